This is an optimization exercise on Yosys and OpenROAD, whose aim is small area, a short achievable clock period and few clock cycles per item, not a production implementation. Only simulation tests tie the RTL to the original design; equivalence was not proved. Order is by start time. A run may have started before the one above it ended, and the first run may already hold edits. Not every run is shown, and edits may drop behaviour that the tests do not exercise. Power is estimated from default activity; no workload was simulated.

### design/flow/design.v
module zemu_rom (
    input  wire [5:0] addr,
    output reg  [7:0] data
);
    always @(*) begin
        case (addr)
            6'd0: data = 8'hA5;
            6'd1: data = 8'h4D;
            6'd2: data = 8'hCA;
            6'd3: data = 8'h18;
            6'd4: data = 8'h25;
            6'd5: data = 8'h30;
            6'd6: data = 8'hBB;
            6'd7: data = 8'h1D;
            6'd8: data = 8'h6D;
            6'd9: data = 8'h13;
            6'd10: data = 8'h2C;
            6'd11: data = 8'hDE;
            6'd12: data = 8'hD6;
            6'd13: data = 8'h23;
            6'd14: data = 8'h7B;
            6'd15: data = 8'h2E;
            6'd16: data = 8'hD9;
            6'd17: data = 8'h1E;
            6'd18: data = 8'h3F;
            6'd19: data = 8'h72;
            6'd20: data = 8'h1F;
            6'd21: data = 8'hCB;
            6'd22: data = 8'h19;
            6'd23: data = 8'h71;
            6'd24: data = 8'h17;
            6'd25: data = 8'h44;
            6'd26: data = 8'h94;
            6'd27: data = 8'hD6;
            6'd28: data = 8'h49;
            6'd29: data = 8'h3C;
            6'd30: data = 8'h9D;
            6'd31: data = 8'h5C;
            6'd32: data = 8'h34;
            6'd33: data = 8'h60;
            6'd34: data = 8'hBE;
            6'd35: data = 8'h31;
            6'd36: data = 8'h20;
            6'd37: data = 8'h1E;
            6'd38: data = 8'h69;
            6'd39: data = 8'hFE;
            6'd40: data = 8'hDA;
            6'd41: data = 8'hA0;
            6'd42: data = 8'hEE;
            6'd43: data = 8'hE8;
            6'd44: data = 8'hB9;
            6'd45: data = 8'h99;
            6'd46: data = 8'h7F;
            6'd47: data = 8'h5C;
            6'd48: data = 8'h7C;
            6'd49: data = 8'h29;
            6'd50: data = 8'h99;
            6'd51: data = 8'hFD;
            6'd52: data = 8'hAF;
            6'd53: data = 8'hE5;
            6'd54: data = 8'h93;
            6'd55: data = 8'h25;
            6'd56: data = 8'h3C;
            6'd57: data = 8'hD6;
            6'd58: data = 8'h54;
            6'd59: data = 8'hAF;
            6'd60: data = 8'h4D;
            6'd61: data = 8'hFA;
            6'd62: data = 8'hD7;
            6'd63: data = 8'h14;
            default: data = 8'h00;
        endcase
    end
endmodule
module zemu_ring (
    input  wire       clk,
    input  wire       rst,
    input  wire       push,
    input  wire [7:0] push_data,
    input  wire       pop,
    output wire [7:0] head,
    output wire       empty
);
    reg [127:0] mem;
    reg [3:0]   wr;
    reg [3:0]   rd;
    reg         full;
    wire [3:0] wr_next = wr + 1'b1;
    wire [3:0] rd_next = rd + 1'b1;
    assign empty = (wr == rd) && !full;
    assign head  = mem[rd*8 +: 8];
    genvar g;
    generate
        for (g = 0; g < 16; g = g + 1) begin : row
            always @(posedge clk)
                if (push && wr == g)
                    mem[g*8 +: 8] <= push_data;
        end
    endgenerate
    always @(posedge clk) begin
        if (rst) begin
            wr   <= 4'd0;
            rd   <= 4'd0;
            full <= 1'b0;
        end else if (push) begin
            wr <= wr_next;
            if (full)
                rd <= rd_next;
            else
                full <= (wr_next == rd);
        end else if (pop && !empty) begin
            rd   <= rd_next;
            full <= 1'b0;
        end
    end
endmodule
module zemu_serial (
    input  wire       clk,
    input  wire       rst,
    input  wire       cpu_rd_in,      
    input  wire       cpu_wr_out,     
    input  wire [7:0] wdata,
    output wire [7:0] in_data,        
    output wire       td_ready,       
    input  wire       host_put,
    input  wire       host_get,
    output wire [7:0] get_data,       
    output wire       get_empty
);
    wire [7:0] td_head;
    wire       td_empty;
    wire [7:0] fd_head;
    wire       fd_empty;
    zemu_ring u_to_device (
        .clk(clk), .rst(rst),
        .push(host_put), .push_data(wdata),
        .pop(cpu_rd_in),
        .head(td_head), .empty(td_empty)
    );
    zemu_ring u_from_device (
        .clk(clk), .rst(rst),
        .push(cpu_wr_out), .push_data(wdata),
        .pop(host_get),
        .head(fd_head), .empty(fd_empty)
    );
    assign in_data   = td_empty ? 8'h00 : td_head;
    assign td_ready  = !td_empty;
    assign get_data  = fd_empty ? 8'h00 : fd_head;
    assign get_empty = fd_empty;
endmodule
module zemu_timer (
    input  wire       clk,
    input  wire       rst,
    input  wire       wr_count,
    input  wire       wr_control,
    input  wire       batch,         
    input  wire [7:0] wdata,
    output wire       batch_nmi      
);
    reg [7:0] count;
    reg       running;
    wire [8:0] diff = {1'b0, count} - {1'b0, wdata};
    assign batch_nmi = running && diff[8];
    always @(posedge clk) begin
        if (rst) begin
            count   <= 8'd0;
            running <= 1'b0;
        end else begin
            if (wr_count)
                count <= wdata;
            if (wr_control)
                running <= (wdata != 8'd0);
            if (batch && running)
                count <= diff[8] ? 8'd0 : diff[7:0];
        end
    end
endmodule
module zemu_blockdrive (
    input  wire       clk,
    input  wire       rst,
    input  wire       rd_data,       
    input  wire       wr_data,       
    input  wire       wr_lba0,       
    input  wire       wr_lba1,       
    input  wire       wr_lba2,       
    input  wire       wr_lba3,       
    input  wire       wr_cmd,        
    input  wire [7:0] wdata,
    output wire [7:0] data_out,      
    output wire       busy,          
    output wire       fault,         
    input  wire       use_state,
    input  wire       host_wr,
    input  wire [7:0] host_sector,
    input  wire [7:0] host_offset,
    output wire [7:0] host_rdata,
    output wire       host_range_err
);
    reg         z0, z1, z2, z3;      
    reg  [1:0]  sec;                 
    reg         act;                 
    reg         wmode;               
    reg  [3:0]  off;
    reg  [1:0]  rsec;                
    reg  [15:0] saved;               
    reg  [127:0] sbuf;
    reg  [511:0] store;
    wire lba_ok      = z0 && z1 && z2 && z3;
    wire read_phase  = act && !wmode;
    wire write_phase = act && wmode;
    wire last_byte   = (off == 4'd15);
    wire rd_fault  = rd_data && !read_phase;
    wire wr_fault  = wr_data && (!write_phase || (last_byte && !lba_ok));
    wire cmd_read  = wr_cmd && (wdata == 8'h20);
    wire cmd_write = wr_cmd && (wdata == 8'h30);
    assign fault   = rd_fault || wr_fault || (cmd_read && !lba_ok);
    assign busy    = act;
    wire host_ok = (host_sector[7:2] == 6'd0) && (host_offset[7:4] == 4'd0);
    assign host_range_err = !host_ok;
    wire [5:0] haddr = {host_sector[1:0], host_offset[3:0]};
    wire [5:0] raddr = use_state ? {rsec, off} : haddr;
    wire [63:0] store_sel = 64'd1 << raddr;
    reg  [7:0]  store_q;
    integer i;
    always @(*) begin
        store_q = 8'h00;
        for (i = 0; i < 64; i = i + 1)
            store_q = store_q | (store[i*8 +: 8] & {8{store_sel[i]}});
    end
    wire [7:0] sbuf_q  = sbuf[off*8 +: 8];
    assign host_rdata = host_ok ? store_q : 8'h00;
    assign data_out   = saved[off] ? sbuf_q : store_q;
    wire host_we = host_wr && host_ok;
    wire data_we = wr_data && !wr_fault;
    wire flush   = data_we && last_byte;
    wire cow     = host_we && read_phase && (host_sector[1:0] == rsec) &&
                   !saved[host_offset[3:0]];
    wire [7:0] sbuf_d = cow ? store_q : wdata;
    genvar g;
    generate
        for (g = 0; g < 16; g = g + 1) begin : brow
            always @(posedge clk)
                if ((data_we && off == g) || (cow && host_offset[3:0] == g))
                    sbuf[g*8 +: 8] <= sbuf_d;
        end
        for (g = 0; g < 64; g = g + 1) begin : srow
            wire we = (host_we && haddr == g) || (flush && sec == g / 16);
            wire [7:0] d = (flush && (g % 16) != 15) ? sbuf[(g%16)*8 +: 8] : wdata;
            always @(posedge clk)
                if (rst || we)
                    store[g*8 +: 8] <= rst ? 8'h00 : d;
        end
    endgenerate
    always @(posedge clk) begin
        if (cmd_read && lba_ok) begin
            wmode <= 1'b0;
            off   <= 4'd0;
            rsec  <= sec;
            saved <= 16'd0;
        end else begin
            if (cmd_write) begin
                wmode <= 1'b1;
                off   <= 4'd0;
            end
            if ((rd_data && read_phase) || data_we)
                off <= off + 1'b1;
            if (cow)
                saved[host_offset[3:0]] <= 1'b1;
        end
    end
    always @(posedge clk) begin
        if (rst) begin
            z0  <= 1'b1;
            z1  <= 1'b1;
            z2  <= 1'b1;
            z3  <= 1'b1;
            sec <= 2'd0;
            act <= 1'b0;
        end else begin
            if (wr_lba0) begin
                z0  <= (wdata[7:2] == 6'd0);
                sec <= wdata[1:0];
            end
            if (wr_lba1) z1 <= (wdata == 8'd0);
            if (wr_lba2) z2 <= (wdata == 8'd0);
            if (wr_lba3) z3 <= (wdata[4:0] == 5'd0);
            if ((cmd_read && lba_ok) || cmd_write)
                act <= 1'b1;
            else if (((rd_data && read_phase) || data_we) && last_byte)
                act <= 1'b0;
        end
    end
endmodule
module zemu_bus (
    input  wire        clk,
    input  wire        rst,
    input  wire        req_valid,
    output wire        req_ready,
    input  wire [3:0]  req_op,
    input  wire [15:0] req_addr,
    input  wire [7:0]  req_data,
    output reg         resp_valid,
    output reg  [7:0]  resp_data,
    output reg         resp_err
);
    localparam OP_MEM_RD   = 4'd0;
    localparam OP_MEM_WR   = 4'd1;
    localparam OP_IO_RD    = 4'd2;
    localparam OP_IO_WR    = 4'd3;
    localparam OP_CLOCK    = 4'd4;
    localparam OP_SER_PUT  = 4'd5;
    localparam OP_SER_GET  = 4'd6;
    localparam OP_BD_RBYTE = 4'd7;
    localparam OP_BD_WBYTE = 4'd8;
    localparam PORT_SER_IN    = 8'h00;
    localparam PORT_SER_OUT   = 8'h01;
    localparam PORT_SER_READY = 8'h02;
    localparam PORT_TMR_COUNT = 8'h10;
    localparam PORT_TMR_CTRL  = 8'h11;
    localparam PORT_BD_BASE   = 8'h18;
    assign req_ready = 1'b1;
    wire accept = req_valid;
    wire [7:0] port  = req_addr[7:0];
    wire       io_ok = (req_addr[15:8] == 8'h00);
    wire is_mem_wr = accept && req_op == OP_MEM_WR;
    wire is_io_rd  = accept && req_op == OP_IO_RD && io_ok;
    wire is_io_wr  = accept && req_op == OP_IO_WR && io_ok;
    wire is_clock  = accept && req_op == OP_CLOCK;
    wire is_put    = accept && req_op == OP_SER_PUT;
    wire is_get    = accept && req_op == OP_SER_GET;
    wire is_wbyte  = accept && req_op == OP_BD_WBYTE;
    wire rom_hit = (req_addr[15:6] == 10'h000);
    wire ram_hit = (req_addr[15:7] == 9'h100);
    wire [7:0] rom_data;
    zemu_rom u_rom (.addr(req_addr[5:0]), .data(rom_data));
    reg  [1023:0] ram;
    wire [7:0] ram_wd = rst ? 8'h00 : req_data;
    wire       ram_we = is_mem_wr && ram_hit;
    genvar g;
    generate
        for (g = 0; g < 128; g = g + 1) begin : rrow
            always @(posedge clk)
                if (rst || (ram_we && req_addr[6:0] == g))
                    ram[g*8 +: 8] <= ram_wd;
        end
    endgenerate
    wire [127:0] ram_sel = 128'd1 << req_addr[6:0];
    reg  [7:0]   ram_q;
    integer i;
    always @(*) begin
        ram_q = 8'h00;
        for (i = 0; i < 128; i = i + 1)
            ram_q = ram_q | (ram[i*8 +: 8] & {8{ram_sel[i]}});
    end
    wire [7:0] mem_rdata = rom_hit ? rom_data :
                           ram_hit ? ram_q : 8'h00;
    wire [7:0] ser_in_data, ser_get_data;
    wire       ser_ready, ser_get_empty;
    zemu_serial u_serial (
        .clk(clk), .rst(rst),
        .cpu_rd_in (is_io_rd && port == PORT_SER_IN),
        .cpu_wr_out(is_io_wr && port == PORT_SER_OUT),
        .wdata     (req_data),
        .in_data   (ser_in_data),
        .td_ready  (ser_ready),
        .host_put  (is_put),
        .host_get  (is_get),
        .get_data  (ser_get_data),
        .get_empty (ser_get_empty)
    );
    wire tmr_nmi;
    zemu_timer u_timer (
        .clk(clk), .rst(rst),
        .wr_count  (is_io_wr && port == PORT_TMR_COUNT),
        .wr_control(is_io_wr && port == PORT_TMR_CTRL),
        .batch     (is_clock),
        .wdata     (req_data),
        .batch_nmi (tmr_nmi)
    );
    wire [7:0] bd_data, bd_host_rdata;
    wire       bd_busy, bd_fault, bd_range_err;
    zemu_blockdrive u_bd (
        .clk(clk), .rst(rst),
        .rd_data (is_io_rd && port == PORT_BD_BASE + 8'd0),
        .wr_data (is_io_wr && port == PORT_BD_BASE + 8'd0),
        .wr_lba0 (is_io_wr && port == PORT_BD_BASE + 8'd3),
        .wr_lba1 (is_io_wr && port == PORT_BD_BASE + 8'd4),
        .wr_lba2 (is_io_wr && port == PORT_BD_BASE + 8'd5),
        .wr_lba3 (is_io_wr && port == PORT_BD_BASE + 8'd6),
        .wr_cmd  (is_io_wr && port == PORT_BD_BASE + 8'd7),
        .wdata   (req_data),
        .data_out(bd_data),
        .busy    (bd_busy),
        .fault   (bd_fault),
        .use_state(req_op[1] && !req_op[2]),
        .host_wr (is_wbyte),
        .host_sector(req_addr[15:8]),
        .host_offset(req_addr[7:0]),
        .host_rdata (bd_host_rdata),
        .host_range_err(bd_range_err)
    );
    reg [7:0] io_rdata;
    always @(*) begin
        case (port)
            PORT_SER_IN:             io_rdata = ser_in_data;
            PORT_SER_READY:          io_rdata = {7'd0, ser_ready};
            PORT_BD_BASE + 8'd0:     io_rdata = bd_data;
            PORT_BD_BASE + 8'd7:     io_rdata = bd_busy ? 8'h08 : 8'h40;
            default:                 io_rdata = 8'h00;
        endcase
    end
    reg [7:0] rdata;
    reg       rerr;
    always @(*) begin
        rdata = 8'h00;
        rerr  = 1'b0;
        case (req_op)
            OP_MEM_RD: rdata = mem_rdata;
            OP_MEM_WR: ;
            OP_IO_RD: begin
                if (!io_ok) rerr = 1'b1;
                else begin
                    rdata = bd_fault ? 8'h00 : io_rdata;
                    rerr  = bd_fault;
                end
            end
            OP_IO_WR:   rerr = !io_ok || bd_fault;
            OP_CLOCK:   rdata = {7'b0, tmr_nmi};
            OP_SER_PUT: ;
            OP_SER_GET: begin
                rdata = ser_get_data;
                rerr  = ser_get_empty;
            end
            OP_BD_RBYTE: begin
                rdata = bd_host_rdata;
                rerr  = bd_range_err;
            end
            OP_BD_WBYTE: rerr = bd_range_err;
            default:     rerr = 1'b1;
        endcase
    end
    always @(posedge clk) begin
        resp_valid <= accept && !rst;
        resp_data  <= rdata;
        resp_err   <= rerr;
    end
endmodule
### design/flow/run.sh
#!/bin/bash
# synth_recipe.tcl (not shown) runs the flow's synth.tcl, then flattens the netlist and writes it again
# the make line also repeats each setting of config.mk as NAME=value (left out here)
make -C /OpenROAD-flow-scripts/flow DESIGN_CONFIG=/design/flow/config.mk WORK_HOME=/design/flow/orfs CLKGATE_MAP_FILE= SYNTH_SCRIPT=/design/flow/synth_recipe.tcl finish
### design/flow/config.mk
export PLATFORM = sky130hd
export DESIGN_NAME = zemu_bus
export DESIGN_NICKNAME = zemu_bus
export VERILOG_FILES = /design/flow/design.v
export SDC_FILE = /design/flow/constraint.sdc
export NUM_CORES = 4
export LEC_CHECK = 0
export CAP_MARGIN = 20
export CORE_MARGIN = 2
export CORE_UTILIZATION = 30
export SLEW_MARGIN = 20
### design/flow/constraint.sdc
create_clock -name core_clock -period 8.0 [get_ports {clk}]
set_input_delay 1.6000 -clock core_clock [delete_from_list [all_inputs] [get_ports {clk}]]
set_output_delay 1.6000 -clock core_clock [all_outputs]
set_load 0.01 [all_outputs]
==> results of run 1 <==
==> worst max path at each step <==
stage	startpoint	end	slack, ps	cells past startpoint
final	req_addr[2]	resp_data[3]	990	13
after global routing	req_addr[1]	resp_data[3]	1610	14
after CTS	req_addr[0]	resp_data[3]	1580	14
after detailed placement	req_addr[0]	resp_data[3]	660	14
after global placement	req_addr[1]	resp_data[3]	490	14
after floorplan	rst	ram[1003]	1910	4
==> per-layer routing <==
metal	track usage (%)	part of all wire, %	up-vias
met2	41.3	42	4723
met4	17.8	7.7	22
met3	8.14	12	1034
met5	0	0.036	-
met1	37.1	38	29200
li1	-	-	21100
==> area by class of cell <==
class,count,area share [%]
Antenna cell,31,0.0829
Clock buffer,255,5.91
Clock inverter,133,1.36
Inverter,45,0.180
Multi-Input combinational cell,2626,21.2
Sequential cell,1987,63.1
Tap cell,3533,4.72
Timing Repair Buffer,396,3.53
==> power groups by stage <==
stage          combinational [mW]  sequential [mW]  clock (mW)
6_report                     1.47             12.4        9.84
5_1_grt                      1.45             12.4        10.2
3_3_place_gp                 1.40             12.6           0
3_5_place_dp                 1.40             12.6           0
4_1_cts                      1.40             12.4        9.84
2_1_floorplan               0.535             12.5           0
==> flip-flops by register name, indices dropped and copies added (netlist names), 2 cells and up <==
register,cells
u_bd.saved,16
u_serial.u_from_device.rd,4
u_timer.count,8
u_serial.u_from_device.mem,128
u_serial.u_to_device.rd,4
u_bd.sbuf,128
u_bd.sec,2
u_bd.rsec,2
u_serial.u_to_device.mem,128
u_bd.off,4
ram,1024
resp_data,8
u_serial.u_to_device.wr,4
u_bd.store,512
u_serial.u_from_device.wr,4
==> metrics by stage <==
step | area, um2 | hold slack (ps) | utilization (%)
after global placement | 86500 | 456 | 32.7
after detailed placement | 86700 | 463 | 32.8
final | 93600 | 478 | 35.4
after floorplan | 79700 | 436 | -
after global routing | 93500 | 492 | 35.4
after CTS | 93500 | 477 | 35.3
==> cells by family after synthesis <==
group	Yosys count	synth area share (%)
fa+ha+maj	35	0.559
compound gates	1253	11.6
xor+xnor	31	0.341
other cells	1	0.00470
mux	186	4.39
buf+inv	332	1.64
flops	1987	74.0
simple gates	1120	7.39
==> cell usage in the layout (no fill, tap or decap), drive strengths merged, types with 24 or more instances in the layout <==
cell	count
clkdlybuf4s50	34
nand4	235
o21a	126
o21ai	113
nand2	174
dfxtp	65
edfxtp	1922
a21oi	76
mux4	127
clkinv	91
diode	31
o22ai	29
a22o	81
and3	73
clkbuf	257
buf	360
nor2	301
a32oi	27
mux2i	35
mux2	24
nand2b	30
inv	56
a22oi	469
ha	34
nand3	75
a21o	130
nor4	41
a221oi	51
nor3	61
==> worst reg2reg max path, cell delays in order (launching register included) <==
cell and delay [ps]:
dfxtp_2 310, buf_4 600, or4bb_1 360, o31ai_4 270, buf_12 280, a22oi_1 650, o22ai_1 270, a2111oi_0 810
nand4_1 140, or4_1 760, mux2_2 480
==> impl_metrics.env, run 1 <==
export IMPL_final_nets=5332
export IMPL_rrSetupSlack_ps=2740
export IMPL_synthFlopType="edfxtp_1"
export IMPL_slew_headroom_pct=11.2
export IMPL_synthTopCellsByArea="edfxtp_1 (72%), a22oi_1 (4.4%), mux4_2 (3.6%), nand4_1 (1.8%), dfxtp_1 (1.6%)"
export IMPL_clock_skew_ps=63.9
export IMPL_yosys_cell_types_count=87
export IMPL_p_seq_share_pct=52.3
export IMPL_outcome="complete, no violations"
export IMPL_async_flop_share_pct=0
export IMPL_path_clk_slew_ps=70
export IMPL_num_rows=189
export IMPL_synth_area_per_cell_um2=16.1
export IMPL_hold_viol_final=0
export IMPL_place_ws_ps=660
export IMPL_p_comb_share_pct=6.2
export IMPL_ir_worst_vdd_mv=0.222
export IMPL_finalSetupViolCount=0
export IMPL_wirelength_um=394000
export IMPL_startpoint_type="input port"
export IMPL_internal_power_mw=17.9
export IMPL_core_um2=265000
export IMPL_hold_class="register to register"
export IMPL_hold_depth=1
export IMPL_grt_pass1_wl_um=509000
export IMPL_instances_no_fill=9006
export IMPL_syn_nets=5011
export IMPL_die_w_um=519
export IMPL_p_per_area_nw_per_um2=253
export IMPL_synth_top_area_share_pct=72.4
export IMPL_synth_most_common_cell="edfxtp_1"
export IMPL_r2r_end="u_bd.sbuf[13]"
export IMPL_root_buffer="clkbuf_16"
export IMPL_grt_usage_pct=28.4
export IMPL_dpl_hpwl_um=279000
export IMPL_yosysTopAreaCell="edfxtp_1"
export IMPL_crit_family="simple AND/OR/NAND/NOR gates"
export IMPL_syn_instance_count=4945
export IMPL_ys_warn_count=5
export IMPL_wire_per_inst_um=43.7
export IMPL_switchingPower_mw=5.82
export IMPL_crit_chain="buf_2 > inv_1 > ha_1 > buf_4 > nand2_1 > nor2_2 > a32oi_1 > nand4_1 > nor3_1 > nand4_1 > nor3_1 > buf_4 > o221ai_1"
export IMPL_post_cts_buffers=0
export IMPL_yosys_register_bits=1987
export IMPL_avgViaCountPerCell=6.23
export IMPL_ant_nets=0
export IMPL_drt_initial_drc_count=10800
export IMPL_post_cts_resized=0
export IMPL_grt_max_degree=133
export IMPL_overflow=0
export IMPL_synth_common_cells="edfxtp_1 (1,922), a22oi_1 (469), nor2_1 (301)"
export IMPL_arrival_ps=7740
export IMPL_gp_congestion=1.07
export IMPL_setup_worst_path_end_class="register"
export IMPL_rsz0062_at_grt="false"
export IMPL_cts_tree="done"
export IMPL_maxCapViolations=0
export IMPL_initial_core_util_pct=30.1
export IMPL_min_period_ps=7010
export IMPL_drive_gt1_share_pct=17.2
export IMPL_swShare_pct=24.6
export IMPL_antenna_found_initial=50
export IMPL_hold_end="u_bd.z0"
export IMPL_fill_cells=25000
export IMPL_cp_required_ps=8730
export IMPL_htreeDepth=4
export IMPL_first_global_vias=51100
export IMPL_clock_path_buffers=3
export IMPL_cp_max_fo=22
export IMPL_boundaryPins=42
export IMPL_worst_slack_ps=992
export IMPL_dr_pass1_iters=7
export IMPL_worst_path_buf_inv=4
export IMPL_clock_latency_ps=920
export IMPL_fin_tns_setup_ps=0
export IMPL_clock_sinks=1987
export IMPL_min_period_over_period_pct=87.6
export IMPL_drc=0
export IMPL_dpl_cell_count=8585
export IMPL_syn_to_final_growth_pct=17.4
export IMPL_fmax_mhz=143
export IMPL_min_delay_start="u_bd.z0"
export IMPL_netlist_area_um2=79700
export IMPL_die_y_um=519
export IMPL_numCtsBuffers=210
export IMPL_power_leakage_nw=30.9
export IMPL_crit_type="input port to register"
export IMPL_slew_violations=0
export IMPL_cp_slowest_cell="nor3_1"
export IMPL_cts_hold_buf=0
export IMPL_vias=56100
export IMPL_synth_edf_count=1922
export IMPL_worst_pin_slew_ps=1330
export IMPL_portBuffers=40
export IMPL_die_area_um2=270000
export IMPL_seq_area_frac_synth_pct=74.0
export IMPL_r2r_start="u_bd.off[1]"
export IMPL_multi_input_area_um2=19800
export IMPL_cp_slowest_stage_delay_ps=1000
export IMPL_finalPower_mw=23.7
export IMPL_seqCellArea_um2=59000
export IMPL_clkPwrFrac_pct=41.5
export IMPL_rr_worst_depth=10
Testbench counts, summed over its fixed seeds: cycles 48,008, items 48,000.
==> inputs of run 2 (changes only) <==
--- a/design/flow/config.mk
+++ b/design/flow/config.mk
@@ -5,7 +5,9 @@
 export SDC_FILE = /design/flow/constraint.sdc
 export NUM_CORES = 4
 export LEC_CHECK = 0
+export ABC_CLOCK_PERIOD_IN_PS = 3000
 export CAP_MARGIN = 20
 export CORE_MARGIN = 2
-export CORE_UTILIZATION = 30
+export CORE_UTILIZATION = 50
+export SETUP_SLACK_MARGIN = 4.5
 export SLEW_MARGIN = 20
==> run 2 against run 1 <==
  * Worst setup slack gained 2500 ps
  * First-iteration DRC count grew 21%
  * Cell count is 14% lower
  * Non-clock buffer count up 192
  * Fmax is 55% higher
  * Global-route usage up 21 points
  * Combinational power rose by 29%
  * Critical endpoint is now resp_data[4]
  * Largest cell class unchanged
==> impl_metrics.env, run 2 <==
export IMPL_clock_path_buffers=3
export IMPL_post_route_util_pct=63.1
export IMPL_fill_cells=11300
export IMPL_antenna_found_initial=41
export IMPL_syn_to_final_growth_pct=25.3
export IMPL_htreeDepth=4
export IMPL_crit_type="input port to register"
export IMPL_netlist_area_um2=79700
export IMPL_async_flop_share_pct=0
export IMPL_clock_skew_ps=43.4
export IMPL_ir_worst_vdd_mv=0.261
export IMPL_min_period_over_period_pct=56.3
export IMPL_yosys_cell_types_count=87
export IMPL_synth_edf_count=1922
export IMPL_hold_viol_final=0
export IMPL_final_nets=5549
export IMPL_ant_nets=0
export IMPL_final_area_um2=99900
export IMPL_place_area_um2=85700
export IMPL_drt_initial_drc_count=13100
export IMPL_wirelength_um=407000
export IMPL_arrival_ps=5230
export IMPL_synth_most_common_cell="edfxtp_1"
export IMPL_worst_slack_ps=3490
export IMPL_fin_tns_setup_ps=0
export IMPL_vias=60500
export IMPL_drive_gt1_share_pct=31.9
export IMPL_cp_required_ps=8730
export IMPL_grt_pass1_wl_um=518000
export IMPL_grt_max_degree=133
export IMPL_die_w_um=403
export IMPL_slew_headroom_pct=10.6
export IMPL_die_y_um=403
export IMPL_synthTopCellsByArea="edfxtp_1 (72%), a22oi_1 (4.4%), mux4_2 (3.6%), nand4_1 (1.8%), dfxtp_1 (1.6%)"
export IMPL_slew_violations=0
export IMPL_initial_core_util_pct=50.3
export IMPL_die_area_um2=163000
export IMPL_grt_usage_pct=49.0
export IMPL_largest_register_ffs=1024
export IMPL_yosysTopAreaCell="edfxtp_1"
export IMPL_worst_pin_slew_ps=1340
export IMPL_clock_latency_ps=900
export IMPL_largest_registers="ram: 1024 flops, u_bd.store: 512 flops"
export IMPL_syn_nets=5011
export IMPL_place_ws_ps=1010
export IMPL_regMostFlops="ram"
export IMPL_cp_max_fo=21
export IMPL_p_per_area_nw_per_um2=242
export IMPL_worst_setup_path_startpoint="req_addr[5]"
export IMPL_cts_tree="done"
export IMPL_hold_class="register to register"
export IMPL_overflow=0
export IMPL_layout_common_cells="edfxtp_1 (1,922), a22oi_1 (393), buf_4 (369)"
export IMPL_num_rows=146
export IMPL_setup_worst_path_end_class="register"
export IMPL_yosys_register_bits=1987
export IMPL_startpoint_type="input port"
export IMPL_synth_top_area_share_pct=72.4
export IMPL_ys_warn_count=5
export IMPL_wire_per_inst_um=52.5
export IMPL_syn_instance_count=4945
export IMPL_clock_sinks=1987
export IMPL_numCtsBuffers=203
export IMPL_fmax_mhz=222
export IMPL_synthFlopType="edfxtp_1"
export IMPL_finalSetupViolCount=0
export IMPL_outcome="complete, no violations"
export IMPL_core_um2=158000
export IMPL_avgViaCountPerCell=7.79
export IMPL_rsz0062_at_grt="true"
export IMPL_boundaryPins=42
export IMPL_r2r_start="u_bd.off[3]"
export IMPL_cts_hold_buf=0
export IMPL_synth_common_cells="edfxtp_1 (1,922), a22oi_1 (469), nor2_1 (301)"
export IMPL_final_common_cell="edfxtp_1"
export IMPL_maxCapViolations=0
export IMPL_root_buffer="clkbuf_16"
export IMPL_finalPower_mw=24.1
export IMPL_gp_congestion=1.19
export IMPL_seq_area_frac_synth_pct=74.0
export IMPL_min_period_ps=4510
export IMPL_min_delay_start="u_bd.z0"
export IMPL_synth_area_per_cell_um2=16.1
export IMPL_first_global_vias=53700
export IMPL_dr_pass1_iters=11
export IMPL_power_leakage_nw=33.4
export IMPL_path_clk_slew_ps=60
export IMPL_dpl_hpwl_um=275000
export IMPL_drc=0
export IMPL_portBuffers=40
## run 2: cell counts after synthesis
No cell type changed its count.
## run 2: report_power, final
group / switching (mW) / internal (mW) / total [mW]
Sequential: 0.311 / 12.1 / 12.4
Combinational: 1.38 / 0.520 / 1.90
Clock: 4.31 / 5.50 / 9.80
Total: 6.00 / 18.1 / 24.1
## run 2: logic make-up after synthesis
logic type | after synthesis | synth area share (%)
XOR/XNOR | 31 | 0.341
multiplexers | 186 | 4.39
flip-flops | 1987 | 74.0
buffers and inverters | 332 | 1.64
adder cells (fa/ha/maj) | 35 | 0.559
AND/OR/NAND/NOR | 1120 | 7.39
AO/OA/AOI/OAI | 1253 | 11.6
other | 1 | 0.00470
## run 2: path summary, 6_finish.rpt
path	slack (ps)	cells past startpoint	end
worst min-delay path	480	1	u_bd.z0
worst min register to register	480	1	u_bd.z0
worst max register to register	3630	10	u_bd.sbuf[54]
worst max-delay path	3490	13	resp_data[4]
## run 2: what timing repair did
action                      CTS  global route
pin swaps                   146            68
cloned                       40             8
setup endpoints to repair  2838          1785
gates resized for setup     732           131
setup buffers               242            68
## run 2: final cells by class
cell class              count  area [um2]  share of cell area [%]
clock inverters           125        1430                    1.43
inverters                  45         213                   0.213
flip-flops and latches   1987       59000                    59.1
repair buffers            588        6340                    6.35
clock buffers             248        5280                    5.29
multi-input cells        2658       24900                    24.9
well taps                2072        2590                    2.60
diodes                     42         105                   0.105
## run 2: worst max-delay path: stages
cell and delay [ps]:
buf_6 220, buf_8 250, nand4bb_4 260, nor2_1 60
buf_4 250, a22oi_2 220, buf_6 220, nand4_1 530
nor4_4 450, buf_4 180, nand4_1 400, o21bai_4 400
o211ai_1 130
## run 2: stage by stage
stage / std cells / hold slack, ps
after global routing: 7735 / 510
after CTS: 7647 / 473
after floorplan: 4945 / 436
after detailed placement: 6992 / 459
after global placement: 6988 / 454
final: 7765 / 476
## run 2: metal layers
layer / share of wire [%] / wire length (um) / vias to the layer above / track usage, %
met5: 0.52 / 2140 / - / 8.36
met4: 5.8 / 23500 / 52 / 21.1
met3: 20 / 82000 / 1275 / 31.6
met2: 38 / 154000 / 6524 / 62.3
met1: 36 / 145000 / 31000 / 64.5
li1: - / - / 21600 / -
==> inputs of run 3 (changes only) <==
--- a/design/flow/design.v
+++ b/design/flow/design.v
@@ -88,7 +88,7 @@
     wire [3:0] wr_next = wr + 1'b1;
     wire [3:0] rd_next = rd + 1'b1;
     assign empty = (wr == rd) && !full;
-    assign head  = mem[rd*8 +: 8];
+    zemu_andor #(.N(16)) u_rd (.sel(16'd1 << rd), .d(mem), .q(head));
     genvar g;
     generate
         for (g = 0; g < 16; g = g + 1) begin : row
@@ -114,6 +114,41 @@
         end
     end
 endmodule
+module zemu_andor #(
+    parameter N = 8
+) (
+    input  wire [N-1:0]   sel,
+    input  wire [N*8-1:0] d,
+    output reg  [7:0]     q
+);
+    integer i;
+    always @(*) begin
+        q = 8'h00;
+        for (i = 0; i < N; i = i + 1)
+            q = q | (d[i*8 +: 8] & {8{sel[i]}});
+    end
+endmodule
+module zemu_andor2 #(
+    parameter NA = 8,
+    parameter NB = 8
+) (
+    input  wire [NA-1:0]     sa,
+    input  wire [NB-1:0]     sb,
+    input  wire [NA*NB*8-1:0] d,
+    output reg  [7:0]        q
+);
+    reg [7:0] grp;
+    integer i, j;
+    always @(*) begin
+        q = 8'h00;
+        for (j = 0; j < NB; j = j + 1) begin
+            grp = 8'h00;
+            for (i = 0; i < NA; i = i + 1)
+                grp = grp | (d[(j*NA+i)*8 +: 8] & {8{sa[i]}});
+            q = q | (grp & {8{sb[j]}});
+        end
+    end
+endmodule
 module zemu_serial (
     input  wire       clk,
     input  wire       rst,
@@ -187,13 +222,14 @@
     input  wire       wr_cmd,        
     input  wire [7:0] wdata,
     output wire [7:0] data_out,      
+    output wire       rd_ok,         
     output wire       busy,          
     output wire       fault,         
     input  wire       use_state,
     input  wire       host_wr,
     input  wire [7:0] host_sector,
     input  wire [7:0] host_offset,
-    output wire [7:0] host_rdata,
+    output wire [7:0] host_rdata,    
     output wire       host_range_err
 );
     reg         z0, z1, z2, z3;      
@@ -215,24 +251,24 @@
     wire cmd_write = wr_cmd && (wdata == 8'h30);
     assign fault   = rd_fault || wr_fault || (cmd_read && !lba_ok);
     assign busy    = act;
+    assign rd_ok   = read_phase;
     wire host_ok = (host_sector[7:2] == 6'd0) && (host_offset[7:4] == 4'd0);
     assign host_range_err = !host_ok;
     wire [5:0] haddr = {host_sector[1:0], host_offset[3:0]};
     wire [5:0] raddr = use_state ? {rsec, off} : haddr;
-    wire [63:0] store_sel = 64'd1 << raddr;
-    reg  [7:0]  store_q;
-    integer i;
-    always @(*) begin
-        store_q = 8'h00;
-        for (i = 0; i < 64; i = i + 1)
-            store_q = store_q | (store[i*8 +: 8] & {8{store_sel[i]}});
-    end
-    wire [7:0] sbuf_q  = sbuf[off*8 +: 8];
-    assign host_rdata = host_ok ? store_q : 8'h00;
+    wire [7:0] sa = 8'd1 << raddr[2:0];
+    wire [7:0] sb = 8'd1 << raddr[5:3];
+    wire [7:0] store_q;
+    zemu_andor2 #(.NA(8), .NB(8)) u_store_rd (.sa(sa), .sb(sb), .d(store), .q(store_q));
+    wire [7:0] sbuf_q;
+    zemu_andor #(.N(16)) u_sbuf_rd (.sel(16'd1 << off), .d(sbuf), .q(sbuf_q));
+    assign host_rdata = store_q;
     assign data_out   = saved[off] ? sbuf_q : store_q;
     wire host_we = host_wr && host_ok;
     wire data_we = wr_data && !wr_fault;
     wire flush   = data_we && last_byte;
+    wire flush_nr = flush && !rst;
+    wire [7:0] wdata_nr = rst ? 8'h00 : wdata;
     wire cow     = host_we && read_phase && (host_sector[1:0] == rsec) &&
                    !saved[host_offset[3:0]];
     wire [7:0] sbuf_d = cow ? store_q : wdata;
@@ -243,12 +279,15 @@
                 if ((data_we && off == g) || (cow && host_offset[3:0] == g))
                     sbuf[g*8 +: 8] <= sbuf_d;
         end
-        for (g = 0; g < 64; g = g + 1) begin : srow
-            wire we = (host_we && haddr == g) || (flush && sec == g / 16);
-            wire [7:0] d = (flush && (g % 16) != 15) ? sbuf[(g%16)*8 +: 8] : wdata;
-            always @(posedge clk)
-                if (rst || we)
-                    store[g*8 +: 8] <= rst ? 8'h00 : d;
+        for (g = 0; g < 16; g = g + 1) begin : scol
+            wire [7:0] d = (flush_nr && g != 15) ? sbuf[g*8 +: 8] : wdata_nr;
+            genvar s;
+            for (s = 0; s < 4; s = s + 1) begin : srow
+                wire we = (host_we && haddr == s*16 + g) || (flush && sec == s);
+                always @(posedge clk)
+                    if (rst || we)
+                        store[(s*16+g)*8 +: 8] <= d;
+            end
         end
     endgenerate
     always @(posedge clk) begin
@@ -322,49 +361,56 @@
     wire accept = req_valid;
     wire [7:0] port  = req_addr[7:0];
     wire       io_ok = (req_addr[15:8] == 8'h00);
-    wire is_mem_wr = accept && req_op == OP_MEM_WR;
-    wire is_io_rd  = accept && req_op == OP_IO_RD && io_ok;
-    wire is_io_wr  = accept && req_op == OP_IO_WR && io_ok;
-    wire is_clock  = accept && req_op == OP_CLOCK;
-    wire is_put    = accept && req_op == OP_SER_PUT;
-    wire is_get    = accept && req_op == OP_SER_GET;
-    wire is_wbyte  = accept && req_op == OP_BD_WBYTE;
+    wire op_mem_rd = req_op == OP_MEM_RD;
+    wire op_mem_wr = req_op == OP_MEM_WR;
+    wire op_io_rd  = req_op == OP_IO_RD;
+    wire op_io_wr  = req_op == OP_IO_WR;
+    wire op_clock  = req_op == OP_CLOCK;
+    wire op_put    = req_op == OP_SER_PUT;
+    wire op_get    = req_op == OP_SER_GET;
+    wire op_rbyte  = req_op == OP_BD_RBYTE;
+    wire op_wbyte  = req_op == OP_BD_WBYTE;
+    wire op_resv   = req_op[3] && (req_op[2:0] != 3'd0);
+    wire io_rd = op_io_rd && io_ok;
+    wire io_wr = op_io_wr && io_ok;
+    wire is_io_rd = accept && io_rd;
+    wire is_io_wr = accept && io_wr;
+    wire p_ser_in  = port == PORT_SER_IN;
+    wire p_ser_out = port == PORT_SER_OUT;
+    wire p_ser_rdy = port == PORT_SER_READY;
+    wire p_bd_data = port == PORT_BD_BASE + 8'd0;
+    wire p_bd_stat = port == PORT_BD_BASE + 8'd7;
     wire rom_hit = (req_addr[15:6] == 10'h000);
     wire ram_hit = (req_addr[15:7] == 9'h100);
     wire [7:0] rom_data;
     zemu_rom u_rom (.addr(req_addr[5:0]), .data(rom_data));
+    wire [7:0]  ra = 8'd1 << req_addr[2:0];
+    wire [15:0] rb = 16'd1 << req_addr[6:3];
     reg  [1023:0] ram;
     wire [7:0] ram_wd = rst ? 8'h00 : req_data;
-    wire       ram_we = is_mem_wr && ram_hit;
+    wire       ram_we = accept && op_mem_wr && ram_hit;
     genvar g;
     generate
         for (g = 0; g < 128; g = g + 1) begin : rrow
             always @(posedge clk)
-                if (rst || (ram_we && req_addr[6:0] == g))
+                if (rst || (ram_we && rb[g/8] && ra[g%8]))
                     ram[g*8 +: 8] <= ram_wd;
         end
     endgenerate
-    wire [127:0] ram_sel = 128'd1 << req_addr[6:0];
-    reg  [7:0]   ram_q;
-    integer i;
-    always @(*) begin
-        ram_q = 8'h00;
-        for (i = 0; i < 128; i = i + 1)
-            ram_q = ram_q | (ram[i*8 +: 8] & {8{ram_sel[i]}});
-    end
-    wire [7:0] mem_rdata = rom_hit ? rom_data :
-                           ram_hit ? ram_q : 8'h00;
+    wire [15:0] rbg = rb & {16{op_mem_rd && ram_hit}};
+    wire [7:0] ram_q;
+    zemu_andor2 #(.NA(8), .NB(16)) u_ram_rd (.sa(ra), .sb(rbg), .d(ram), .q(ram_q));
     wire [7:0] ser_in_data, ser_get_data;
     wire       ser_ready, ser_get_empty;
     zemu_serial u_serial (
         .clk(clk), .rst(rst),
-        .cpu_rd_in (is_io_rd && port == PORT_SER_IN),
-        .cpu_wr_out(is_io_wr && port == PORT_SER_OUT),
+        .cpu_rd_in (is_io_rd && p_ser_in),
+        .cpu_wr_out(is_io_wr && p_ser_out),
         .wdata     (req_data),
         .in_data   (ser_in_data),
         .td_ready  (ser_ready),
-        .host_put  (is_put),
-        .host_get  (is_get),
+        .host_put  (accept && op_put),
+        .host_get  (accept && op_get),
         .get_data  (ser_get_data),
         .get_empty (ser_get_empty)
     );
@@ -373,72 +419,49 @@
         .clk(clk), .rst(rst),
         .wr_count  (is_io_wr && port == PORT_TMR_COUNT),
         .wr_control(is_io_wr && port == PORT_TMR_CTRL),
-        .batch     (is_clock),
+        .batch     (accept && op_clock),
         .wdata     (req_data),
         .batch_nmi (tmr_nmi)
     );
     wire [7:0] bd_data, bd_host_rdata;
-    wire       bd_busy, bd_fault, bd_range_err;
+    wire       bd_rd_ok, bd_busy, bd_fault, bd_range_err;
     zemu_blockdrive u_bd (
         .clk(clk), .rst(rst),
-        .rd_data (is_io_rd && port == PORT_BD_BASE + 8'd0),
-        .wr_data (is_io_wr && port == PORT_BD_BASE + 8'd0),
+        .rd_data (is_io_rd && p_bd_data),
+        .wr_data (is_io_wr && p_bd_data),
         .wr_lba0 (is_io_wr && port == PORT_BD_BASE + 8'd3),
         .wr_lba1 (is_io_wr && port == PORT_BD_BASE + 8'd4),
         .wr_lba2 (is_io_wr && port == PORT_BD_BASE + 8'd5),
         .wr_lba3 (is_io_wr && port == PORT_BD_BASE + 8'd6),
-        .wr_cmd  (is_io_wr && port == PORT_BD_BASE + 8'd7),
+        .wr_cmd  (is_io_wr && p_bd_stat),
         .wdata   (req_data),
         .data_out(bd_data),
+        .rd_ok   (bd_rd_ok),
         .busy    (bd_busy),
         .fault   (bd_fault),
         .use_state(req_op[1] && !req_op[2]),
-        .host_wr (is_wbyte),
+        .host_wr (accept && op_wbyte),
         .host_sector(req_addr[15:8]),
         .host_offset(req_addr[7:0]),
         .host_rdata (bd_host_rdata),
         .host_range_err(bd_range_err)
     );
-    reg [7:0] io_rdata;
-    always @(*) begin
-        case (port)
-            PORT_SER_IN:             io_rdata = ser_in_data;
-            PORT_SER_READY:          io_rdata = {7'd0, ser_ready};
-            PORT_BD_BASE + 8'd0:     io_rdata = bd_data;
-            PORT_BD_BASE + 8'd7:     io_rdata = bd_busy ? 8'h08 : 8'h40;
-            default:                 io_rdata = 8'h00;
-        endcase
-    end
-    reg [7:0] rdata;
-    reg       rerr;
-    always @(*) begin
-        rdata = 8'h00;
-        rerr  = 1'b0;
-        case (req_op)
-            OP_MEM_RD: rdata = mem_rdata;
-            OP_MEM_WR: ;
-            OP_IO_RD: begin
-                if (!io_ok) rerr = 1'b1;
-                else begin
-                    rdata = bd_fault ? 8'h00 : io_rdata;
-                    rerr  = bd_fault;
-                end
-            end
-            OP_IO_WR:   rerr = !io_ok || bd_fault;
-            OP_CLOCK:   rdata = {7'b0, tmr_nmi};
-            OP_SER_PUT: ;
-            OP_SER_GET: begin
-                rdata = ser_get_data;
-                rerr  = ser_get_empty;
-            end
-            OP_BD_RBYTE: begin
-                rdata = bd_host_rdata;
-                rerr  = bd_range_err;
-            end
-            OP_BD_WBYTE: rerr = bd_range_err;
-            default:     rerr = 1'b1;
-        endcase
-    end
+    wire [7:0] rdata =
+          ram_q
+        | (rom_data      & {8{op_mem_rd && rom_hit}})
+        | (bd_host_rdata & {8{op_rbyte && !bd_range_err}})
+        | (ser_get_data  & {8{op_get}})
+        | (ser_in_data   & {8{io_rd && p_ser_in}})
+        | (bd_data       & {8{io_rd && p_bd_data && bd_rd_ok}})
+        | {1'b0, io_rd && p_bd_stat && !bd_busy, 2'b00,
+           io_rd && p_bd_stat && bd_busy, 2'b00,
+           (io_rd && p_ser_rdy && ser_ready) || (op_clock && tmr_nmi)};
+    wire rerr = ((op_io_rd || op_io_wr) && !io_ok)
+              || (io_rd && p_bd_data && !bd_rd_ok)
+              || (io_wr && bd_fault)
+              || (op_get && ser_get_empty)
+              || ((op_rbyte || op_wbyte) && bd_range_err)
+              || op_resv;
     always @(posedge clk) begin
         resp_valid <= accept && !rst;
         resp_data  <= rdata;
==> design/flow/config.mk (replaced) <==
export PLATFORM = sky130hd
export DESIGN_NAME = zemu_bus
export DESIGN_NICKNAME = zemu_bus
export VERILOG_FILES = /design/flow/design.v
export SDC_FILE = /design/flow/constraint.sdc
export NUM_CORES = 4
export LEC_CHECK = 0
export CAP_MARGIN = 20
export CORE_MARGIN = 2
export CORE_UTILIZATION = 40
export SETUP_SLACK_MARGIN = 4.5
export SLEW_MARGIN = 20
==> run 3 against run 2 <==
  * Highest routed layer unchanged
  * Sequential cell count is the same
  * Fmax grew 1.4%
  * Cell area grew 1.9%
  * Cell count grew 7.7%
  * Worst setup slack gained 61 ps
  * Combinational power grew 9%
  * Clock skew shrank 10 ps
  * Clock power shrank 2.9%
  * Register-to-register slack gained 330 ps
  * Die area grew 23%
  * Critical path type unchanged
  * Worst hold slack gained 15 ps
  * Still clean
  * Utilization shrank 11 points
==> impl_metrics.env, run 3 <==
export IMPL_num_rows=163
export IMPL_synth_compound_area_share_pct=14.3
export IMPL_antenna_found_initial=8
export IMPL_core_um2=197000
export IMPL_crit_chain="buf_12 > buf_12 > ha_4 > buf_12 > buf_6 > buf_16 > a222oi_1 > nand2_1 > a222oi_1 > o22ai_1 > or4_4 > nor3_4 > buf_4 > o211ai_1"
export IMPL_largest_register_ffs=1024
export IMPL_clock_skew_ps=33.1
export IMPL_die_area_um2=201000
export IMPL_slew_headroom_pct=16.1
export IMPL_p_per_area_nw_per_um2=235
export IMPL_hold_class="register to register"
export IMPL_wirelength_um=291000
export IMPL_p_seq_share_pct=51.5
export IMPL_drive_gt1_share_pct=28.6
export IMPL_crit_type="input port to register"
export IMPL_outcome="complete, no violations"
export IMPL_yosysTopAreaCell="edfxtp_1"
export IMPL_synth_xor_area_share_pct=0.355
export IMPL_startpoint_type="input port"
export IMPL_yosys_register_bits=1987
export IMPL_finalPower_mw=23.9
export IMPL_portBuffers=40
export IMPL_htreeDepth=4
export IMPL_gp_congestion=0.979
export IMPL_synth_top_area_share_pct=73.1
export IMPL_syn_instance_count=5039
export IMPL_cp_required_ps=8690
export IMPL_grt_pass1_wl_um=397000
export IMPL_final_common_cell="edfxtp_1"
export IMPL_syn_nets=5117
export IMPL_first_global_vias=51200
export IMPL_fin_tns_setup_ps=0
export IMPL_power_leakage_nw=34.8
export IMPL_synth_simple_area_share_pct=5.56
export IMPL_worst_slack_ps=3550
export IMPL_swShare_pct=23.5
export IMPL_cp_slowest_stage_delay_ps=960
export IMPL_switchingPower_mw=5.62
export IMPL_avgViaCountPerCell=6.54
export IMPL_synthFlopType="edfxtp_1"
export IMPL_drt_initial_drc_count=9681
export IMPL_ys_warn_count=8
export IMPL_initial_core_util_pct=40.1
export IMPL_clock_sinks=1987
export IMPL_hold_depth=2
export IMPL_rsz0062_at_grt="true"
export IMPL_regMostFlops="ram"
export IMPL_cp_slowest_cell="a222oi_1"
export IMPL_min_period_over_period_pct=55.6
export IMPL_synth_area_per_cell_um2=15.7
export IMPL_dpl_cell_count=7519
export IMPL_grt_usage_pct=27.8
export IMPL_seq_area_frac_synth_pct=74.8
export IMPL_die_w_um=448
export IMPL_hold_slack_ps=491
export IMPL_finalSetupViolCount=0
export IMPL_dpl_hpwl_um=173000
export IMPL_netlist_area_um2=78900
export IMPL_cp_max_fo=5
export IMPL_overflow=0
export IMPL_internal_power_mw=18.3
export IMPL_synth_edf_count=1922
export IMPL_min_period_ps=4450
export IMPL_yosys_cell_types_count=93
export IMPL_layout_common_cells="edfxtp_1 (1,922), a222oi_1 (373), buf_4 (310)"
export IMPL_worst_pin_slew_ps=1250
export IMPL_setup_worst_path_end_class="register"
export IMPL_synth_common_cells="edfxtp_1 (1,922), nand2_1 (461), a222oi_1 (373)"
export IMPL_dr_pass1_iters=13
export IMPL_hold_viol_final=0
export IMPL_place_ws_ps=1130
export IMPL_final_nets=5634
export IMPL_clock_latency_ps=860
export IMPL_die_y_um=448
export IMPL_synthMuxAreaShare_pct=2.08
export IMPL_slew_violations=0
export IMPL_cts_tree="done"
export IMPL_root_buffer="clkbuf_16"
export IMPL_largest_registers="ram: 1024 flops, u_bd.store: 512 flops"
export IMPL_ir_worst_vdd_mv=0.217
export IMPL_rr_worst_depth=10
export IMPL_numCtsBuffers=196
export IMPL_instances_no_fill=8363
export IMPL_clock_path_buffers=3
export IMPL_arrival_ps=5130
export IMPL_async_flop_share_pct=0
export IMPL_drc=0
export IMPL_wire_per_inst_um=34.8
export IMPL_synth_most_common_cell="edfxtp_1"
export IMPL_ant_nets=0
export IMPL_fmax_mhz=225
export IMPL_path_clk_slew_ps=60
export IMPL_clkPwrFrac_pct=39.8
export IMPL_crit_top_cell="buf_12"
export IMPL_grt_max_degree=115
export IMPL_maxCapViolations=0
export IMPL_syn_to_final_growth_pct=29.0
export IMPL_boundaryPins=42
export IMPL_synth_comb_area_leader="compound AO/OA/AOI/OAI gates"
export IMPL_vias=54700
export IMPL_p_comb_share_pct=8.7
export IMPL_synth_adder_area_share_pct=0.755
export IMPL_synthTopCellsByArea="edfxtp_1 (73%), a222oi_1 (4.7%), nand2_1 (2.2%), dfxtp_1 (1.6%), a21o_1 (1.6%)"
run 3: metal layers:
layer,up-vias,global-route usage [%],share of wire (%)
li1,22000,-,-
met3,857,7.04,13
met2,4182,42.9,45
met1,27700,37.0,36
met4,4,13.1,6.0
met5,-,0,0.013
run 3: layout make-up:
class                      count  area [um2]
clock buffer                 239        5130
inverter                      48         245
multi-input combinational   2640       23800
sequential                  1987       59000
clock inverter               124        1440
antenna                        2        5.00
timing repair inverter         1        16.3
fill                       15700       94800
tap                         2640        3300
timing repair buffer         682        8810
run 3: kinds of logic after synthesis:
kind of cell    count (synthesis)
fa+ha+maj                      47
buf+inv                       424
compound gates               1465
flops                        1987
mux                           134
xor+xnor                       32
simple gates                  949
other cells                     1
run 3: power groups by stage:
stage	combinational, mW	clock, mW	sequential (mW)
final	2.08	9.52	12.3
after global routing	2.12	9.96	12.4
after CTS	1.85	9.55	12.3
after detailed placement	1.52	0	12.5
after global placement	1.52	0	12.5
after floorplan	0.888	0	12.4
run 3: path summary, 6_finish.rpt:
kind,startpoint,to,slack [ps]
worst max-delay path,req_addr[0],resp_data[1],3550
worst min register to register,u_timer.count[0],u_timer.count[0],490
worst min-delay path,u_timer.count[0],u_timer.count[0],490
worst max register to register,u_bd.off[1],resp_data[0],3960
run 3: through the flow:
| stage | area [um2] | util (%) |
|---|---|---|
| floorplan | 82200 | - |
| global placement | 85200 | 43.3 |
| detailed placement | 85200 | 43.3 |
| CTS | 98000 | 49.9 |
| global route | 102000 | 51.8 |
| finish | 102000 | 51.8 |
run 3: repair_timing:
item | in CTS | in global routing
setup endpoints to repair | 3004 | 2144
hold buffers | 0 | 0
setup buffers | 278 | 161
gates resized for setup | 559 | 314
pin swaps | 224 | 180
gates cloned | 29 | 11
run 3: worst max-delay path, delay by kind of cell:
kind | cells | cell delay [ps]
AOI/OAI and AO/OA | 4 | 1570
adders and majority gates | 1 | 170
and+or+nand+nor | 3 | 930
buffers and inverters | 6 | 830
Testbench counts for the RTL of run 3, summed over its fixed seeds: cycles 48,008, items 48,000.
==> inputs of run 4 (changes only) <==
--- a/design/flow/design.v
+++ b/design/flow/design.v
@@ -225,7 +225,6 @@
     output wire       rd_ok,         
     output wire       busy,          
     output wire       fault,         
-    input  wire       use_state,
     input  wire       host_wr,
     input  wire [7:0] host_sector,
     input  wire [7:0] host_offset,
@@ -237,8 +236,6 @@
     reg         act;                 
     reg         wmode;               
     reg  [3:0]  off;
-    reg  [1:0]  rsec;                
-    reg  [15:0] saved;               
     reg  [127:0] sbuf;
     reg  [511:0] store;
     wire lba_ok      = z0 && z1 && z2 && z3;
@@ -255,29 +252,27 @@
     wire host_ok = (host_sector[7:2] == 6'd0) && (host_offset[7:4] == 4'd0);
     assign host_range_err = !host_ok;
     wire [5:0] haddr = {host_sector[1:0], host_offset[3:0]};
-    wire [5:0] raddr = use_state ? {rsec, off} : haddr;
-    wire [7:0] sa = 8'd1 << raddr[2:0];
-    wire [7:0] sb = 8'd1 << raddr[5:3];
+    wire [7:0] sa = 8'd1 << haddr[2:0];
+    wire [7:0] sb = 8'd1 << haddr[5:3];
     wire [7:0] store_q;
     zemu_andor2 #(.NA(8), .NB(8)) u_store_rd (.sa(sa), .sb(sb), .d(store), .q(store_q));
     wire [7:0] sbuf_q;
     zemu_andor #(.N(16)) u_sbuf_rd (.sel(16'd1 << off), .d(sbuf), .q(sbuf_q));
     assign host_rdata = store_q;
-    assign data_out   = saved[off] ? sbuf_q : store_q;
-    wire host_we = host_wr && host_ok;
-    wire data_we = wr_data && !wr_fault;
-    wire flush   = data_we && last_byte;
+    assign data_out   = sbuf_q;
+    wire host_we  = host_wr && host_ok;
+    wire data_we  = wr_data && !wr_fault;
+    wire flush    = data_we && last_byte;
     wire flush_nr = flush && !rst;
     wire [7:0] wdata_nr = rst ? 8'h00 : wdata;
-    wire cow     = host_we && read_phase && (host_sector[1:0] == rsec) &&
-                   !saved[host_offset[3:0]];
-    wire [7:0] sbuf_d = cow ? store_q : wdata;
+    wire load     = cmd_read && lba_ok;
     genvar g;
     generate
         for (g = 0; g < 16; g = g + 1) begin : brow
+            wire [7:0] ld = store[(sec*16+g)*8 +: 8];
             always @(posedge clk)
-                if ((data_we && off == g) || (cow && host_offset[3:0] == g))
-                    sbuf[g*8 +: 8] <= sbuf_d;
+                if (load || (data_we && off == g))
+                    sbuf[g*8 +: 8] <= load ? ld : wdata;
         end
         for (g = 0; g < 16; g = g + 1) begin : scol
             wire [7:0] d = (flush_nr && g != 15) ? sbuf[g*8 +: 8] : wdata_nr;
@@ -291,11 +286,9 @@
         end
     endgenerate
     always @(posedge clk) begin
-        if (cmd_read && lba_ok) begin
+        if (load) begin
             wmode <= 1'b0;
             off   <= 4'd0;
-            rsec  <= sec;
-            saved <= 16'd0;
         end else begin
             if (cmd_write) begin
                 wmode <= 1'b1;
@@ -303,8 +296,6 @@
             end
             if ((rd_data && read_phase) || data_we)
                 off <= off + 1'b1;
-            if (cow)
-                saved[host_offset[3:0]] <= 1'b1;
         end
     end
     always @(posedge clk) begin
@@ -323,7 +314,7 @@
             if (wr_lba1) z1 <= (wdata == 8'd0);
             if (wr_lba2) z2 <= (wdata == 8'd0);
             if (wr_lba3) z3 <= (wdata[4:0] == 5'd0);
-            if ((cmd_read && lba_ok) || cmd_write)
+            if (load || cmd_write)
                 act <= 1'b1;
             else if (((rd_data && read_phase) || data_we) && last_byte)
                 act <= 1'b0;
@@ -339,7 +330,7 @@
     input  wire [15:0] req_addr,
     input  wire [7:0]  req_data,
     output reg         resp_valid,
-    output reg  [7:0]  resp_data,
+    output wire [7:0]  resp_data,
     output reg         resp_err
 );
     localparam OP_MEM_RD   = 4'd0;
@@ -439,17 +430,15 @@
         .rd_ok   (bd_rd_ok),
         .busy    (bd_busy),
         .fault   (bd_fault),
-        .use_state(req_op[1] && !req_op[2]),
         .host_wr (accept && op_wbyte),
         .host_sector(req_addr[15:8]),
         .host_offset(req_addr[7:0]),
         .host_rdata (bd_host_rdata),
         .host_range_err(bd_range_err)
     );
-    wire [7:0] rdata =
-          ram_q
-        | (rom_data      & {8{op_mem_rd && rom_hit}})
-        | (bd_host_rdata & {8{op_rbyte && !bd_range_err}})
+    wire [7:0] sto_d = bd_host_rdata & {8{op_rbyte && !bd_range_err}};
+    wire [7:0] oth_d =
+          (rom_data      & {8{op_mem_rd && rom_hit}})
         | (ser_get_data  & {8{op_get}})
         | (ser_in_data   & {8{io_rd && p_ser_in}})
         | (bd_data       & {8{io_rd && p_bd_data && bd_rd_ok}})
@@ -462,9 +451,13 @@
               || (op_get && ser_get_empty)
               || ((op_rbyte || op_wbyte) && bd_range_err)
               || op_resv;
+    reg [7:0] ram_r, sto_r, oth_r;
+    assign resp_data = ram_r | sto_r | oth_r;
     always @(posedge clk) begin
         resp_valid <= accept && !rst;
-        resp_data  <= rdata;
         resp_err   <= rerr;
+        ram_r      <= ram_q;
+        sto_r      <= sto_d;
+        oth_r      <= oth_d;
     end
 endmodule
--- a/design/flow/config.mk
+++ b/design/flow/config.mk
@@ -7,6 +7,6 @@
 export LEC_CHECK = 0
 export CAP_MARGIN = 20
 export CORE_MARGIN = 2
-export CORE_UTILIZATION = 40
+export CORE_UTILIZATION = 45
 export SETUP_SLACK_MARGIN = 4.5
 export SLEW_MARGIN = 20
==> run 4 against run 3 <==
  * Still clean on timing, DRC and antenna
  * Synthesized cell count grew 4.0%
  * First-iteration DRC count is 1.6% higher
  * Wire length grew 4.8%
  * Critical path type unchanged
==> impl_metrics.env, run 4 <==
export IMPL_ant_nets=0
export IMPL_fill_cells=14400
export IMPL_grt_usage_pct=31.9
export IMPL_slew_headroom_pct=19.0
export IMPL_worst_path_buf_inv=5
export IMPL_fin_tns_setup_ps=0
export IMPL_synthFlopType="edfxtp_1"
export IMPL_synthTopCellsByArea="edfxtp_1 (70%), a22oi_1 (4.3%), mux4_2 (3.8%), a21o_1 (1.9%), nand2_1 (1.7%)"
export IMPL_syn_instance_count=5242
export IMPL_vias=55300
export IMPL_hold_slack_ps=495
export IMPL_final_common_cell="edfxtp_1"
export IMPL_path_clk_slew_ps=70
export IMPL_min_period_ps=3620
export IMPL_cts_hold_buf=0
export IMPL_gp_congestion=1.00
export IMPL_seq_area_frac_synth_pct=71.5
export IMPL_drive_gt1_share_pct=23.4
export IMPL_die_y_um=432
export IMPL_hold_class="register to register"
export IMPL_crit_chain="buf_12 > clkinvlp_4 > ha_4 > buf_12 > and2_4 > buf_16 > buf_12 > a222oi_1 > nand3_1 > mux4_2 > nor2_2 > a311oi_1"
export IMPL_layout_common_cells="edfxtp_1 (1,920), a22oi_1 (466), nand2_1 (337)"
export IMPL_cp_slowest_cell="mux4_2"
export IMPL_yosys_register_bits=1985
export IMPL_min_period_over_period_pct=45.3
export IMPL_synth_area_per_cell_um2=15.7
export IMPL_startpoint_type="input port"
export IMPL_clock_skew_ps=54.9
export IMPL_synth_most_common_cell="edfxtp_1"
export IMPL_clock_latency_ps=880
export IMPL_syn_to_final_growth_pct=18.0
export IMPL_async_flop_share_pct=0
export IMPL_ys_warn_count=8
export IMPL_dpl_hpwl_um=185000
export IMPL_post_route_util_pct=53.3
export IMPL_htreeDepth=4
export IMPL_clock_path_buffers=3
export IMPL_multi_input_area_um2=24800
export IMPL_cp_slowest_stage_delay_ps=550
export IMPL_core_um2=182000
export IMPL_yosysTopAreaCell="edfxtp_1"
export IMPL_synth_top_area_share_pct=70.0
export IMPL_maxCapViolations=0
export IMPL_hold_viol_final=0
export IMPL_avgViaCountPerCell=6.99
export IMPL_antenna_found_initial=17
export IMPL_drt_initial_drc_count=9834
export IMPL_crit_family="buffers and inverters"
export IMPL_boundaryPins=42
export IMPL_portBuffers=40
export IMPL_rsz0062_at_grt="true"
export IMPL_seqCellArea_um2=59000
export IMPL_outcome="complete, no violations"
export IMPL_largest_registers="ram: 1024 flops, u_bd.store: 512 flops"
export IMPL_worst_pin_slew_ps=1210
export IMPL_cts_tree="done"
export IMPL_final_nets=5425
export IMPL_syn_nets=5316
export IMPL_cp_required_ps=8720
export IMPL_crit_type="input port to register"
export IMPL_p_per_area_nw_per_um2=244
export IMPL_dr_pass1_iters=9
export IMPL_setup_worst_path_end_class="register"
export IMPL_ir_worst_vdd_mv=0.207
export IMPL_slew_violations=0
export IMPL_initial_core_util_pct=45.2
export IMPL_crit_top_cell="buf_12"
export IMPL_power_leakage_nw=32.1
export IMPL_die_area_um2=187000
export IMPL_numCtsBuffers=203
export IMPL_synth_edf_count=1920
export IMPL_largest_register_ffs=1024
export IMPL_die_w_um=432
export IMPL_num_rows=157
export IMPL_cp_max_fo=8
export IMPL_first_global_vias=51300
export IMPL_wire_per_inst_um=38.6
export IMPL_wirelength_um=305000
export IMPL_grt_max_degree=97
export IMPL_drc=0
export IMPL_netlist_area_um2=82400
export IMPL_regMostFlops="ram"
export IMPL_finalSetupViolCount=0
export IMPL_clock_sinks=1985
export IMPL_root_buffer="clkbuf_16"
export IMPL_overflow=0
export IMPL_synth_common_cells="edfxtp_1 (1,920), a22oi_1 (468), nand2_1 (379)"
export IMPL_grt_pass1_wl_um=417000
export IMPL_yosys_cell_types_count=81
export IMPL_arrival_ps=4340
export IMPL_fmax_mhz=276
run 4: what timing repair did:
action,in CTS,in global routing
resized for setup,330,67
pin swaps,56,26
setup buffers,88,22
setup endpoints to repair,3237,1678
cloned,19,8
run 4: kinds of logic after synthesis:
kind of cell             share of synthesized area [%]
other                                          0.00455
flip-flops                                        71.5
adder cells (fa/ha/maj)                          0.662
AO/OA/AOI/OAI                                     14.4
AND/OR/NAND/NOR                                   4.97
multiplexers                                      5.75
buffers and inverters                             2.39
XOR/XNOR                                         0.298
run 4: final cells by class:
| class | instances | share of cell area, % |
|---|---|---|
| antenna | 6 | 0.0154 |
| tap | 2385 | 3.07 |
| clock inverter | 129 | 1.41 |
| multi-input combinational | 2814 | 25.4 |
| clock buffer | 251 | 5.48 |
| sequential | 1985 | 60.7 |
| timing repair inverter | 1 | 0.00900 |
| timing repair buffer | 302 | 3.71 |
| inverter | 44 | 0.206 |
run 4: worst paths after layout:
| kind | cells after the start | start | end | slack [ps] |
|---|---|---|---|---|
| worst max-delay path | 12 | req_addr[1] | sto_r[1] | 4380 |
| worst min-delay path | 2 | u_bd.z2 | u_bd.z2 | 500 |
| worst max register to register | 8 | u_bd.off[2] | oth_r[5] | 4470 |
| worst min register to register | 2 | u_bd.z2 | u_bd.z2 | 500 |
run 4: routing by layer:
| metal | vias to the layer above | GRT usage (%) | part of all wire (%) | wire length, um |
|---|---|---|---|---|
| li1 | 21900 | - | - | - |
| met1 | 28400 | 43.8 | 37 | 114000 |
| met2 | 4187 | 47.3 | 44 | 134000 |
| met3 | 835 | 8.32 | 13 | 39000 |
| met4 | 18 | 15.5 | 5.7 | 17400 |
| met5 | - | 0 | 0.038 | 115 |
run 4: stage by stage:
stage          worst slack, ps  instances  area (um2)  total power [mW]
6_report                  4380       7917       97300              23.7
5_1_grt                   4390       7912       97300              24.2
4_1_cts                   4480       7880       96700              23.7
3_5_place_dp              1920       7393       87400              14.1
3_3_place_gp              1730       7393       87400              14.1
2_1_floorplan             4320       5242       85000              13.3
run 4: tightest hold or removal path, stage by stage (launching register included):
cell,delay (ps)
dfxtp_1,340
mux2i_1,70
nand2b_1,60
run 4: report_power, final:
group / leakage, nW / internal (mW) / switching, mW
Combinational: 10.1 / 0.516 / 1.11
Sequential: 18.8 / 12.1 / 0.325
Clock: 3.26 / 5.44 / 4.22
Total: 32.1 / 18.1 / 5.65
Testbench counts for the RTL of run 4, summed over its fixed seeds: cycles 48,008, items 48,000.
==> inputs of run 5 (changes only) <==
--- a/design/flow/design.v
+++ b/design/flow/design.v
@@ -380,11 +380,13 @@
     reg  [1023:0] ram;
     wire [7:0] ram_wd = rst ? 8'h00 : req_data;
     wire       ram_we = accept && op_mem_wr && ram_hit;
+    wire [15:0] rbw = (rb & {16{ram_we}}) | {16{rst}};
+    wire [7:0]  raw = ra | {8{rst}};
     genvar g;
     generate
         for (g = 0; g < 128; g = g + 1) begin : rrow
             always @(posedge clk)
-                if (rst || (ram_we && rb[g/8] && ra[g%8]))
+                if (rbw[g/8] && raw[g%8])
                     ram[g*8 +: 8] <= ram_wd;
         end
     endgenerate
--- a/design/flow/config.mk
+++ b/design/flow/config.mk
@@ -10,3 +10,4 @@
 export CORE_UTILIZATION = 45
 export SETUP_SLACK_MARGIN = 4.5
 export SLEW_MARGIN = 20
+export TNS_END_PERCENT = 10
==> run 5 against run 4 <==
  * Clock-buffer cell count grew 1
  * Utilization grew 0.064 points
  * Combinational power is essentially flat
  * Cell area fell by 0.84%
  * Synthesized cell count is 0.19% higher
  * Die area is 0.62% lower
  * Wire length fell by 4.1%
  * Critical path depth down 5
  * Largest cell class unchanged
==> impl_metrics.env, run 5 <==
export IMPL_outcome="complete, no violations"
export IMPL_drive_gt1_share_pct=23.5
export IMPL_antenna_found_initial=12
export IMPL_finalSetupViolCount=0
export IMPL_portBuffers=40
export IMPL_multi_input_area_um2=24400
export IMPL_htreeDepth=4
export IMPL_root_buffer="clkbuf_16"
export IMPL_slew_headroom_pct=21.0
export IMPL_synth_edf_count=1920
export IMPL_drc=0
export IMPL_clock_latency_ps=850
export IMPL_finalPower_mw=23.2
export IMPL_largest_register_ffs=1024
export IMPL_arrival_ps=4660
export IMPL_num_rows=156
export IMPL_cts_tree="done"
export IMPL_startpoint_type="input port"
export IMPL_clock_sinks=1985
export IMPL_die_y_um=431
export IMPL_syn_nets=5326
export IMPL_post_route_util_pct=53.4
export IMPL_initial_core_util_pct=45.3
export IMPL_async_flop_share_pct=0
export IMPL_ant_nets=0
export IMPL_p_per_area_nw_per_um2=241
export IMPL_fin_tns_setup_ps=0
export IMPL_cp_max_fo=28
export IMPL_yosysTopAreaCell="edfxtp_1"
export IMPL_clock_skew_ps=24.1
export IMPL_dpl_hpwl_um=171000
export IMPL_slew_violations=0
export IMPL_synthFlopType="edfxtp_1"
export IMPL_worst_slack_ps=4040
export IMPL_final_common_cell="edfxtp_1"
export IMPL_numCtsBuffers=196
export IMPL_yosys_cell_types_count=80
export IMPL_cp_required_ps=8700
export IMPL_min_period_ps=3960
export IMPL_synth_area_per_cell_um2=15.6
export IMPL_setup_worst_path_end_class="register"
export IMPL_regMostFlops="ram"
export IMPL_die_w_um=431
export IMPL_fill_cells=14400
export IMPL_overflow=0
export IMPL_synth_common_cells="edfxtp_1 (1,920), nand2_1 (459), a22oi_1 (428)"
export IMPL_avgViaCountPerCell=6.90
export IMPL_synthTopCellsByArea="edfxtp_1 (70%), a22oi_1 (3.9%), mux4_2 (3.8%), nand2_1 (2.1%), mux2_2 (1.8%)"
export IMPL_synth_most_common_cell="edfxtp_1"
export IMPL_die_area_um2=185000
export IMPL_path_clk_slew_ps=70
export IMPL_power_leakage_nw=31.1
export IMPL_boundaryPins=42
export IMPL_rsz0062_at_grt="true"
export IMPL_synth_top_area_share_pct=70.4
export IMPL_grt_usage_pct=30.9
export IMPL_syn_instance_count=5252
export IMPL_vias=54700
export IMPL_dr_pass1_iters=9
export IMPL_seqCellArea_um2=59000
export IMPL_min_period_over_period_pct=49.5
export IMPL_grt_max_degree=117
export IMPL_hold_viol_final=0
export IMPL_ys_warn_count=8
export IMPL_drt_initial_drc_count=9619
export IMPL_first_global_vias=51900
export IMPL_largest_registers="ram: 1024 flops, u_bd.store: 512 flops"
export IMPL_hold_class="register to register"
export IMPL_final_nets=5452
export IMPL_seq_area_frac_synth_pct=72.0
export IMPL_netlist_area_um2=81900
export IMPL_fmax_mhz=253
export IMPL_grt_pass1_wl_um=405000
export IMPL_syn_to_final_growth_pct=17.8
export IMPL_crit_type="input port to register"
export IMPL_place_ws_ps=1740
export IMPL_yosys_register_bits=1985
export IMPL_maxCapViolations=0
export IMPL_worst_pin_slew_ps=1180
export IMPL_ir_worst_vdd_mv=0.207
export IMPL_wire_per_inst_um=37.0
export IMPL_hold_slack_ps=467
export IMPL_clock_path_buffers=3
export IMPL_wirelength_um=293000
export IMPL_layout_common_cells="edfxtp_1 (1,920), a22oi_1 (427), nand2_1 (385)"
export IMPL_core_um2=181000
export IMPL_gp_congestion=0.965
## run 5: cell families (layout without fill, tap and decap cells)
family / count (synthesis) / after routing / synth area share, %
flip-flops: 1985 / 1985 / 72.0
multiplexers: 312 / 312 / 6.13
other: 1 / 8 / 0.00458
buffers and inverters: 440 / 720 / 2.14
XOR/XNOR: 30 / 30 / 0.321
AO/OA/AOI/OAI: 1382 / 1382 / 12.9
adder cells (fa/ha/maj): 43 / 43 / 0.666
AND/OR/NAND/NOR: 1059 / 1071 / 5.82
## run 5: path summary, 6_finish.rpt
| check | startpoint | slack [ps] | depth (start not counted) | endpoint |
|---|---|---|---|---|
| hold / removal | u_bd.z0 | 470 | 1 | u_bd.z0 |
| hold reg to reg | u_bd.z0 | 470 | 1 | u_bd.z0 |
| setup / recovery | req_addr[8] | 4040 | 7 | sto_r[4] |
| setup reg to reg | u_bd.off[2] | 4490 | 8 | oth_r[2] |
## run 5: routing by layer
layer	vias up	routed length [um]	track usage, %
met5	-	34	0
met4	6	18700	16.7
met3	910	35300	8.20
met2	4136	131000	46.7
met1	27900	108000	41.0
li1	21800	-	-
## run 5: power by group
part,switching (mW),internal (mW)
combinational,1.14,0.495
sequential,0.261,12.1
clock,4.04,5.19
total,5.45,17.8
## run 5: area by class of cell
| type | count | share of cell area [%] |
|---|---|---|
| Sequential cell | 1985 | 61.1 |
| Clock inverter | 112 | 1.11 |
| Timing Repair Buffer | 315 | 3.71 |
| Clock buffer | 252 | 5.47 |
| Multi-Input combinational cell | 2839 | 25.3 |
| Inverter | 41 | 0.184 |
| Tap cell | 2370 | 3.07 |
| Antenna cell | 7 | 0.0182 |
## run 5: repair_timing
item	in CTS	in global routing
pin swaps	60	18
resized for setup	452	68
hold buffers	0	0
endpoints found under the setup margin	3021	2401
endpoints found under the hold margin	0	0
cloned	21	3
setup buffers	119	17
## run 5: critical path: stages
cell      delay (ps)
buf_2            190
buf_4            600
clkinv_2         650
nand2_1          620
a31oi_1          100
o31ai_1          700
a31oi_1          170
## run 5: metrics by stage
step           cells  cell area, um2
3_5_place_dp    7390           86100
6_report        7921           96500
3_3_place_gp    7387           86000
5_1_grt         7917           96400
2_1_floorplan   5252           83100
4_1_cts         7894           96000
Testbench counts for the RTL of run 5, summed over its fixed seeds: cycles 48,008, items 48,000.
==> inputs of run 6 (changes only) <==
--- a/design/flow/design.v
+++ b/design/flow/design.v
@@ -88,7 +88,9 @@
     wire [3:0] wr_next = wr + 1'b1;
     wire [3:0] rd_next = rd + 1'b1;
     assign empty = (wr == rd) && !full;
-    zemu_andor #(.N(16)) u_rd (.sel(16'd1 << rd), .d(mem), .q(head));
+    wire [15:0] rd_sel;
+    zemu_dec #(.W(4)) u_rd_dec (.x(rd), .y(rd_sel));
+    zemu_andor #(.N(16)) u_rd (.sel(rd_sel), .d(mem), .q(head));
     genvar g;
     generate
         for (g = 0; g < 16; g = g + 1) begin : row
@@ -149,6 +151,19 @@
         end
     end
 endmodule
+module zemu_dec #(
+    parameter W = 3
+) (
+    input  wire [W-1:0]      x,
+    output wire [(1<<W)-1:0] y
+);
+    genvar i;
+    generate
+        for (i = 0; i < (1 << W); i = i + 1) begin : d
+            assign y[i] = (x == i);
+        end
+    endgenerate
+endmodule
 module zemu_serial (
     input  wire       clk,
     input  wire       rst,
@@ -252,12 +267,15 @@
     wire host_ok = (host_sector[7:2] == 6'd0) && (host_offset[7:4] == 4'd0);
     assign host_range_err = !host_ok;
     wire [5:0] haddr = {host_sector[1:0], host_offset[3:0]};
-    wire [7:0] sa = 8'd1 << haddr[2:0];
-    wire [7:0] sb = 8'd1 << haddr[5:3];
+    wire [7:0] sa, sb;
+    zemu_dec #(.W(3)) u_sa (.x(haddr[2:0]), .y(sa));
+    zemu_dec #(.W(3)) u_sb (.x(haddr[5:3]), .y(sb));
     wire [7:0] store_q;
     zemu_andor2 #(.NA(8), .NB(8)) u_store_rd (.sa(sa), .sb(sb), .d(store), .q(store_q));
     wire [7:0] sbuf_q;
-    zemu_andor #(.N(16)) u_sbuf_rd (.sel(16'd1 << off), .d(sbuf), .q(sbuf_q));
+    wire [15:0] off_sel;
+    zemu_dec #(.W(4)) u_off_dec (.x(off), .y(off_sel));
+    zemu_andor #(.N(16)) u_sbuf_rd (.sel(off_sel), .d(sbuf), .q(sbuf_q));
     assign host_rdata = store_q;
     assign data_out   = sbuf_q;
     wire host_we  = host_wr && host_ok;
@@ -375,8 +393,10 @@
     wire ram_hit = (req_addr[15:7] == 9'h100);
     wire [7:0] rom_data;
     zemu_rom u_rom (.addr(req_addr[5:0]), .data(rom_data));
-    wire [7:0]  ra = 8'd1 << req_addr[2:0];
-    wire [15:0] rb = 16'd1 << req_addr[6:3];
+    wire [7:0]  ra;
+    wire [15:0] rb;
+    zemu_dec #(.W(3)) u_ra (.x(req_addr[2:0]), .y(ra));
+    zemu_dec #(.W(4)) u_rb (.x(req_addr[6:3]), .y(rb));
     reg  [1023:0] ram;
     wire [7:0] ram_wd = rst ? 8'h00 : req_data;
     wire       ram_we = accept && op_mem_wr && ram_hit;
--- a/design/flow/config.mk
+++ b/design/flow/config.mk
@@ -8,6 +8,7 @@
 export CAP_MARGIN = 20
 export CORE_MARGIN = 2
 export CORE_UTILIZATION = 45
+export CTS_CLUSTER_DIAMETER = 80
+export CTS_CLUSTER_SIZE = 20
 export SETUP_SLACK_MARGIN = 4.5
 export SLEW_MARGIN = 20
-export TNS_END_PERCENT = 10
==> run 6 against run 5 <==
  * Still clean on timing, DRC and antenna
  * Die area shrank 0.54%
  * Sequential share of layout area shrank 0.42 points
  * Clock skew grew 35 ps
  * Cell area grew 0.71%
  * Fmax grew 7.0%
  * Global-route usage shrank 0.31 points
  * Critical endpoint is now oth_r[4]
  * Largest cell class unchanged
==> impl_metrics.env, run 6 <==
export IMPL_gp_congestion=0.925
export IMPL_cp_slowest_stage_delay_ps=1100
export IMPL_avgViaCountPerCell=6.90
export IMPL_numCtsBuffers=117
export IMPL_drt_initial_drc_count=9430
export IMPL_r2r_end="oth_r[4]"
export IMPL_syn_nets=5236
export IMPL_yosysTopAreaCell="edfxtp_1"
export IMPL_hold_end="u_timer.running"
export IMPL_clock_latency_ps=830
export IMPL_portBuffers=40
export IMPL_p_per_area_nw_per_um2=212
export IMPL_regMostFlops="ram"
export IMPL_synthTopCellsByArea="edfxtp_1 (71%), a22oi_1 (4.5%), mux4_2 (4.1%), nand2_1 (1.7%), dfxtp_1 (1.6%)"
export IMPL_min_period_over_period_pct=46.2
export IMPL_slew_violations=0
export IMPL_cts_tree="done"
export IMPL_yosys_cell_types_count=86
export IMPL_power_leakage_nw=31.0
export IMPL_antenna_found_initial=12
export IMPL_setup_worst_path_end_class="register"
export IMPL_cp_required_ps=8630
export IMPL_final_nets=5523
export IMPL_maxCapViolations=0
export IMPL_yosys_register_bits=1985
export IMPL_synthFlopType="edfxtp_1"
export IMPL_syn_instance_count=5168
export IMPL_min_period_ps=3700
export IMPL_clock_skew_ps=58.7
export IMPL_r2r_start="u_bd.off[1]"
export IMPL_clock_path_buffers=3
export IMPL_core_um2=180000
export IMPL_ys_warn_count=8
export IMPL_syn_to_final_growth_pct=19.3
export IMPL_largest_registers="ram: 1024 flops, u_bd.store: 512 flops"
export IMPL_multi_input_area_um2=24200
export IMPL_worst_slack_ps=4300
export IMPL_drc=0
export IMPL_root_buffer="clkbuf_16"
export IMPL_ir_worst_vdd_mv=0.229
export IMPL_hold_class="register to register"
export IMPL_hold_viol_final=0
export IMPL_synth_most_common_cell="edfxtp_1"
export IMPL_grt_usage_pct=30.6
export IMPL_hold_depth=2
export IMPL_worst_pin_slew_ps=1350
export IMPL_crit_chain="inv_1 > ha_1 > buf_6 > a222oi_1 > mux4_2 > o21ai_1 > a22oi_2 > o211ai_1"
export IMPL_cp_max_fo=29
export IMPL_path_clk_slew_ps=90
export IMPL_arrival_ps=4330
export IMPL_fin_tns_setup_ps=0
export IMPL_vias=54600
export IMPL_htreeDepth=3
export IMPL_place_ws_ps=1740
export IMPL_clock_sinks=1985
export IMPL_overflow=0
export IMPL_rsz0062_at_grt="true"
export IMPL_seqCellArea_um2=59000
export IMPL_crit_type="register to register"
export IMPL_layout_common_cells="edfxtp_1 (1,920), a22oi_1 (491), nand2_1 (342)"
export IMPL_drive_gt1_share_pct=25.3
export IMPL_die_w_um=429
export IMPL_min_delay_start="u_timer.running"
export IMPL_netlist_area_um2=81500
export IMPL_outcome="complete, no violations"
export IMPL_initial_core_util_pct=45.2
export IMPL_wire_per_inst_um=36.7
export IMPL_startpoint_type="register"
export IMPL_slew_headroom_pct=10.3
export IMPL_finalSetupViolCount=0
export IMPL_wirelength_um=290000
export IMPL_cts_hold_buf=0
export IMPL_ant_nets=0
export IMPL_synth_area_per_cell_um2=15.8
export IMPL_final_common_cell="edfxtp_1"
export IMPL_seq_area_frac_synth_pct=72.4
export IMPL_fmax_mhz=270
export IMPL_die_y_um=429
export IMPL_synth_top_area_share_pct=70.8
export IMPL_cp_slowest_cell="a222oi_1"
export IMPL_largest_register_ffs=1024
export IMPL_grt_max_degree=109
export IMPL_fill_cells=14100
export IMPL_synth_common_cells="edfxtp_1 (1,920), a22oi_1 (492), nand2_1 (360)"
export IMPL_rr_worst_depth=8
export IMPL_die_area_um2=184000
export IMPL_num_rows=156
export IMPL_async_flop_share_pct=0
export IMPL_rrSetupSlack_ps=4300
export IMPL_boundaryPins=42
export IMPL_first_global_vias=51800
export IMPL_synth_edf_count=1920
export IMPL_grt_pass1_wl_um=403000
export IMPL_dpl_hpwl_um=171000
export IMPL_dr_pass1_iters=9
-- run 6: cells by family after synthesis --
| family | Yosys count | synth area share (%) |
|---|---|---|
| adder cells (fa/ha/maj) | 37 | 0.578 |
| AO/OA/AOI/OAI | 1476 | 13.5 |
| buffers and inverters | 439 | 2.24 |
| other | 1 | 0.00460 |
| XOR/XNOR | 27 | 0.290 |
| multiplexers | 253 | 5.53 |
| AND/OR/NAND/NOR | 950 | 5.46 |
| flip-flops | 1985 | 72.4 |
-- run 6: per-layer routing --
layer  global-route usage (%)  vias up  share of wire (%)  wire [um]
met2                     47.1     3955                 45     132000
li1                         -    21800                  -          -
met3                     6.28      785                 11      33300
met4                     15.7       10                6.2      18000
met1                     41.4    28000                 37     107000
met5                        0        -              0.024         69
-- run 6: layout make-up --
cell class | count | share of cell area (%)
Multi-Input combinational cell | 2752 | 24.9
Sequential cell | 1985 | 60.7
Timing Repair Buffer | 562 | 7.40
Tap cell | 2370 | 3.05
Antenna cell | 2 | 0.00515
Clock inverter | 33 | 0.429
Inverter | 37 | 0.209
Clock buffer | 171 | 3.23
-- run 6: worst max path at each step --
stage | cells after the start | end | from
floorplan | 7 | ram[408] | req_addr[8]
global placement | 10 | ram_r[5] | req_addr[0]
detailed placement | 9 | u_bd.off[3] | req_addr[1]
CTS | 8 | u_bd.sbuf[119] | req_op[2]
global route | 7 | u_serial.u_to_device.mem[94] | req_op[3]
finish | 8 | oth_r[4] | u_bd.off[1]
-- run 6: metrics by stage --
| step | power (mW) | cell area [um2] | cells | utilization [%] | hold slack (ps) |
|---|---|---|---|---|---|
| after global placement | 14.0 | 87000 | 7314 | 48.2 | 467 |
| final | 20.5 | 97100 | 7912 | 53.9 | 496 |
| after CTS | 20.5 | 96300 | 7869 | 53.4 | 488 |
| after detailed placement | 14.0 | 87000 | 7318 | 48.3 | 478 |
| after global routing | 21.0 | 97100 | 7911 | 53.9 | 523 |
| after floorplan | 13.4 | 84700 | 5168 | - | 439 |
-- run 6: worst max-delay path: cells and delay by family (launching register included) --
family	cells	cell delay, ps
AO/OA/AOI/OAI	4	1790
multiplexers	1	460
adder cells (fa/ha/maj)	1	350
buffers and inverters	2	440
flip-flops	1	470
-- run 6: report_power, final --
group          total, mW  internal, mW  switching, mW  leakage, nW
Sequential          12.3          12.1          0.248         18.0
Clock               6.35          2.85           3.51         1.68
Combinational       1.85         0.669           1.18         11.4
Total               20.5          15.6           4.94         31.0
-- run 6: timing repair --
item,CTS,global route
gates resized for setup,259,87
setup buffers,335,35
endpoints found under the setup margin,3113,2525
pin swaps,207,51
cloned,12,5
Testbench counts for the RTL of run 6, summed over its fixed seeds: cycles 48,008, items 48,000.
==> inputs of run 7 (changes only) <==
--- a/design/flow/config.mk
+++ b/design/flow/config.mk
@@ -8,7 +8,7 @@
 export CAP_MARGIN = 20
 export CORE_MARGIN = 2
 export CORE_UTILIZATION = 45
-export CTS_CLUSTER_DIAMETER = 80
-export CTS_CLUSTER_SIZE = 20
-export SETUP_SLACK_MARGIN = 4.5
+export CTS_CLUSTER_DIAMETER = 90
+export CTS_CLUSTER_SIZE = 24
+export SETUP_SLACK_MARGIN = 4.3
 export SLEW_MARGIN = 20
==> run 7 against run 6 <==
  * Wire length hardly changed
  * Sequential cell count stayed put
  * Largest cell class unchanged
  * Utilization is 0.60 points lower
  * Critical path type is now input port to register
  * Cell area is 1.1% lower
  * Sequential power hardly changed
  * Combinational power hardly changed
==> impl_metrics.env, run 7 <==
export IMPL_outcome="complete, no violations"
export IMPL_internal_power_mw=15.2
export IMPL_dr_pass1_iters=10
export IMPL_p_seq_share_pct=61.9
export IMPL_arrival_ps=4220
export IMPL_synth_most_common_cell="edfxtp_1"
export IMPL_clock_sinks=1985
export IMPL_dpl_cell_count=7328
export IMPL_core_um2=180000
export IMPL_ant_nets=0
export IMPL_fmax_mhz=261
export IMPL_seq_area_frac_synth_pct=72.4
export IMPL_overflow=0
export IMPL_numCtsBuffers=97
export IMPL_p_per_area_nw_per_um2=208
export IMPL_finalSetupViolCount=0
export IMPL_wl_met2_um=130000
export IMPL_instances_no_fill=7849
export IMPL_num_rows=156
export IMPL_antenna_found_initial=13
export IMPL_grt_max_degree=129
export IMPL_worst_pin_slew_ps=1090
export IMPL_async_flop_share_pct=0
export IMPL_grt_usage_pct=30.5
export IMPL_slew_violations=0
export IMPL_cp_slowest_cell="o21ai_4"
export IMPL_avgViaCountPerCell=6.99
export IMPL_first_global_vias=51600
export IMPL_gp_congestion=0.952
export IMPL_synth_edf_count=1920
export IMPL_crit_top_cell="buf_4"
export IMPL_final_common_cell="edfxtp_1"
export IMPL_portBuffers=40
export IMPL_crit_type="input port to register"
export IMPL_yosys_cell_types_count=86
export IMPL_initial_core_util_pct=45.2
export IMPL_yosys_register_bits=1985
export IMPL_path_clk_slew_ps=90
export IMPL_layout_common_cells="edfxtp_1 (1,920), a22oi_1 (492), nand2_1 (344)"
export IMPL_power_leakage_nw=30.4
export IMPL_maxCapViolations=0
export IMPL_synth_area_per_cell_um2=15.8
export IMPL_cp_slowest_stage_delay_ps=650
export IMPL_syn_to_final_growth_pct=17.9
export IMPL_clock_skew_ps=42.1
export IMPL_fin_tns_setup_ps=0
export IMPL_yosysTopAreaCell="edfxtp_1"
export IMPL_switchingPower_mw=4.81
export IMPL_hold_viol_final=0
export IMPL_regMostFlops="ram"
export IMPL_wire_per_inst_um=37.0
export IMPL_cts_tree="done"
export IMPL_routed_top_layer="met5"
export IMPL_wirelength_um=290000
export IMPL_largest_registers="ram: 1024 flops, u_bd.store: 512 flops"
export IMPL_clkPwrFrac_pct=29.0
export IMPL_cts_hold_buf=0
export IMPL_rsz0062_at_grt="true"
export IMPL_synthTopCellsByArea="edfxtp_1 (71%), a22oi_1 (4.5%), mux4_2 (4.1%), nand2_1 (1.7%), dfxtp_1 (1.6%)"
export IMPL_grt_pass1_wl_um=401000
export IMPL_slew_headroom_pct=27.4
export IMPL_setup_worst_path_end_class="register"
export IMPL_drc=0
export IMPL_p_comb_share_pct=9.2
export IMPL_die_y_um=429
export IMPL_syn_nets=5236
export IMPL_hold_class="register to register"
export IMPL_netlist_area_um2=81500
export IMPL_cp_max_fo=18
export IMPL_drt_initial_drc_count=9474
export IMPL_swShare_pct=24.1
export IMPL_synth_top_area_share_pct=70.8
export IMPL_largest_register_ffs=1024
export IMPL_wl_met1_um=106000
export IMPL_htreeDepth=3
export IMPL_syn_instance_count=5168
export IMPL_min_period_over_period_pct=47.8
export IMPL_clock_latency_ps=770
export IMPL_dpl_hpwl_um=171000
export IMPL_vias=54800
export IMPL_startpoint_type="input port"
export IMPL_ir_worst_vdd_mv=0.203
export IMPL_die_area_um2=184000
export IMPL_crit_chain="buf_4 > inv_2 > ha_4 > and2_4 > buf_4 > buf_4 > nand2_4 > o21ai_4"
export IMPL_synth_common_cells="edfxtp_1 (1,920), a22oi_1 (492), nand2_1 (360)"
export IMPL_clock_path_buffers=3
export IMPL_ys_warn_count=8
export IMPL_synthFlopType="edfxtp_1"
export IMPL_die_w_um=429
export IMPL_drive_gt1_share_pct=24.6
export IMPL_cp_required_ps=8400
export IMPL_boundaryPins=42
export IMPL_final_nets=5468
export IMPL_root_buffer="clkbuf_16"
export IMPL_route_met3_wl_um=36200
export IMPL_min_period_ps=3820
## run 7: cell counts after synthesis
No cell type changed its count.
## run 7: area by class of cell
class / instances / area [um2]
well taps: 2370 / 2970
diodes: 4 / 10.0
multi-input cells: 2753 / 24400
clock inverters: 20 / 275
fillers: 14300 / 84300
inverters: 37 / 150
flip-flops and latches: 1985 / 59000
repair buffers: 526 / 6610
clock buffers: 154 / 2660
## run 7: kinds of logic (layout without fill, tap and decap cells)
kind of cell,Yosys count,count (layout),share of synthesized area [%]
compound gates,1476,1476,13.5
xor+xnor,27,27,0.290
fa+ha+maj,37,37,0.578
buf+inv,439,737,2.24
flops,1985,1985,72.4
mux,253,253,5.53
other cells,1,5,0.00460
simple gates,950,959,5.46
## run 7: what timing repair did
action,CTS,global route
gates resized for setup,280,63
pin swaps,202,19
endpoints found under the setup margin,2851,2340
gates cloned,11,3
setup buffers,310,19
## run 7: power groups by stage
stage	sequential [mW]	combinational, mW	clock [mW]
3_5_place_dp	12.6	1.48	0
2_1_floorplan	12.5	0.891	0
5_1_grt	12.4	1.88	6.15
4_1_cts	12.3	1.75	5.81
6_report	12.4	1.83	5.79
3_3_place_gp	12.6	1.47	0
## run 7: final timing paths
kind / to / start / cells after the start / slack (ps)
max reg2reg: oth_r[2] / u_bd.off[0] / 9 / 4390
min: u_timer.running / u_timer.running / 2 / 480
max: u_bd.store[174] / req_addr[1] / 8 / 4180
min reg2reg: u_timer.running / u_timer.running / 2 / 480
## run 7: worst max-delay path: cells and delay by family
family	cells	cell delay [ps]
AOI/OAI and AO/OA	1	650
adders and majority gates	1	320
buffers and inverters	4	1050
and+or+nand+nor	2	530
## run 7: per-layer routing
metal  vias up  GRT usage [%]
li1      21700              -
met1     28000           41.0
met2      4353           46.8
met3       834           7.20
met4         4           15.2
met5         -              0
## run 7: stage by stage
stage / setup WS [ps] / area [um2] / hold WS (ps) / power [mW] / utilization, %
after floorplan: 4040 / 83900 / 439 / 13.4 / -
after global placement: 1910 / 86800 / 465 / 14.0 / 48.1
after detailed placement: 1910 / 86800 / 469 / 14.1 / 48.1
after CTS: 4280 / 95500 / 483 / 19.9 / 53.0
after global routing: 4270 / 96100 / 515 / 20.4 / 53.3
final: 4180 / 96100 / 483 / 20.0 / 53.3
==> inputs of run 8 (changes only) <==
--- a/design/flow/design.v
+++ b/design/flow/design.v
@@ -272,28 +272,36 @@
     zemu_dec #(.W(3)) u_sb (.x(haddr[5:3]), .y(sb));
     wire [7:0] store_q;
     zemu_andor2 #(.NA(8), .NB(8)) u_store_rd (.sa(sa), .sb(sb), .d(store), .q(store_q));
-    wire [7:0] sbuf_q;
-    wire [15:0] off_sel;
-    zemu_dec #(.W(4)) u_off_dec (.x(off), .y(off_sel));
-    zemu_andor #(.N(16)) u_sbuf_rd (.sel(off_sel), .d(sbuf), .q(sbuf_q));
     assign host_rdata = store_q;
-    assign data_out   = sbuf_q;
+    assign data_out   = sbuf[7:0];
     wire host_we  = host_wr && host_ok;
     wire data_we  = wr_data && !wr_fault;
     wire flush    = data_we && last_byte;
     wire flush_nr = flush && !rst;
     wire [7:0] wdata_nr = rst ? 8'h00 : wdata;
     wire load     = cmd_read && lba_ok;
+    wire shift    = (rd_data && read_phase) || data_we;
     genvar g;
     generate
         for (g = 0; g < 16; g = g + 1) begin : brow
             wire [7:0] ld = store[(sec*16+g)*8 +: 8];
+            wire [7:0] sh;
+            if (g == 15) begin : top
+                assign sh = wdata;
+            end else begin : mid
+                assign sh = sbuf[(g+1)*8 +: 8];
+            end
             always @(posedge clk)
-                if (load || (data_we && off == g))
-                    sbuf[g*8 +: 8] <= load ? ld : wdata;
+                if (load || shift)
+                    sbuf[g*8 +: 8] <= load ? ld : sh;
         end
         for (g = 0; g < 16; g = g + 1) begin : scol
-            wire [7:0] d = (flush_nr && g != 15) ? sbuf[g*8 +: 8] : wdata_nr;
+            wire [7:0] d;
+            if (g == 15) begin : last
+                assign d = wdata_nr;
+            end else begin : buffered
+                assign d = flush_nr ? sbuf[(g+1)*8 +: 8] : wdata_nr;
+            end
             genvar s;
             for (s = 0; s < 4; s = s + 1) begin : srow
                 wire we = (host_we && haddr == s*16 + g) || (flush && sec == s);
--- a/design/flow/config.mk
+++ b/design/flow/config.mk
@@ -8,7 +8,7 @@
 export CAP_MARGIN = 20
 export CORE_MARGIN = 2
 export CORE_UTILIZATION = 45
-export CTS_CLUSTER_DIAMETER = 90
-export CTS_CLUSTER_SIZE = 24
-export SETUP_SLACK_MARGIN = 4.3
+export CTS_CLUSTER_DIAMETER = 85
+export CTS_CLUSTER_SIZE = 22
+export SETUP_SLACK_MARGIN = 4.5
 export SLEW_MARGIN = 20
==> run 8 against run 7 <==
  * Sequential power hardly changed
  * Area after synthesis fell by 0.55%
  * Fmax up 5.5%
  * Via count is 5.9% lower
  * Cell area shrank 0.66%
  * Sequential cell count unchanged
  * Critical endpoint is now ram_r[1]
  * Total power is 1.3% higher
  * Clock skew increased by 4.6 ps
  * Cell count shrank 3.4%
  * Combinational power down 4%
==> impl_metrics.env, run 8 <==
export IMPL_regMostFlops="ram"
export IMPL_syn_to_final_growth_pct=17.8
export IMPL_clock_sinks=1985
export IMPL_gp_congestion=0.910
export IMPL_worst_pin_slew_ps=1120
export IMPL_cts_tree="done"
export IMPL_min_period_ps=3620
export IMPL_ir_worst_vdd_mv=0.231
export IMPL_seq_area_frac_synth_pct=72.8
export IMPL_yosys_cell_types_count=83
export IMPL_die_area_um2=183000
export IMPL_initial_core_util_pct=45.4
export IMPL_fmax_mhz=276
export IMPL_crit_chain="buf_6 > inv_4 > ha_4 > nor2b_4 > buf_4 > buf_4 > a22o_1 > a221oi_1 > a31oi_1 > nor4_4 > nand4_1"
export IMPL_grtUsageMet3_pct=5.79
export IMPL_root_buffer="clkbuf_16"
export IMPL_clock_skew_ps=46.7
export IMPL_htreeDepth=3
export IMPL_grt_max_degree=117
export IMPL_instances_no_fill=7585
export IMPL_final_nets=5211
export IMPL_grt_usage_pct=28.8
export IMPL_slew_headroom_pct=24.3
export IMPL_ant_nets=0
export IMPL_min_period_over_period_pct=45.3
export IMPL_final_area_um2=95400
export IMPL_cp_slowest_cell="nor4_4"
export IMPL_met2_usage_pct=44.7
export IMPL_yosysTopAreaCell="edfxtp_1"
export IMPL_dpl_cell_count=7044
export IMPL_finalSetupViolCount=0
export IMPL_crit_family="simple AND/OR/NAND/NOR gates"
export IMPL_first_global_vias=49200
export IMPL_netlist_area_um2=81000
export IMPL_numCtsBuffers=108
export IMPL_grtUsageMet1_pct=40.0
export IMPL_clock_path_buffers=3
export IMPL_finalPower_mw=20.2
export IMPL_die_w_um=428
export IMPL_fin_tns_setup_ps=0
export IMPL_final_common_cell="edfxtp_1"
export IMPL_slew_violations=0
export IMPL_place_ws_ps=1810
export IMPL_syn_nets=4948
export IMPL_crit_top_cell="buf_4"
export IMPL_synthTopCellsByArea="edfxtp_1 (71%), a22oi_1 (4.8%), mux4_2 (4.2%), mux2_2 (2.9%), dfxtp_1 (1.6%)"
export IMPL_wirelength_um=275000
export IMPL_overflow=0
export IMPL_boundaryPins=42
export IMPL_rrSetupSlack_ps=4600
export IMPL_synth_edf_count=1920
export IMPL_crit_type="input port to register"
export IMPL_num_rows=155
export IMPL_synth_common_cells="edfxtp_1 (1,920), a22oi_1 (514), nor2_1 (269)"
export IMPL_vias=51600
export IMPL_core_um2=179000
export IMPL_maxCapViolations=0
export IMPL_startpoint_type="input port"
export IMPL_rsz0062_at_grt="true"
export IMPL_cts_hold_buf=0
export IMPL_dpl_hpwl_um=154000
export IMPL_antenna_found_initial=10
export IMPL_clock_latency_ps=790
export IMPL_largest_registers="ram: 1024 flops, u_bd.store: 512 flops"
export IMPL_fill_cells=14000
export IMPL_syn_instance_count=4883
export IMPL_place_area_um2=86000
export IMPL_ys_warn_count=8
export IMPL_portBuffers=40
export IMPL_arrival_ps=4180
export IMPL_busiest_layer="met2"
export IMPL_synthFlopType="edfxtp_1"
export IMPL_outcome="complete, no violations"
export IMPL_hold_viol_final=0
export IMPL_power_leakage_nw=30.2
export IMPL_p_per_area_nw_per_um2=212
export IMPL_avgViaCountPerCell=6.80
export IMPL_yosys_register_bits=1985
export IMPL_grt_pass1_wl_um=379000
export IMPL_cp_required_ps=8550
export IMPL_drive_gt1_share_pct=27.0
export IMPL_path_clk_slew_ps=90
export IMPL_drt_initial_drc_count=8129
export IMPL_die_y_um=428
export IMPL_largest_register_ffs=1024
export IMPL_drc=0
export IMPL_layout_common_cells="edfxtp_1 (1,920), a22oi_1 (514), buf_4 (230)"
export IMPL_worst_path_buf_inv=4
export IMPL_cp_max_fo=12
export IMPL_wire_per_inst_um=36.2
export IMPL_setup_worst_path_end_class="register"
export IMPL_synth_top_area_share_pct=71.2
export IMPL_dr_pass1_iters=7
export IMPL_synth_most_common_cell="edfxtp_1"
export IMPL_cp_slowest_stage_delay_ps=420
export IMPL_worst_slack_ps=4380
export IMPL_synth_area_per_cell_um2=16.6
export IMPL_async_flop_share_pct=0
export IMPL_hold_class="register to register"
## run 8: worst min-delay path: cells and delay by family, from the launching register on
family / cells / cell delay (ps)
compound gates: 1 / 50
flops: 1 / 340
simple gates: 1 / 90
## run 8: metal layers
metal	routed length, um	part of all wire (%)
met5	41	0.015
met4	13600	4.9
met3	30500	11
met2	126000	46
met1	104000	38
## run 8: path summary, 6_finish.rpt
check / start / endpoint / depth (start not counted)
setup reg to reg: u_bd.sec[1] / u_bd.sbuf[7] / 4
hold reg to reg: u_bd.off[1] / u_bd.off[1] / 2
hold / removal: u_bd.off[1] / u_bd.off[1] / 2
setup / recovery: req_addr[0] / ram_r[1] / 11
## run 8: kinds of logic (layout without fill, tap and decap cells)
kind of cell | count (synthesis) | in the layout | share of synthesized area [%]
buffers and inverters | 396 | 720 | 2.19
AND/OR/NAND/NOR | 718 | 737 | 4.50
multiplexers | 384 | 384 | 7.39
adder cells (fa/ha/maj) | 34 | 34 | 0.534
XOR/XNOR | 26 | 26 | 0.281
flip-flops | 1985 | 1985 | 72.8
AO/OA/AOI/OAI | 1339 | 1339 | 12.3
other | 1 | 5 | 0.00463
## run 8: report_power, final
group | switching, mW | internal, mW | total [mW]
registers | 0.253 | 12.1 | 12.3
logic | 1.13 | 0.628 | 1.76
clock network | 3.45 | 2.69 | 6.14
## run 8: final cells by class
cell class,instances,area [um2],area share (%)
Sequential cell,1985,59000,61.8
Clock inverter,26,305,0.320
Clock buffer,164,3010,3.15
Timing Repair Buffer,490,6440,6.75
Inverter,40,179,0.187
Tap cell,2355,2950,3.09
Multi-Input combinational cell,2521,23500,24.7
Antenna cell,4,10.0,0.0105
## run 8: repair_timing
item | CTS | global route
gates resized for setup | 316 | 70
gates cloned | 33 | 8
setup endpoints to repair | 2838 | 1860
pin swaps | 162 | 53
setup buffers | 274 | 32
## run 8: stage by stage
step,utilization (%),hold slack (ps)
floorplan,-,431
global placement,48.1,472
detailed placement,48.1,492
CTS,53.0,514
global route,53.4,541
finish,53.4,515
Testbench counts for the RTL of run 8, summed over its fixed seeds: cycles 48,008, items 48,000.
==> inputs of run 9 (changes only) <==
--- a/design/flow/config.mk
+++ b/design/flow/config.mk
@@ -10,5 +10,6 @@
 export CORE_UTILIZATION = 45
 export CTS_CLUSTER_DIAMETER = 85
 export CTS_CLUSTER_SIZE = 22
+export PLACE_DENSITY = 0.75
 export SETUP_SLACK_MARGIN = 4.5
 export SLEW_MARGIN = 20
==> run 9 against run 8 <==
  * First-iteration DRC count is 14% higher
  * Highest routed layer unchanged
  * Cell count decreased by 1.3%
  * Die area stayed put
  * Clock-buffer cell count decreased by 18
  * Area after synthesis stayed put
  * Wire length fell by 1.3%
  * Utilization is 0.67 points lower
  * Total power shrank 1.2%
  * Largest cell class unchanged
  * Sequential share of layout area rose by 0.77 points
  * Fmax shrank 1.8%
  * Worst setup slack worse by 67 ps
==> impl_metrics.env, run 9 <==
export IMPL_place_area_um2=86000
export IMPL_swShare_pct=23.6
export IMPL_r2r_end="oth_r[1]"
export IMPL_route_met3_wl_um=37200
export IMPL_boundaryPins=42
export IMPL_min_period_over_period_pct=46.1
export IMPL_outcome="complete, no violations"
export IMPL_initial_core_util_pct=45.4
export IMPL_wl_met1_um=92700
export IMPL_crit_top_cell="nand4_1"
export IMPL_syn_instance_count=4883
export IMPL_worst_setup_path_startpoint="req_addr[6]"
export IMPL_synth_compound_area_share_pct=12.3
export IMPL_cp_slowest_cell="nor2_1"
export IMPL_first_global_vias=49800
export IMPL_core_um2=179000
export IMPL_synth_xor_area_share_pct=0.281
export IMPL_gp_congestion=0.963
export IMPL_cts_tree="done"
export IMPL_htreeDepth=3
export IMPL_worst_pin_slew_ps=1130
export IMPL_die_w_um=428
export IMPL_fmax_mhz=271
export IMPL_yosys_register_bits=1985
export IMPL_netlist_area_um2=81000
export IMPL_final_area_um2=94200
export IMPL_dpl_hpwl_um=159000
export IMPL_avgViaCountPerCell=7.03
export IMPL_post_route_util_pct=52.8
export IMPL_multi_input_area_um2=23600
export IMPL_vias=52600
export IMPL_layout_common_cells="edfxtp_1 (1,920), a22oi_1 (512), mux2_2 (211)"
export IMPL_seq_area_frac_synth_pct=72.8
export IMPL_p_comb_share_pct=8.4
export IMPL_cp_max_fo=12
export IMPL_rsz0062_at_grt="true"
export IMPL_wirelength_um=271000
export IMPL_die_y_um=428
export IMPL_r2r_start="u_serial.u_from_device.wr[2]"
export IMPL_ant_nets=0
export IMPL_arrival_ps=4420
export IMPL_crit_chain="clkdlybuf4s15_2 > nor2_1 > nand4_1 > a31oi_1 > nor4_4 > nand4_1"
export IMPL_clock_latency_ps=800
export IMPL_num_rows=155
export IMPL_hold_class="register to register"
export IMPL_finalSetupViolCount=0
export IMPL_clock_sinks=1985
export IMPL_regMostFlops="ram"
export IMPL_maxCapViolations=0
export IMPL_async_flop_share_pct=0
export IMPL_dpl_cell_count=7045
export IMPL_endpoint="ram_r[5]"
export IMPL_fill_cells=13700
export IMPL_syn_nets=4948
export IMPL_synthMuxAreaShare_pct=7.39
export IMPL_synth_adder_area_share_pct=0.534
export IMPL_fin_tns_setup_ps=0
export IMPL_cts_hold_buf=0
export IMPL_rrSetupSlack_ps=5000
export IMPL_synthTopCellsByArea="edfxtp_1 (71%), a22oi_1 (4.8%), mux4_2 (4.2%), mux2_2 (2.9%), dfxtp_1 (1.6%)"
export IMPL_seqCellArea_um2=59000
export IMPL_clkPwrFrac_pct=29.4
export IMPL_path_clk_slew_ps=90
export IMPL_hold_viol_final=0
export IMPL_drive_gt1_share_pct=25.8
export IMPL_overflow=0
export IMPL_dr_pass1_iters=8
export IMPL_grt_usage_pct=28.5
export IMPL_largest_registers="ram: 1024 flops, u_bd.store: 512 flops"
export IMPL_synth_comb_area_leader="compound AO/OA/AOI/OAI gates"
export IMPL_instances_no_fill=7490
export IMPL_yosysTopAreaCell="edfxtp_1"
export IMPL_wire_per_inst_um=36.2
export IMPL_syn_to_final_growth_pct=16.3
export IMPL_power_leakage_nw=29.6
export IMPL_synth_most_common_cell="edfxtp_1"
export IMPL_crit_type="input port to register"
export IMPL_wl_met2_um=123000
export IMPL_startpoint_type="input port"
export IMPL_setup_worst_path_end_class="register"
export IMPL_grt_max_degree=113
export IMPL_min_period_ps=3690
export IMPL_cp_required_ps=8730
export IMPL_drt_initial_drc_count=9299
export IMPL_synth_top_area_share_pct=71.2
export IMPL_portBuffers=40
export IMPL_ys_warn_count=8
export IMPL_synth_common_cells="edfxtp_1 (1,920), a22oi_1 (514), nor2_1 (269)"
export IMPL_p_seq_share_pct=62.1
export IMPL_synth_edf_count=1920
export IMPL_clock_skew_ps=60.1
export IMPL_cp_slowest_stage_delay_ps=730
export IMPL_antenna_found_initial=14
export IMPL_grt_pass1_wl_um=377000
export IMPL_switchingPower_mw=4.72
export IMPL_ir_worst_vdd_mv=0.175
export IMPL_synth_simple_area_share_pct=4.50
export IMPL_die_area_um2=183000
export IMPL_internal_power_mw=15.3
export IMPL_yosys_cell_types_count=83
export IMPL_numCtsBuffers=103
export IMPL_final_nets=5135
export IMPL_final_common_cell="edfxtp_1"
export IMPL_slew_violations=0
export IMPL_routed_top_layer="met5"
export IMPL_slew_headroom_pct=24.1
export IMPL_largest_register_ffs=1024
export IMPL_synthFlopType="edfxtp_1"
export IMPL_clock_path_buffers=3
export IMPL_p_per_area_nw_per_um2=212
export IMPL_root_buffer="clkbuf_16"
export IMPL_synth_area_per_cell_um2=16.6
export IMPL_rr_worst_depth=6
export IMPL_drc=0
run 9: cell counts after synthesis:
No cell type changed its count.
run 9: critical path, delay by kind of cell:
family                 cells  cell delay [ps]
AOI/OAI and AO/OA          1              720
buffers and inverters      1              390
and+or+nand+nor            4             1680
run 9: worst min-delay path by stage:
stage,startpoint,endpoint,slack (ps),depth (start not counted)
final,u_timer.count[3],u_timer.count[3],510,2
after global routing,u_timer.count[6],u_timer.count[6],530,2
after CTS,u_timer.count[6],u_timer.count[6],510,2
after detailed placement,u_bd.z0,u_bd.z0,480,2
after global placement,u_bd.z2,u_bd.z2,470,2
after floorplan,u_bd.sbuf[3],oth_r[3],430,2
run 9: area by class of cell:
type                            instances  share of cell area, %
Tap cell                             2355                   3.13
Clock buffer                          146                   2.91
Antenna cell                            5                 0.0133
Sequential cell                      1985                   62.6
Timing Repair Buffer                  415                   5.76
Multi-Input combinational cell       2525                   25.0
Clock inverter                         19                  0.382
Inverter                               40                  0.195
run 9: stage by stage:
stage	power, mW	hold slack (ps)	setup WS [ps]
finish	20.0	514	4310
global route	20.4	527	4430
CTS	19.9	513	4460
detailed placement	14.0	477	1930
global placement	14.0	474	2020
floorplan	13.3	431	4010
run 9: power groups by stage:
stage          registers (mW)  clock network (mW)  logic, mW
5_1_grt                  12.4                6.23       1.73
3_3_place_gp             12.6                   0       1.36
2_1_floorplan            12.5                   0      0.885
3_5_place_dp             12.6                   0       1.38
6_report                 12.4                5.89       1.69
4_1_cts                  12.4                5.89       1.60
run 9: repair_timing:
item | in CTS | in global routing
pin swaps | 120 | 34
gates resized for setup | 328 | 69
endpoints found under the hold margin | 0 | 0
gates cloned | 33 | 8
endpoints found under the setup margin | 3017 | 2351
setup buffers | 203 | 31
run 9: cells by family (layout without fill, tap and decap cells):
| kind of cell | after synthesis | count (layout) |
|---|---|---|
| other | 1 | 6 |
| adder cells (fa/ha/maj) | 34 | 34 |
| flip-flops | 1985 | 1985 |
| AO/OA/AOI/OAI | 1339 | 1340 |
| XOR/XNOR | 26 | 26 |
| buffers and inverters | 396 | 620 |
| multiplexers | 384 | 384 |
| AND/OR/NAND/NOR | 718 | 740 |
run 9: layer usage:
layer,GRT usage (%),vias up
li1,-,20700
met1,37.1,26400
met2,44.1,4674
met3,7.42,876
met4,14.9,6
met5,0,-
==> inputs of run 10 (changes only) <==
--- a/design/flow/config.mk
+++ b/design/flow/config.mk
@@ -10,6 +10,5 @@
 export CORE_UTILIZATION = 45
 export CTS_CLUSTER_DIAMETER = 85
 export CTS_CLUSTER_SIZE = 22
-export PLACE_DENSITY = 0.75
-export SETUP_SLACK_MARGIN = 4.5
+export SETUP_SLACK_MARGIN = 4.6
 export SLEW_MARGIN = 20
==> run 10 against run 9 <==
  * Via count down 1.2%
  * Area after synthesis unchanged
  * Non-clock buffer count up 75
  * Cell count up 1.4%
  * Utilization up 1.3 points
  * Register-to-register slack worse by 180 ps
  * Fmax up 4.0%
  * Worst setup slack better by 140 ps
  * Wire length up 3.1%
  * Die area unchanged
  * Global-route usage up 0.36 points
  * Highest routed layer unchanged
==> impl_metrics.env, run 10 <==
export IMPL_path_clk_slew_ps=90
export IMPL_fill_cells=13900
export IMPL_grt_pass1_wl_um=380000
export IMPL_wire_per_inst_um=36.8
export IMPL_hold_slack_ps=514
export IMPL_numCtsBuffers=110
export IMPL_finalSetupViolCount=0
export IMPL_layout_common_cells="edfxtp_1 (1,920), a22oi_1 (485), buf_4 (211)"
export IMPL_ir_worst_vdd_mv=0.234
export IMPL_cts_tree="done"
export IMPL_crit_type="input port to register"
export IMPL_netlist_area_um2=81000
export IMPL_r2r_start="u_bd.off[0]"
export IMPL_post_route_util_pct=54.0
export IMPL_clock_sinks=1985
export IMPL_arrival_ps=4090
export IMPL_dpl_hpwl_um=160000
export IMPL_largest_registers="ram: 1024 flops, u_bd.store: 512 flops"
export IMPL_ys_warn_count=8
export IMPL_worst_slack_ps=4450
export IMPL_root_buffer="clkbuf_16"
export IMPL_fin_tns_setup_ps=0
export IMPL_synth_edf_count=1920
export IMPL_slew_headroom_pct=25.7
export IMPL_endpoint="u_bd.sbuf[0]"
export IMPL_clock_path_buffers=3
export IMPL_min_period_over_period_pct=44.4
export IMPL_vias=52000
export IMPL_p_per_area_nw_per_um2=212
export IMPL_wirelength_um=279000
export IMPL_htreeDepth=3
export IMPL_hold_depth=2
export IMPL_final_common_cell="edfxtp_1"
export IMPL_syn_instance_count=4883
export IMPL_rrSetupSlack_ps=4820
export IMPL_clock_latency_ps=820
export IMPL_power_leakage_nw=30.5
export IMPL_clock_skew_ps=47.3
export IMPL_outcome="complete, no violations"
export IMPL_cp_required_ps=8540
export IMPL_finalPower_mw=20.5
export IMPL_seq_area_frac_synth_pct=72.8
export IMPL_startpoint_type="input port"
export IMPL_async_flop_share_pct=0
export IMPL_crit_top_cell="buf_12"
export IMPL_boundaryPins=42
export IMPL_initial_core_util_pct=45.4
export IMPL_yosys_register_bits=1985
export IMPL_drive_gt1_share_pct=28.6
export IMPL_num_rows=155
export IMPL_rr_worst_depth=12
export IMPL_worst_pin_slew_ps=1120
export IMPL_yosys_cell_types_count=83
export IMPL_maxCapViolations=0
export IMPL_synth_area_per_cell_um2=16.6
export IMPL_fmax_mhz=282
export IMPL_synth_most_common_cell="edfxtp_1"
export IMPL_yosysTopAreaCell="edfxtp_1"
export IMPL_largest_register_ffs=1024
export IMPL_antenna_found_initial=11
export IMPL_synth_top_area_share_pct=71.2
export IMPL_die_w_um=428
export IMPL_drt_initial_drc_count=8606
export IMPL_grt_max_degree=100
export IMPL_overflow=0
export IMPL_final_nets=5212
export IMPL_synth_common_cells="edfxtp_1 (1,920), a22oi_1 (514), nor2_1 (269)"
export IMPL_first_global_vias=49000
export IMPL_r2r_end="u_bd.store[162]"
export IMPL_grt_usage_pct=28.9
export IMPL_rsz0062_at_grt="true"
export IMPL_cp_slowest_stage_delay_ps=420
export IMPL_ant_nets=0
export IMPL_hold_viol_final=0
export IMPL_cp_max_fo=44
export IMPL_synthTopCellsByArea="edfxtp_1 (71%), a22oi_1 (4.8%), mux4_2 (4.2%), mux2_2 (2.9%), dfxtp_1 (1.6%)"
export IMPL_avgViaCountPerCell=6.85
export IMPL_worst_setup_path_startpoint="req_addr[2]"
export IMPL_die_y_um=428
export IMPL_hold_class="register to register"
export IMPL_syn_to_final_growth_pct=19.1
export IMPL_syn_nets=4948
export IMPL_setup_worst_path_end_class="register"
export IMPL_portBuffers=40
export IMPL_drc=0
export IMPL_min_period_ps=3550
export IMPL_dr_pass1_iters=9
export IMPL_crit_chain="buf_16 > buf_12 > and3_1 > nand4_1 > nor3_2 > nor3b_4 > buf_4 > buf_12 > buf_12 > buf_16 > mux2_2"
export IMPL_cp_slowest_cell="mux2_2"
export IMPL_place_ws_ps=1750
export IMPL_regMostFlops="ram"
export IMPL_slew_violations=0
export IMPL_cts_hold_buf=0
export IMPL_gp_congestion=0.911
export IMPL_synthFlopType="edfxtp_1"
export IMPL_die_area_um2=183000
export IMPL_core_um2=179000
-- run 10: cell types whose count changed in the layout (fill, tap and decap cells not counted), sizes merged, moves of 2 or more --
cell and delta:
and2 -2, nor2 -2, clkbuf +22, diode +3, clkdlybuf4s15 -6, buf +64
clkinv +9, clkinvlp +3, inv +7, bufbuf +8
-- run 10: kinds of logic (layout without fill, tap and decap cells) --
group	after synthesis	in the layout	share of synthesized area [%]
other	1	9	0.00463
AO/OA/AOI/OAI	1339	1340	12.3
flip-flops	1985	1985	72.8
adder cells (fa/ha/maj)	34	34	0.534
AND/OR/NAND/NOR	718	735	4.50
multiplexers	384	384	7.39
buffers and inverters	396	724	2.19
XOR/XNOR	26	26	0.281
-- run 10: repair_timing --
action | in CTS | in global routing
setup endpoints to repair | 3033 | 2251
gates cloned | 38 | 18
resized for setup | 417 | 95
pin swaps | 173 | 44
setup buffers | 255 | 29
-- run 10: final cells by class --
class | count | area [um2] | share of cell area (%)
antenna | 8 | 20.0 | 0.0207
clock buffer | 156 | 2950 | 3.05
clock inverter | 38 | 558 | 0.578
inverter | 40 | 188 | 0.194
multi-input combinational | 2520 | 24000 | 24.9
sequential | 1985 | 59000 | 61.2
tap | 2355 | 2950 | 3.05
timing repair buffer | 490 | 6830 | 7.08
-- run 10: metrics by stage --
stage               cells  instance area (um2)
finish               7592                96500
global route         7588                96500
CTS                  7537                95400
detailed placement   7050                86300
global placement     7048                86200
floorplan            4883                84100
-- run 10: power by group --
group | switching (mW) | internal [mW]
combinational | 1.12 | 0.631
clock | 3.54 | 2.82
sequential | 0.294 | 12.1
total | 4.95 | 15.5
-- run 10: critical path: cells and delay by family --
family / cells / cell delay, ps
buffers and inverters: 6 / 1140
muxes: 1 / 420
and+or+nand+nor: 4 / 800
-- run 10: routing by layer --
| layer | wire, um | global-route usage, % |
|---|---|---|
| met1 | 107000 | 40.2 |
| met2 | 128000 | 44.7 |
| met3 | 29000 | 4.66 |
| met4 | 15900 | 13.2 |
| met5 | 27 | 0 |
-- run 10: worst min path at each step --
stage,startpoint,to,slack [ps]
3_5_place_dp,u_bd.sbuf[2],oth_r[2],480
5_1_grt,u_bd.sbuf[2],oth_r[2],540
3_3_place_gp,u_bd.sbuf[2],oth_r[2],480
6_report,u_bd.z1,u_bd.z1,510
2_1_floorplan,u_bd.sbuf[3],oth_r[3],430
4_1_cts,u_bd.z1,u_bd.z1,510
==> inputs of run 11 (changes only) <==
--- a/design/flow/config.mk
+++ b/design/flow/config.mk
@@ -8,7 +8,8 @@
 export CAP_MARGIN = 20
 export CORE_MARGIN = 2
 export CORE_UTILIZATION = 45
-export CTS_CLUSTER_DIAMETER = 85
-export CTS_CLUSTER_SIZE = 22
-export SETUP_SLACK_MARGIN = 4.6
+export CTS_CLUSTER_DIAMETER = 80
+export CTS_CLUSTER_SIZE = 20
+export PLACE_DENSITY = 0.7
+export SETUP_SLACK_MARGIN = 4.5
 export SLEW_MARGIN = 20
==> run 11 against run 10 <==
  * Total power is 1.4% lower
  * Critical endpoint is now ram_r[1]
  * Sequential share of layout area grew 0.92 points
  * Largest power group unchanged
  * Worst setup slack worse by 83 ps
  * First-iteration DRC count grew 15%
  * Largest cell class unchanged
  * Worst hold slack worse by 2.1 ps
  * Cell count down 0.61%
==> impl_metrics.env, run 11 <==
export IMPL_min_period_ps=3630
export IMPL_synthFlopType="edfxtp_1"
export IMPL_outcome="complete, no violations"
export IMPL_cp_max_fo=25
export IMPL_crit_chain="dlygate4sd2_1 > buf_8 > nor4_4 > and3_1 > buf_4 > nand4_1 > a31oi_2 > nor4_2 > nand4_1"
export IMPL_synth_area_per_cell_um2=16.6
export IMPL_die_w_um=428
export IMPL_die_area_um2=183000
export IMPL_cts_tree="done"
export IMPL_synth_simple_area_share_pct=4.50
export IMPL_synthMuxAreaShare_pct=7.39
export IMPL_largest_registers="ram: 1024 flops, u_bd.store: 512 flops"
export IMPL_numCtsBuffers=111
export IMPL_startpoint_type="input port"
export IMPL_arrival_ps=4370
export IMPL_yosys_register_bits=1985
export IMPL_synth_adder_area_share_pct=0.534
export IMPL_boundaryPins=42
export IMPL_grtUsageMet1_pct=36.4
export IMPL_ys_warn_count=8
export IMPL_cp_required_ps=8730
export IMPL_rsz0062_at_grt="true"
export IMPL_slew_violations=0
export IMPL_synth_common_cells="edfxtp_1 (1,920), a22oi_1 (514), nor2_1 (269)"
export IMPL_netlist_area_um2=81000
export IMPL_drive_gt1_share_pct=26.1
export IMPL_wirelength_um=266000
export IMPL_grt_pass1_wl_um=370000
export IMPL_grtUsageMet3_pct=7.31
export IMPL_final_common_cell="edfxtp_1"
export IMPL_portBuffers=40
export IMPL_largest_register_ffs=1024
export IMPL_antenna_found_initial=12
export IMPL_synth_xor_area_share_pct=0.281
export IMPL_core_um2=179000
export IMPL_path_clk_slew_ps=80
export IMPL_clock_skew_ps=37.0
export IMPL_grt_usage_pct=28.0
export IMPL_setup_worst_path_end_class="register"
export IMPL_worst_path_buf_inv=3
export IMPL_synth_compound_area_share_pct=12.3
export IMPL_first_global_vias=49800
export IMPL_drc=0
export IMPL_initial_core_util_pct=45.4
export IMPL_p_per_area_nw_per_um2=213
export IMPL_crit_family="simple AND/OR/NAND/NOR gates"
export IMPL_synthTopCellsByArea="edfxtp_1 (71%), a22oi_1 (4.8%), mux4_2 (4.2%), mux2_2 (2.9%), dfxtp_1 (1.6%)"
export IMPL_cts_hold_buf=0
export IMPL_async_flop_share_pct=0
export IMPL_hold_class="register to register"
export IMPL_power_leakage_nw=29.9
export IMPL_synth_top_area_share_pct=71.2
export IMPL_fmax_mhz=275
export IMPL_clock_path_buffers=3
export IMPL_root_buffer="clkbuf_16"
export IMPL_htreeDepth=3
export IMPL_wire_per_inst_um=35.3
export IMPL_post_route_util_pct=53.2
export IMPL_crit_type="input port to register"
export IMPL_hold_viol_final=0
export IMPL_gp_congestion=0.916
export IMPL_dpl_hpwl_um=145000
export IMPL_worst_pin_slew_ps=1200
export IMPL_final_nets=5165
export IMPL_busiest_layer="met2"
export IMPL_num_rows=155
export IMPL_seq_area_frac_synth_pct=72.8
export IMPL_yosys_cell_types_count=83
export IMPL_cp_slowest_cell="nand4_1"
export IMPL_syn_nets=4948
export IMPL_fin_tns_setup_ps=0
export IMPL_regMostFlops="ram"
export IMPL_grt_max_degree=95
export IMPL_yosysTopAreaCell="edfxtp_1"
export IMPL_ir_worst_vdd_mv=0.183
export IMPL_cp_slowest_stage_delay_ps=610
export IMPL_met2_usage_pct=43.0
export IMPL_syn_instance_count=4883
export IMPL_overflow=0
export IMPL_dr_pass1_iters=9
export IMPL_syn_to_final_growth_pct=17.3
export IMPL_synth_most_common_cell="edfxtp_1"
export IMPL_drt_initial_drc_count=9929
export IMPL_maxCapViolations=0
export IMPL_layout_common_cells="edfxtp_1 (1,920), a22oi_1 (514), mux2_2 (208)"
export IMPL_slew_headroom_pct=19.7
export IMPL_synth_comb_area_leader="compound AO/OA/AOI/OAI gates"
export IMPL_finalSetupViolCount=0
export IMPL_synth_edf_count=1920
export IMPL_vias=52400
export IMPL_min_period_over_period_pct=45.4
export IMPL_clock_latency_ps=810
export IMPL_crit_top_cell="nand4_1"
export IMPL_ant_nets=0
export IMPL_die_y_um=428
export IMPL_avgViaCountPerCell=6.94
export IMPL_clock_sinks=1985
==> run 11: cell counts after synthesis <==
Identical to the previous run, type by type.
==> run 11: cell type report <==
class                      instances  area (um2)
fill                           13600       83600
clock buffer                     188        3120
multi-input combinational       2521       23600
antenna                            4        10.0
clock inverter                    12         195
tap                             2355        2950
timing repair buffer             441        5930
inverter                          40         183
sequential                      1985       59000
==> run 11: path summary, 6_finish.rpt <==
kind / startpoint / depth (start not counted) / to / slack, ps
max: req_addr[9] / 9 / ram_r[1] / 4370
min: u_timer.count[6] / 2 / u_timer.count[6] / 510
max reg2reg: u_bd.sec[1] / 7 / u_bd.store[434] / 4590
min reg2reg: u_timer.count[6] / 2 / u_timer.count[6] / 510
==> run 11: tightest hold or removal path: cells and delay by family (launching register included) <==
family | cells | cell delay (ps)
AND/OR/NAND/NOR | 2 | 150
flip-flops | 1 | 320
==> run 11: timing repair <==
action / in CTS / in global routing
setup buffers: 238 / 25
pin swaps: 158 / 43
gates cloned: 38 / 5
endpoints found under the setup margin: 3101 / 1504
gates resized for setup: 328 / 70
==> run 11: stage by stage <==
step                instances  area [um2]  power (mW)  worst slack [ps]  hold slack (ps)
finish                   7546       95000        20.2              4370              512
global placement         7036       85900        13.9              1930              476
CTS                      7512       94400        20.1              4490              502
floorplan                4883       83600        13.3              4010              431
detailed placement       7036       85900        14.0              1840              480
global route             7543       95000        20.6              4410              546
==> run 11: per-layer routing <==
metal,up-vias,routed length (um)
li1,20700,-
met1,26300,92100
met2,4429,120000
met4,8,18200
met3,893,35600
met5,-,55
==> run 11: cell families after synthesis <==
family                   after synthesis
multiplexers                         384
AND/OR/NAND/NOR                      718
adder cells (fa/ha/maj)               34
AO/OA/AOI/OAI                       1339
flip-flops                          1985
buffers and inverters                396
XOR/XNOR                              26
other                                  1
==> run 11: power breakdown <==
part / internal [mW] / switching, mW
sequential: 12.1 / 0.254
combinational: 0.605 / 1.12
clock: 2.75 / 3.37
total: 15.4 / 4.75

## afterwards: timing with drivers on the ports
The results above use ideal ports. As a check the final layouts listed here were re-extracted and re-timed, cells and wires unchanged.
Step 1 sets driving cells, clkbuf_16 on the clock port and buf_2 on the other inputs (assumed; they add their load-dependent delay and slew).
Step 2 also shifts input and output timing later by t, the mid clock arrival at the registers, as if the neighbouring blocks saw the same clock.
Three values: ideal ports, drivers, drivers and shift; two values: the first two.
run	t, ns	setup WS [ns]	pins driven straight from the clock port
run 1	0.973	0.992 / 1.051 / 0.078	1
run 2	0.957	3.493 / 3.363 / 2.407	1
run 3	0.929	3.555 / 3.564 / 2.635	1
run 4	0.947	4.378 / 4.308 / 3.361	1
run 5	0.927	4.041 / 4.102 / 3.174	1
run 6	0.885	4.301 / 4.301 / 3.504	1
run 7	0.840	4.175 / 4.184 / 3.344	1
run 8	0.852	4.376 / 4.341 / 3.489	1
run 9	0.863	4.309 / 4.306 / 3.443	1
run 10	0.877	4.450 / 4.326 / 3.449	1
run 11	0.883	4.367 / 4.352 / 3.469	1
After both steps every run listed still meets setup and hold. For run 2, which loses most, drivers alone change the setup slack by -0.130 ns; drivers and shift together by -1.086 ns.
